From an optimization exercise on the open Yosys and OpenROAD flow, aimed at a short achievable clock period and few clock cycles; shortcuts taken in it are not production practice. Function was checked by simulation only, so behaviour that the tests miss may differ from the original. The runs stand in the order in which they began. Some may have run side by side, so a run need not build on the results above it, and the first need not be the original design. Some runs may be left out. An edit can pass the tests and still lose a function that they never use. Power is estimated from default activity; no workload was simulated.

File: flow/run.sh
#!/bin/bash
# synth_recipe.tcl (not shown) runs the flow's synth.tcl, then flattens the netlist and writes it again
# the make line also repeats each setting of config.mk as NAME=value (left out here)
make -C /OpenROAD-flow-scripts/flow DESIGN_CONFIG=/design/flow/config.mk WORK_HOME=/design/flow/orfs CLKGATE_MAP_FILE= SYNTH_SCRIPT=/design/flow/synth_recipe.tcl finish
File: flow/constraint.sdc
create_clock -name core_clock -period 12.0 [get_ports {clk}]
set_input_delay 2.4000 -clock core_clock [delete_from_list [all_inputs] [get_ports {clk}]]
set_output_delay 2.4000 -clock core_clock [all_outputs]
set_load 0.01 [all_outputs]
File: flow/design.v
module t1_block_enc (
    input  wire       clk,
    input  wire       rst,           
    input  wire       wr_en,
    input  wire [2:0] wr_x,
    input  wire [2:0] wr_y,
    input  wire [9:0] wr_mag,
    input  wire       wr_sign,       
    input  wire       start,
    input  wire [3:0] cfg_w,         
    input  wire [3:0] cfg_h,         
    input  wire [1:0] cfg_orient,    
    output wire       busy,
    output reg  [3:0] nbp,           
    output reg        out_valid,
    input  wire       out_ready,
    output reg  [4:0] out_ctx,       
    output reg        out_bit,
    output reg        out_end        
);
    localparam S_IDLE = 3'd0;
    localparam S_PREP = 3'd1;
    localparam S_CELL = 3'd2;
    localparam S_SIGN = 3'd3;
    localparam S_RL   = 3'd4;
    localparam S_UNI1 = 3'd5;
    localparam S_UNI2 = 3'd6;
    localparam S_END  = 3'd7;
    localparam K_SPP = 2'd0;
    localparam K_MRP = 2'd1;
    localparam K_CUP = 2'd2;
    reg [9:0] mag  [0:63];
    reg       sgn  [0:63];
    reg       sig  [0:63];
    reg       vis  [0:63];
    reg       refd [0:63];
    reg [2:0] state;
    reg [1:0] kind;
    reg [3:0] plane;
    reg [2:0] cx;           
    reg [2:0] cy0;          
    reg [1:0] cr;           
    reg [2:0] rlen;         
    reg [3:0] w, h;
    reg [1:0] orient;
    assign busy = (state != S_IDLE);
    wire [2:0] cy = cy0 + {1'b0, cr};
    function automatic [11:0] nbr_flags(input [2:0] x, input [2:0] y);
        reg n, s, e, ww, ne, nw, se, sw;
        reg sn, ss, se_, sww;
        begin
            n   = (y != 3'd0)  ? sig[{y - 3'd1, x}] : 1'b0;
            s   = (y != 3'd7) ? sig[{y + 3'd1, x}] : 1'b0;
            e   = (x != 3'd7) ? sig[{y, x + 3'd1}] : 1'b0;
            ww  = (x != 3'd0)  ? sig[{y, x - 3'd1}] : 1'b0;
            ne  = (y != 3'd0  && x != 3'd7) ? sig[{y - 3'd1, x + 3'd1}] : 1'b0;
            nw  = (y != 3'd0  && x != 3'd0)  ? sig[{y - 3'd1, x - 3'd1}] : 1'b0;
            se  = (y != 3'd7 && x != 3'd7) ? sig[{y + 3'd1, x + 3'd1}] : 1'b0;
            sw  = (y != 3'd7 && x != 3'd0)  ? sig[{y + 3'd1, x - 3'd1}] : 1'b0;
            sn  = n  & ((y != 3'd0)  ? sgn[{y - 3'd1, x}] : 1'b0);
            ss  = s  & ((y != 3'd7) ? sgn[{y + 3'd1, x}] : 1'b0);
            sww = ww & ((x != 3'd0)  ? sgn[{y, x - 3'd1}] : 1'b0);
            se_ = e  & ((x != 3'd7) ? sgn[{y, x + 3'd1}] : 1'b0);
            nbr_flags = {se_, sww, ss, sn, sw, se, nw, ne, s, ww, e, n};
        end
    endfunction
    function automatic [4:0] sig_ctx(input [7:0] b, input [1:0] o);
        reg [1:0] hc, vc, a, c;
        reg [2:0] d, hv;
        begin
            hc = {1'b0, b[1]} + {1'b0, b[2]};
            vc = {1'b0, b[0]} + {1'b0, b[3]};
            d  = {2'b0, b[4]} + {2'b0, b[5]} + {2'b0, b[6]} + {2'b0, b[7]};
            if (o == 2'd3) begin
                hv = {1'b0, hc} + {1'b0, vc};
                if (d >= 3'd3)                 sig_ctx = 5'd8;
                else if (d == 3'd2)            sig_ctx = (hv >= 3'd1) ? 5'd7 : 5'd6;
                else if (d == 3'd1)            sig_ctx = (hv >= 3'd2) ? 5'd5 : (hv == 3'd1) ? 5'd4 : 5'd3;
                else                           sig_ctx = (hv >= 3'd2) ? 5'd2 : (hv == 3'd1) ? 5'd1 : 5'd0;
            end else begin
                if (o == 2'd1) begin a = vc; c = hc; end
                else           begin a = hc; c = vc; end
                if (a == 2'd2)                 sig_ctx = 5'd8;
                else if (a == 2'd1)            sig_ctx = (c != 2'd0) ? 5'd7 : (d != 3'd0) ? 5'd6 : 5'd5;
                else if (c == 2'd2)            sig_ctx = 5'd4;
                else if (c == 2'd1)            sig_ctx = 5'd3;
                else                           sig_ctx = (d >= 3'd2) ? 5'd2 : (d == 3'd1) ? 5'd1 : 5'd0;
            end
        end
    endfunction
    function automatic [5:0] sgn_ctx(input [11:0] f);
        reg [2:0] hs, vs;    
        reg [1:0] hcl, vcl;  
        reg [4:0] lab;
        reg       xb;
        begin
            hs = (f[1] ? (f[11] ? 3'b111 : 3'b001) : 3'b000)
               + (f[2] ? (f[10] ? 3'b111 : 3'b001) : 3'b000);
            vs = (f[0] ? (f[8]  ? 3'b111 : 3'b001) : 3'b000)
               + (f[3] ? (f[9]  ? 3'b111 : 3'b001) : 3'b000);
            hcl = (hs == 3'b000) ? 2'b00 : hs[2] ? 2'b11 : 2'b01;
            vcl = (vs == 3'b000) ? 2'b00 : vs[2] ? 2'b11 : 2'b01;
            if (hcl == 2'b00) begin
                lab = (vcl == 2'b00) ? 5'd9 : 5'd10;
                xb  = (vcl == 2'b11);
            end else begin
                lab = (vcl == 2'b00) ? 5'd12 : (vcl == hcl) ? 5'd13 : 5'd11;
                xb  = (hcl == 2'b11);
            end
            sgn_ctx = {xb, lab};
        end
    endfunction
    wire [5:0]  cidx   = {cy, cx};
    wire [11:0] cf     = nbr_flags(cx, cy);
    wire        c_sig  = sig[cidx];
    wire        c_vis  = vis[cidx];
    wire        c_ref  = refd[cidx];
    wire        c_sgn  = sgn[cidx];
    wire        c_bit  = mag[cidx][plane];
    wire [4:0]  c_sctx = sig_ctx(cf[7:0], orient);
    wire [5:0]  c_gctx = sgn_ctx(cf);
    wire [4:0]  c_rctx = c_ref ? 5'd16 : (cf[7:0] != 8'd0) ? 5'd15 : 5'd14;
    wire        col_full = ({1'b0, cy0} + 4'd3) < h;
    reg         col_rl;
    reg  [2:0]  col_rlen;
    reg  [11:0] kf;
    reg  [2:0]  ky;
    integer     k;
    always @(*) begin
        col_rl   = col_full;
        col_rlen = 3'd4;
        for (k = 3; k >= 0; k = k - 1) begin
            ky = cy0 + k[2:0];
            kf = nbr_flags(cx, ky);
            if (col_full) begin
                if (sig[{ky, cx}] || vis[{ky, cx}] || kf[7:0] != 8'd0)
                    col_rl = 1'b0;
                if (mag[{ky, cx}][plane])
                    col_rlen = k[2:0];
            end
        end
    end
    wire        last_row  = (cr == 2'd3) || ({1'b0, cy} + 4'd1 >= h);
    wire        last_col  = ({1'b0, cx} + 4'd1 >= w);
    wire        last_strp = ({1'b0, cy0} + 4'd4 >= h);
    wire        last_cell = last_row && last_col && last_strp;
    reg  [9:0]  mag_or;
    reg  [3:0]  nbp_calc;
    integer     ix, iy;
    always @(*) begin
        mag_or = 10'd0;
        for (iy = 0; iy < 8; iy = iy + 1)
            for (ix = 0; ix < 8; ix = ix + 1)
                if (ix < w && iy < h)
                    mag_or = mag_or | mag[iy * 8 + ix];
        nbp_calc = 4'd0;
        for (ix = 0; ix < 10; ix = ix + 1)
            if (mag_or[ix]) nbp_calc = ix[3:0] + 4'd1;
    end
    reg cell_emit;
    always @(*) begin
        out_valid = 1'b0;
        out_ctx   = 5'd0;
        out_bit   = 1'b0;
        out_end   = 1'b0;
        cell_emit = 1'b0;
        case (state)
            S_CELL: begin
                case (kind)
                    K_SPP: cell_emit = !c_sig && !c_vis && (cf[7:0] != 8'd0);
                    K_MRP: cell_emit = c_sig && !c_vis;
                    default: cell_emit = !(cr == 2'd0 && col_rl) && !c_sig && !c_vis;
                endcase
                out_valid = cell_emit;
                out_ctx   = (kind == K_MRP) ? c_rctx : c_sctx;
                out_bit   = c_bit;
            end
            S_SIGN: begin
                out_valid = 1'b1;
                out_ctx   = c_gctx[4:0];
                out_bit   = c_sgn ^ c_gctx[5];
            end
            S_RL: begin
                out_valid = 1'b1;
                out_ctx   = 5'd18;
                out_bit   = (col_rlen != 3'd4);
            end
            S_UNI1: begin
                out_valid = 1'b1;
                out_ctx   = 5'd17;
                out_bit   = rlen[1];
            end
            S_UNI2: begin
                out_valid = 1'b1;
                out_ctx   = 5'd17;
                out_bit   = rlen[0];
            end
            S_END: begin
                out_valid = 1'b1;
                out_ctx   = {3'd0, kind};
                out_end   = 1'b1;
            end
            default: ;
        endcase
    end
    wire fire = out_valid && out_ready;
    task automatic advance;
        begin
            if (last_cell) begin
                state <= S_END;
            end else begin
                state <= S_CELL;
                if (!last_row) begin
                    cr <= cr + 2'd1;
                end else if (!last_col) begin
                    cr <= 2'd0;
                    cx <= cx + 3'd1;
                end else begin
                    cr  <= 2'd0;
                    cx  <= 3'd0;
                    cy0 <= cy0 + 3'd4;
                end
            end
        end
    endtask
    task automatic next_column;
        begin
            cr <= 2'd0;
            if (last_col && last_strp) begin
                state <= S_END;
            end else if (!last_col) begin
                state <= S_CELL;
                cx    <= cx + 3'd1;
            end else begin
                state <= S_CELL;
                cx    <= 3'd0;
                cy0   <= cy0 + 3'd4;
            end
        end
    endtask
    integer i;
    always @(posedge clk) begin
        if (rst) begin
            state <= S_IDLE;
            nbp   <= 4'd0;
            kind  <= K_CUP;
            plane <= 4'd0;
            cx    <= 3'd0;
            cy0   <= 3'd0;
            cr    <= 2'd0;
            rlen  <= 3'd0;
            w     <= 4'd1;
            h     <= 4'd1;
            orient <= 2'd0;
        end else begin
            case (state)
                S_IDLE: begin
                    if (wr_en) begin
                        mag[{wr_y, wr_x}] <= wr_mag;
                        sgn[{wr_y, wr_x}] <= wr_sign;
                    end
                    if (start) begin
                        w      <= cfg_w;
                        h      <= cfg_h;
                        orient <= cfg_orient;
                        state  <= S_PREP;
                    end
                end
                S_PREP: begin
                    nbp   <= nbp_calc;
                    kind  <= K_CUP;
                    plane <= nbp_calc - 4'd1;
                    cx    <= 3'd0;
                    cy0   <= 3'd0;
                    cr    <= 2'd0;
                    state <= (nbp_calc == 4'd0) ? S_IDLE : S_CELL;
                end
                S_CELL: begin
                    case (kind)
                        K_SPP: begin
                            if (!cell_emit) advance();
                            else if (fire) begin
                                vis[cidx] <= 1'b1;
                                if (c_bit) state <= S_SIGN;
                                else       advance();
                            end
                        end
                        K_MRP: begin
                            if (!cell_emit) advance();
                            else if (fire) begin
                                refd[cidx] <= 1'b1;
                                advance();
                            end
                        end
                        default: begin
                            if (cr == 2'd0 && col_rl) begin
                                state <= S_RL;
                            end else if (!cell_emit) begin
                                vis[cidx] <= 1'b0;
                                advance();
                            end else if (fire) begin
                                if (c_bit) state <= S_SIGN;
                                else begin
                                    vis[cidx] <= 1'b0;
                                    advance();
                                end
                            end
                        end
                    endcase
                end
                S_SIGN: begin
                    if (fire) begin
                        sig[cidx] <= 1'b1;
                        if (kind == K_CUP) vis[cidx] <= 1'b0;
                        advance();
                    end
                end
                S_RL: begin
                    if (fire) begin
                        rlen <= col_rlen;
                        if (col_rlen == 3'd4) begin
                            next_column();
                        end else begin
                            state <= S_UNI1;
                        end
                    end
                end
                S_UNI1: if (fire) state <= S_UNI2;
                S_UNI2: begin
                    if (fire) begin
                        cr    <= rlen[1:0];
                        state <= S_SIGN;
                    end
                end
                S_END: begin
                    if (fire) begin
                        cx  <= 3'd0;
                        cy0 <= 3'd0;
                        cr  <= 2'd0;
                        case (kind)
                            K_SPP: begin kind <= K_MRP; state <= S_CELL; end
                            K_MRP: begin kind <= K_CUP; state <= S_CELL; end
                            default: begin
                                if (plane == 4'd0) state <= S_IDLE;
                                else begin
                                    plane <= plane - 4'd1;
                                    kind  <= K_SPP;
                                    state <= S_CELL;
                                end
                            end
                        endcase
                    end
                end
                default: state <= S_IDLE;
            endcase
        end
        if (!rst && state == S_IDLE && start) begin
            for (i = 0; i < 64; i = i + 1) begin
                sig[i]  <= 1'b0;
                vis[i]  <= 1'b0;
                refd[i] <= 1'b0;
            end
        end
    end
endmodule
File: flow/config.mk
export PLATFORM = sky130hd
export DESIGN_NAME = t1_block_enc
export DESIGN_NICKNAME = t1_block_enc
export VERILOG_FILES = /design/flow/design.v
export SDC_FILE = /design/flow/constraint.sdc
export NUM_CORES = 4
export LEC_CHECK = 0
export CAP_MARGIN = 20
export CORE_MARGIN = 2
export CORE_UTILIZATION = 30
export PLACE_DENSITY = 0.45
export SLEW_MARGIN = 20
==> flow_summary_export.csv, run 1 <==
group,metric,value,unit
status,run_status,"no timing/DRC/antenna violations",
cells_and_area,syn2layout_area_growth,14.1,%
place,dpl_cell_area,62600,µm²
yosys,syn_area,58300,µm²
cts,postCtsHoldBufs,0,
yosys,post_synth_inst_count,5186,
cells_and_area,num-nets-final,5247,
yosys,yosysUniqueCellTypes,107,
cells_and_area,drive_above_1_share,20.2,%
place,post-place-ws,2.42,ns
routing,route.top_layer_used,"met5",
sta,final_hold_viol_count,0,
routing,via_count,55891,
routing,route.antenna.remaining_nets,0,
sta,finalCriticalPeriod,10.41,ns
floorplan,initial_core_util,30.2,%
sta,fin_tns_setup,0,ns
routing,detail_route_met3_wl,47.4,mm
sta,min_setup_slack_post_route,1.59,ns
pwr,power.ir.vdd_worst,0.119,mV
yosys,synth_warnings,1,
floorplan,die_width,445,µm
place,place_hpwl,289,mm
sta,tightestPinTransition,1.29,ns
routing,drt-pass1-iter-count,8,
routing,route.met2.wl,166,mm
setup_path,critical_path.startpoint,"cx[0]$_SDFFE_PP0P_",
setup_path,crit_fanout,39,
pwr,total_leakage_power,20.3,nW
floorplan,design.die.area,198000,µm²
yosys,synth_enable_flop_cells,704,
place,buffer_ports.inserted,44,
routing,met1_length,151,mm
routing,post_drt_wl_per_cell,51.0,µm
sta,fin_crit_sh,86.8,%
setup_path,startpoint_type,"flip-flop",
global_routing,track_usage,39.0,%
routing,drt_first_iter_violations,9633,
setup_path,critPathRequiredTime,9.60,ns
cts,cts-htree-levels,3,
yosys,synth-main-ff-cell,"edfxtp_1",
sta,setup_violations,0,
cts,cts_root_buf,"clkbuf_16",
sta,grt_setup_unrepaired,"no",
floorplan,fp-row-count,161,
floorplan,design.core.area,193000,µm²
sta,hold-worst-slack,0.459,ns
routing,detail_route.vias_per_cell,7.17,
setup_path,crit-reg2reg-launch,"cx[0]$_SDFFE_PP0P_",
global_routing,via_count_of_the_first_global_routing_pass,51401,
yosys,synth_seq_cells,935,
global_routing,grt_antenna_before_repair,33,
setup_path,critical_path_class,"reg -> out",
worst_hold_path,min-delay-start,"nbp[0]$_SDFFE_PP0P_",
setup_path,arrival_time_reported_for_the_critical_path_endpoint,8.01,ns
cts,cts_tree,"done",
job,timing.max_cap.violations,0,
cells_and_area,post-route-cell-area,66500,µm²
place,place_congestion,1.06,
cts,cts-buffers-inserted,112,
sta,maxSlewViolCount,0,
pwr,cellPowerDensity,206,nW/µm²
global_routing,grt_first_pass_wirelength,517,mm
yosys,synth.avg_cell_area,11.2,µm²
yosys,ys_async_sr_fraction,0,%
cts,cts-root-to-sink-buffers,3,
cells_and_area,utilization,34.5,%
worst_hold_path,hold_path.class,"reg -> reg",
floorplan,boundaryPins,45,
setup_path,critical_path.endpoint_type,"output port",
floorplan,die_height,445,µm
cells_and_area,most_common_library_cell_in_the_layout_ignoring_fill_and_taps,"edfxtp_1",
sta,clock.fmax,96.0,MHz
cts,postCtsResizedCells,0,
sta,final.setup_skew,0.0623,ns
routing,detail_route.drc_violations,0,
yosys,synth_sequential_area_ratio,44.2,%
cts,post-cts-setup-buffers,0,
global_routing,grt_overflow_total,0,
sta,maxSlewHeadroom,12.1,%
cts,clock-sinks,935,
routing,route.final.wire_length,397,mm
cts,clock_edge_transition_at_the_registers_on_the_reported_setup_and_hold_paths,0.06,ns
yosys,syn-num-nets,5274,
cts,insertion_delay,0.82,ns
cells_and_area,most-common-layout-cells,"704 x edfxtp_1, 348 x nor2_1, 320 x nand2_1",
global_routing,grt_start_max_net_pins,102,
## power breakdown
part	internal (W)	switching [W]	leakage [nW]
logic	0.00174	0.00462	10.2
registers	0.00351	0.000129	8.20
clock network	0.00213	0.00157	1.86
## synthesized netlist by cell type (all sizes together), types with 54 or more instances
master | n | share of area [%]
edfxtp | 704 | 36
nor2 | 417 | 2.7
nand2 | 324 | 2.1
mux4 | 301 | 12
mux2i | 292 | 5.0
a21oi | 291 | 2.5
clkbuf | 256 | 1.6
a22oi | 237 | 3.1
dfxtp | 231 | 7.9
buf | 218 | 2.2
o21ai | 143 | 1.2
a31oi | 111 | 1.2
nor3 | 110 | 0.94
nand3 | 105 | 0.90
a32o | 83 | 1.4
a311oi | 81 | 1.3
mux2 | 81 | 1.6
o22ai | 77 | 0.83
a221oi | 68 | 1.0
a211oi | 63 | 0.86
a22o | 56 | 0.84
inv | 56 | 0.36
nand4 | 56 | 0.60
o211ai | 55 | 0.71
a32oi | 54 | 0.81
## critical path, stage by stage, from the launching register on
cell and delay [ns]:
dfxtp_4 0.67, buf_4 0.64, nand2b_1 0.72, nor2_4 0.26, buf_4 0.49, a22oi_1 0.16, and3_1 0.28, a21oi_1 0.81
mux2i_1 0.22, o21ai_0 0.28, buf_4 0.16, nand2_1 0.07, fa_1 0.46, nor3b_1 0.37, ha_1 0.34, or3_1 0.37
a221o_1 0.38, clkdlybuf4s50_1 0.49
## worst paths after layout
path	endpoint	slack [ns]	depth (start not counted)
worst max-delay path	out_ctx[1]	1.59	17
worst min-delay path	nbp[0]$_SDFFE_PP0P_	0.46	2
worst min register to register	nbp[0]$_SDFFE_PP0P_	0.46	2
worst max register to register	vis[53]$_SDFFE_PP0P_	4.49	15
## logic make-up after synthesis
logic type | Yosys count | synth area share (%)
adder cells (fa/ha/maj) | 62 | 1.37
AO/OA/AOI/OAI | 1643 | 20.8
multiplexers | 674 | 18.2
flip-flops | 935 | 44.2
AND/OR/NAND/NOR | 1328 | 11.0
buffers and inverters | 534 | 4.25
XOR/XNOR | 10 | 0.163
## per-stage QoR
| stage | instances | power, W |
|---|---|---|
| 6_report | 7797 | 0.0137 |
| 5_1_grt | 7782 | 0.0138 |
| 4_1_cts | 7780 | 0.0134 |
| 3_5_place_dp | 7569 | 0.00973 |
| 3_3_place_gp | 7563 | 0.00977 |
| 2_1_floorplan | 5186 | 0.00669 |
## state kept, by name, summed over array words and instances, names as in the netlist, named ones only
| register | cells |
|---|---|
| h | 4 |
| rlen | 2 |
| cx | 3 |
| sgn | 64 |
| mag | 640 |
| state | 3 |
| plane | 4 |
| vis | 64 |
| cr | 2 |
| orient | 2 |
| nbp | 4 |
| sig | 64 |
| kind | 2 |
| cy0 | 3 |
| refd | 64 |
| w | 4 |
## layer usage
layer / up-vias / GRT usage, %
li1: 21193 / -
met3: 1199 / 13.3
met2: 4554 / 56.9
met4: 32 / 25.3
met5: - / 0
met1: 28913 / 49.1
## area by class of cell
cell class              count  area (µm²)
fillers                 19106      126000
multi-input cells        3717       30700
flip-flops and latches    935       25800
well taps                2526        3160
clock buffers             138        2960
repair buffers            333        2680
clock inverters            73         921
inverters                  60         228
diodes                     15        37.5
Testbench counts, summed over its fixed seeds: cycles 311,801.
==> inputs of run 2 (changes only) <==
==> flow/design.v (replaced) <==
module t1_block_enc (
    input  wire       clk,
    input  wire       rst,           
    input  wire       wr_en,
    input  wire [2:0] wr_x,
    input  wire [2:0] wr_y,
    input  wire [9:0] wr_mag,
    input  wire       wr_sign,       
    input  wire       start,
    input  wire [3:0] cfg_w,         
    input  wire [3:0] cfg_h,         
    input  wire [1:0] cfg_orient,    
    output wire       busy,
    output reg  [3:0] nbp,           
    output wire       out_valid,
    input  wire       out_ready,
    output wire [4:0] out_ctx,       
    output wire       out_bit,
    output wire       out_end        
);
    localparam K_SPP = 2'd0;
    localparam K_MRP = 2'd1;
    localparam K_CUP = 2'd2;
    localparam QD = 8;               
    localparam NS = 12;              
    localparam DW = NS * 6 + 2;      
    integer i, j, k, xx, ss;
    reg [9:0]  mag [0:63];
    reg [63:0] sgn;
    reg [63:0] sig;
    reg [63:0] vis;
    reg [63:0] refd;
    reg [63:0] bp;            
    reg        busy_q;
    reg        prep;          
    reg        eng;           
    reg [1:0]  kind;
    reg [3:0]  plane;
    reg [7:0]  xs;            
    reg        st;            
    reg [3:0]  w, h;
    reg [1:0]  orient;
    assign busy = busy_q;
    reg  [9:0]  mag_or;
    reg  [3:0]  nbp_calc;
    always @(*) begin
        mag_or = 10'd0;
        for (i = 0; i < 8; i = i + 1)
            for (j = 0; j < 8; j = j + 1)
                if (j < w && i < h)
                    mag_or = mag_or | mag[i * 8 + j];
        nbp_calc = 4'd0;
        for (i = 0; i < 10; i = i + 1)
            if (mag_or[i]) nbp_calc = i[3:0] + 4'd1;
    end
    function automatic [63:0] plane_bits(input [3:0] pl);
        integer c;
        begin
            for (c = 0; c < 64; c = c + 1)
                plane_bits[c] = (pl < 4'd10) ? mag[c][pl] : 1'b0;
        end
    endfunction
    reg [17:0] wsig, wsgn;
    reg [3:0]  csig, cvis, cref, cbp, csgn;
    always @(*) begin
        wsig = 18'd0;
        wsgn = 18'd0;
        csig = 4'd0; cvis = 4'd0; cref = 4'd0; cbp = 4'd0; csgn = 4'd0;
        for (ss = 0; ss < 2; ss = ss + 1)
            for (xx = 0; xx < 8; xx = xx + 1)
                if (xs[xx] && (st == ss[0])) begin
                    for (j = 0; j < 6; j = j + 1)
                        for (i = 0; i < 3; i = i + 1)
                            if (ss * 4 - 1 + j >= 0 && ss * 4 - 1 + j < 8 &&
                                xx - 1 + i >= 0 && xx - 1 + i < 8) begin
                                wsig[j * 3 + i] = sig[(ss * 4 - 1 + j) * 8 + xx - 1 + i];
                                wsgn[j * 3 + i] = sgn[(ss * 4 - 1 + j) * 8 + xx - 1 + i];
                            end
                    for (j = 0; j < 4; j = j + 1) begin
                        csig[j] = sig[(ss * 4 + j) * 8 + xx];
                        cvis[j] = vis[(ss * 4 + j) * 8 + xx];
                        cref[j] = refd[(ss * 4 + j) * 8 + xx];
                        cbp[j]  = bp[(ss * 4 + j) * 8 + xx];
                        csgn[j] = sgn[(ss * 4 + j) * 8 + xx];
                    end
                end
    end
    function automatic [4:0] sig_ctx(input [1:0] hc, input [1:0] vc, input [2:0] d,
                                     input [1:0] o);
        reg [1:0] a, c;
        reg [2:0] hv;
        begin
            if (o == 2'd3) begin
                hv = {1'b0, hc} + {1'b0, vc};
                if (d >= 3'd3)                 sig_ctx = 5'd8;
                else if (d == 3'd2)            sig_ctx = (hv >= 3'd1) ? 5'd7 : 5'd6;
                else if (d == 3'd1)            sig_ctx = (hv >= 3'd2) ? 5'd5 : (hv == 3'd1) ? 5'd4 : 5'd3;
                else                           sig_ctx = (hv >= 3'd2) ? 5'd2 : (hv == 3'd1) ? 5'd1 : 5'd0;
            end else begin
                if (o == 2'd1) begin a = vc; c = hc; end
                else           begin a = hc; c = vc; end
                if (a == 2'd2)                 sig_ctx = 5'd8;
                else if (a == 2'd1)            sig_ctx = (c != 2'd0) ? 5'd7 : (d != 3'd0) ? 5'd6 : 5'd5;
                else if (c == 2'd2)            sig_ctx = 5'd4;
                else if (c == 2'd1)            sig_ctx = 5'd3;
                else                           sig_ctx = (d >= 3'd2) ? 5'd2 : (d == 3'd1) ? 5'd1 : 5'd0;
            end
        end
    endfunction
    function automatic [1:0] sgn_sum(input s1, input n1, input s2, input n2);
        reg [2:0] t;
        begin
            t = (s1 ? (n1 ? 3'b111 : 3'b001) : 3'b000)
              + (s2 ? (n2 ? 3'b111 : 3'b001) : 3'b000);
            sgn_sum = (t == 3'b000) ? 2'b00 : t[2] ? 2'b11 : 2'b01;
        end
    endfunction
    function automatic [5:0] sgn_ctx(input [1:0] hcl, input [1:0] vcl);
        reg [4:0] lab;
        reg       xb;
        begin
            if (hcl == 2'b00) begin
                lab = (vcl == 2'b00) ? 5'd9 : 5'd10;
                xb  = (vcl == 2'b11);
            end else begin
                lab = (vcl == 2'b00) ? 5'd12 : (vcl == hcl) ? 5'd13 : 5'd11;
                xb  = (hcl == 2'b11);
            end
            sgn_ctx = {xb, lab};
        end
    endfunction
    wire [3:0] y0      = {st, 3'b000} >> 1;          
    wire [3:0] xnum;
    assign xnum = xs[0] ? 4'd0 : xs[1] ? 4'd1 : xs[2] ? 4'd2 : xs[3] ? 4'd3 :
                  xs[4] ? 4'd4 : xs[5] ? 4'd5 : xs[6] ? 4'd6 : 4'd7;
    wire       last_col  = (xnum + 4'd1 >= w);
    wire       last_strp = st || (h <= 4'd4);
    wire       pass_end  = last_col && last_strp;
    wire       final_col = pass_end && (kind == K_CUP) && (plane == 4'd0);
    reg [3:0]  rowv;          
    reg        rl;            
    reg [2:0]  rfirst;
    reg [3:0]  nsig;          
    reg [3:0]  sv, gv;        
    reg [4:0]  sctx [0:3];
    reg [5:0]  gctx [0:3];
    reg [4:0]  rctx [0:3];
    reg        nn, ns, ne, nw, nne, nnw, nse, nsw, nsn;
    reg [1:0]  hc, vc, hcl, vcl;
    reg [2:0]  dc;
    reg        anyn;
    reg [NS-1:0] dmask;
    reg [DW-1:0] ddata;
    always @(*) begin
        for (j = 0; j < 4; j = j + 1)
            rowv[j] = ({1'b0, y0[2:0]} + j) < h;
        rl = (kind == K_CUP) && rowv[3] && (wsig == 18'd0) && (cvis == 4'd0);
        rfirst = cbp[0] ? 3'd0 : cbp[1] ? 3'd1 : cbp[2] ? 3'd2 : cbp[3] ? 3'd3 : 3'd4;
        for (j = 0; j < 4; j = j + 1) begin
            nn  = (j == 0) ? wsig[1] : nsig[j - 1];
            nsn = (j == 0) ? wsgn[1] : csgn[j - 1];
            ns  = wsig[(j + 2) * 3 + 1];
            nw  = wsig[(j + 1) * 3 + 0];
            ne  = wsig[(j + 1) * 3 + 2];
            nnw = wsig[j * 3 + 0];
            nne = wsig[j * 3 + 2];
            nsw = wsig[(j + 2) * 3 + 0];
            nse = wsig[(j + 2) * 3 + 2];
            hc  = {1'b0, nw} + {1'b0, ne};
            vc  = {1'b0, nn} + {1'b0, ns};
            dc  = {2'b0, nnw} + {2'b0, nne} + {2'b0, nsw} + {2'b0, nse};
            anyn = nn | ns | nw | ne | nnw | nne | nsw | nse;
            sctx[j] = sig_ctx(hc, vc, dc, orient);
            rctx[j] = cref[j] ? 5'd16 : anyn ? 5'd15 : 5'd14;
            hcl = sgn_sum(nw, wsgn[(j + 1) * 3 + 0], ne, wsgn[(j + 1) * 3 + 2]);
            vcl = sgn_sum(nn, nsn, ns, wsgn[(j + 2) * 3 + 1]);
            gctx[j] = sgn_ctx(hcl, vcl);
            case (kind)
                K_SPP: begin
                    sv[j] = rowv[j] && !csig[j] && !cvis[j] && anyn;
                    gv[j] = sv[j] && cbp[j];
                end
                K_MRP: begin
                    sv[j] = rowv[j] && csig[j] && !cvis[j];
                    gv[j] = 1'b0;
                end
                default: begin
                    sv[j] = rowv[j] && !csig[j] && !cvis[j] && !(rl && j <= rfirst);
                    gv[j] = (sv[j] && cbp[j]) || (rl && j == rfirst);
                end
            endcase
            nsig[j] = csig[j] | gv[j];
        end
        dmask = {NS{1'b0}};
        ddata = {DW{1'b0}};
        dmask[0] = rl;
        dmask[1] = rl && !rfirst[2];
        dmask[2] = rl && !rfirst[2];
        ddata[0 * 6 +: 6] = {5'd18, !rfirst[2]};
        ddata[1 * 6 +: 6] = {5'd17, rfirst[1]};
        ddata[2 * 6 +: 6] = {5'd17, rfirst[0]};
        for (j = 0; j < 4; j = j + 1) begin
            dmask[3 + 2 * j] = sv[j];
            dmask[4 + 2 * j] = gv[j];
            ddata[(3 + 2 * j) * 6 +: 6] = {(kind == K_MRP) ? rctx[j] : sctx[j], cbp[j]};
            ddata[(4 + 2 * j) * 6 +: 6] = {gctx[j][4:0], csgn[j] ^ gctx[j][5]};
        end
        dmask[11] = pass_end;
        ddata[11 * 6 +: 6] = {3'd0, kind, 1'b0};
        ddata[NS * 6 +: 2] = {final_col, 1'b0};
    end
    reg [NS-1:0] qmask [0:QD-1];
    reg [DW-1:0] qdata [0:QD-1];
    reg [2:0]    wp, rp;
    reg [3:0]    qcnt;
    wire eng_step = eng && (qcnt != QD);
    wire push     = eng_step && (dmask != {NS{1'b0}});
    reg [NS-1:0] dm;
    reg [DW-1:0] dd;
    reg          o_valid, o_end, o_bit, o_last;
    reg [4:0]    o_ctx;
    assign out_valid = o_valid;
    assign out_ctx   = o_ctx;
    assign out_bit   = o_bit;
    assign out_end   = o_end;
    wire fire   = o_valid && out_ready;
    wire o_free = !o_valid || out_ready;
    reg [NS-1:0] pick;        
    reg [5:0]    psym;
    always @(*) begin
        pick = dm & (~dm + 1'b1);
        psym = 6'd0;
        for (k = 0; k < NS; k = k + 1)
            if (pick[k]) psym = psym | dd[k * 6 +: 6];
    end
    wire d_any    = (dm != {NS{1'b0}});
    wire take     = o_free && d_any;
    wire d_single = ((dm & (dm - 1'b1)) == {NS{1'b0}});
    wire d_free   = !d_any || (take && d_single);
    wire pop      = d_free && (qcnt != 4'd0);
    always @(posedge clk) begin
        if (rst) begin
            busy_q  <= 1'b0;
            prep    <= 1'b0;
            eng     <= 1'b0;
            nbp     <= 4'd0;
            kind    <= K_CUP;
            plane   <= 4'd0;
            xs      <= 8'd1;
            st      <= 1'b0;
            w       <= 4'd1;
            h       <= 4'd1;
            orient  <= 2'd0;
            wp      <= 3'd0;
            rp      <= 3'd0;
            qcnt    <= 4'd0;
            dm      <= {NS{1'b0}};
            o_valid <= 1'b0;
            o_end   <= 1'b0;
            o_bit   <= 1'b0;
            o_ctx   <= 5'd0;
            o_last  <= 1'b0;
        end else begin
            if (!busy_q) begin
                if (wr_en) begin
                    mag[{wr_y, wr_x}] <= wr_mag;
                    sgn[{wr_y, wr_x}] <= wr_sign;
                end
                if (start) begin
                    w      <= cfg_w;
                    h      <= cfg_h;
                    orient <= cfg_orient;
                    busy_q <= 1'b1;
                    prep   <= 1'b1;
                    sig    <= 64'd0;
                    vis    <= 64'd0;
                    refd   <= 64'd0;
                end
            end
            if (prep) begin
                prep  <= 1'b0;
                nbp   <= nbp_calc;
                kind  <= K_CUP;
                plane <= nbp_calc - 4'd1;
                bp    <= plane_bits(nbp_calc - 4'd1);
                xs    <= 8'd1;
                st    <= 1'b0;
                eng   <= (nbp_calc != 4'd0);
                if (nbp_calc == 4'd0) busy_q <= 1'b0;
            end
            if (eng_step) begin
                for (ss = 0; ss < 2; ss = ss + 1)
                    for (xx = 0; xx < 8; xx = xx + 1)
                        if (xs[xx] && st == ss[0])
                            for (j = 0; j < 4; j = j + 1) begin
                                sig[(ss * 4 + j) * 8 + xx] <= nsig[j];
                                case (kind)
                                    K_SPP: vis[(ss * 4 + j) * 8 + xx] <= cvis[j] | sv[j];
                                    K_MRP: refd[(ss * 4 + j) * 8 + xx] <= cref[j] | sv[j];
                                    default: vis[(ss * 4 + j) * 8 + xx] <= 1'b0;
                                endcase
                            end
                if (!last_col) begin
                    xs <= {xs[6:0], 1'b0};
                end else begin
                    xs <= 8'd1;
                    st <= !last_strp;
                end
                if (pass_end) begin
                    case (kind)
                        K_SPP: kind <= K_MRP;
                        K_MRP: kind <= K_CUP;
                        default: begin
                            kind <= K_SPP;
                            if (plane == 4'd0) eng <= 1'b0;
                            else begin
                                plane <= plane - 4'd1;
                                bp    <= plane_bits(plane - 4'd1);
                            end
                        end
                    endcase
                end
            end
            if (push) wp <= wp + 3'd1;
            if (pop)  rp <= rp + 3'd1;
            qcnt <= qcnt + {3'd0, push} - {3'd0, pop};
            if (pop) begin
                dm <= qmask[rp];
                dd <= qdata[rp];
            end else if (take) begin
                dm <= dm & ~pick;
            end
            if (o_free) begin
                o_valid <= d_any;
                o_ctx   <= psym[5:1];
                o_bit   <= psym[0];
                o_end   <= pick[NS - 1];
                o_last  <= pick[NS - 1] && dd[NS * 6 + 1];
            end
            if (fire && o_last) busy_q <= 1'b0;
        end
        if (push) begin
            qmask[wp] <= dmask;
            qdata[wp] <= ddata;
        end
    end
endmodule
==> run 2 against run 1 <==
Maximum frequency shrank 5.9%. Clock power is 51% higher. Combinational power decreased by 37%. Largest cell class is now sequential cells.
==> flow_summary_export.csv, run 2 <==
group,metric,value,unit
cells_and_area,largest_register_by_flop_count,"mag",
global_routing,grt_first_pass_wirelength,536,mm
yosys,synth_enable_flop_cells,1462,
cells_and_area,most_common_library_cell_in_the_layout_ignoring_fill_and_taps,"edfxtp_1",
cells_and_area,drive_above_1_share,14.2,%
setup_path,timing.critical_path.mode_cell,"nor2_1",
pwr,sequentialPowerShare,41.2,%
cts,cts_root_buf,"clkbuf_16",
floorplan,design.core.area,263000,µm²
worst_hold_path,hold_path.class,"reg -> reg",
setup_path,arrival_time_reported_for_the_critical_path_endpoint,11.76,ns
place,dpl_cell_area,84300,µm²
sta,finalCriticalPeriod,11.07,ns
routing,route.final.wire_length,396,mm
status,run_status,"no timing/DRC/antenna violations",
setup_path,startpoint_type,"flip-flop",
yosys,post_synth_inst_count,6517,
cts,postCtsHoldBufs,0,
setup_path,critical_path_depth,39,
setup_path,critical_path.startpoint,"xs[3]$_SDFFE_PP0P_",
setup_path,crit_path_top_delay_cell,"dfxtp_4",
job,timing.max_cap.violations,0,
cts,post-cts-setup-buffers,0,
floorplan,die_width,519,µm
cells_and_area,syn2layout_area_growth,13.7,%
setup_path,cp_top_family,"simple AND/OR/NAND/NOR gates",
pwr,power.ir.vdd_worst,0.161,mV
global_routing,grt_antenna_before_repair,38,
floorplan,design.die.area,269000,µm²
pwr,clock_power_share,34.2,%
routing,post_drt_wl_per_cell,39.1,µm
yosys,top_count_cell_post_synth,"edfxtp_1",
cts,cts-htree-levels,4,
place,place_hpwl,269,mm
pwr,share_comb_of_total_power,24.6,%
floorplan,initial_core_util,30.2,%
sta,clock.fmax,90.3,MHz
pwr,cellPowerDensity,181,nW/µm²
cts,cts_tree,"done",
yosys,synth.top_cells.by_area,"edfxtp_1 55%, mux4_2 7.2%, a21oi_1 2.8%",
place,place_congestion,1.02,
setup_path,r2r_slack,0.93,ns
cells_and_area,num-nets-final,6557,
cts,cts-buffers-inserted,176,
pwr,power.internal,0.0109,W
yosys,ys_async_sr_fraction,0,%
yosys,synth_sequential_area_ratio,56.9,%
routing,via_count,64767,
sta,maxSlewViolCount,0,
cells_and_area,post-route-cell-area,90300,µm²
yosys,synth.avg_cell_area,12.2,µm²
yosys,yosys.area.top_type_share,55.3,%
sta,grt_setup_unrepaired,"no",
global_routing,grt_start_max_net_pins,117,
setup_path,critical_path_class,"reg -> reg",
cells_and_area,biggestRegsByFlops,"mag: 640 flops, qdata: 368 flops, qmask: 88 flops",
cts,clock_edge_transition_at_the_registers_on_the_reported_setup_and_hold_paths,0.06,ns
setup_path,endpoint,"qcnt[2]$_SDFF_PP0_",
yosys,syn-num-nets,6622,
routing,drt_first_iter_violations,9693,
yosys,synth.top_cells.by_count,"1462 x edfxtp_1, 485 x nand2_1, 440 x a21oi_1, 429 x nor2_1, 356 x o21ai_0",
sta,tightestPinTransition,1.24,ns
setup_path,worstRegToRegCells,39,
setup_path,critPathRequiredTime,12.69,ns
place,post-place-ws,1.12,ns
setup_path,crit-reg2reg-launch,"xs[3]$_SDFFE_PP0P_",
setup_path,critical_path.endpoint_type,"flip-flop",
setup_path,reg2reg_to,"qcnt[2]$_SDFF_PP0_",
floorplan,boundaryPins,45,
routing,detail_route.drc_violations,0,
cts,postCtsResizedCells,0,
setup_path,path_buf_inv,6,
sta,fin_crit_sh,92.2,%
global_routing,via_count_of_the_first_global_routing_pass,60904,
yosys,synth-main-ff-cell,"edfxtp_1",
cts,cts-root-to-sink-buffers,3,
cells_and_area,most-common-layout-cells,"1462 x edfxtp_1, 484 x nand2_1, 437 x a21oi_1",
yosys,synth_warnings,4,
yosys,yosysUniqueCellTypes,102,
sta,final.setup_skew,0.0714,ns
sta,maxSlewHeadroom,16.6,%
pwr,switching_power,0.00540,W
sta,min_setup_slack_post_route,0.931,ns
yosys,synth_seq_cells,1528,
yosys,yosysTopAreaCell,"edfxtp_1",
pwr,total_power,0.0163,W
yosys,syn_area,79400,µm²
pwr,total_leakage_power,29.0,nW
cts,insertion_delay,0.87,ns
global_routing,track_usage,28.5,%
routing,detail_route.vias_per_cell,6.38,
routing,drt-pass1-iter-count,7,
floorplan,die_height,519,µm
routing,route.antenna.remaining_nets,0,
pwr,power.share.switching,33.1,%
floorplan,fp-row-count,188,
setup_path,crit_fanout,69,
setup_path,critical_path_max_stage_delay,0.92,ns
global_routing,grt_overflow_total,0,
cells_and_area,number_of_flip_flops_under_the_largest_register_name,640,
sta,setup_violations,0,
place,buffer_ports.inserted,44,
sta,final_hold_viol_count,0,
cts,clock-sinks,1528,
[run 2: worst min-delay path by stage]
stage / start / end / depth (start not counted)
after floorplan: o_last$_SDFFE_PP0N_ / o_last$_SDFFE_PP0N_ / 2
after global placement: nbp[0]$_SDFFE_PP0P_ / nbp[0]$_SDFFE_PP0P_ / 2
after detailed placement: o_end$_SDFFE_PP0N_ / o_end$_SDFFE_PP0N_ / 2
after CTS: o_end$_SDFFE_PP0N_ / o_end$_SDFFE_PP0N_ / 2
after global routing: o_end$_SDFFE_PP0N_ / o_end$_SDFFE_PP0N_ / 2
final: o_end$_SDFFE_PP0N_ / o_end$_SDFFE_PP0N_ / 2
[run 2: area by class of cell]
type | instances | area [µm²]
antenna | 27 | 67.6
clock buffer | 223 | 4680
clock inverter | 106 | 1200
fill | 25766 | 172000
inverter | 104 | 403
multi-input combinational | 4378 | 32100
sequential | 1528 | 45300
tap | 3515 | 4400
timing repair buffer | 264 | 2180
[run 2: worst register-to-register path, delay by kind of cell (launching register included)]
kind / cells / cell delay, ns
buf+inv: 6 / 1.15
simple gates: 15 / 4.31
compound gates: 11 / 2.97
xor+xnor: 1 / 0.15
flops: 1 / 0.92
fa+ha+maj: 6 / 1.48
[run 2: cells by family after synthesis]
logic type                 synth area share, %
adders and majority gates                 1.42
buffers and inverters                     3.06
xor gates and xnor gates                 0.254
AOI/OAI and AO/OA                         16.6
and+or+nand+nor                           11.2
DFF                                       56.9
muxes                                     10.6
[run 2: power groups by stage]
stage	combinational [W]	clock [W]	sequential, W
detailed placement	0.00395	0	0.00683
CTS	0.00397	0.00566	0.00672
finish	0.00401	0.00558	0.00673
floorplan	0.00249	0	0.00656
global route	0.00422	0.00584	0.00675
global placement	0.00395	0	0.00683
[run 2: layer usage]
metal  GRT usage [%]  vias up  routed length, µm
met5               0        -                220
met2            42.4     4427             172000
met1            38.0    33292             158000
li1                -    25992                  -
met3            6.57     1028              39800
met4            16.3       28              26400
[run 2: metrics by stage]
| step | hold slack, ns | std cells | util, % | setup TNS [ns] |
|---|---|---|---|---|
| after floorplan | 0.432 | 6517 | - | -161.69 |
| after global placement | 0.450 | 9785 | 32.1 | 0 |
| after detailed placement | 0.455 | 9786 | 32.1 | 0 |
| after CTS | 0.464 | 10115 | 34.3 | 0 |
| after global routing | 0.486 | 10131 | 34.3 | 0 |
| final | 0.464 | 10145 | 34.4 | 0 |
Testbench counts for the RTL of run 2, summed over its fixed seeds: cycles 130,021.
==> inputs of run 3 (changes only) <==
==> flow/design.v (replaced) <==
module t1_block_enc (
    input  wire       clk,
    input  wire       rst,           
    input  wire       wr_en,
    input  wire [2:0] wr_x,
    input  wire [2:0] wr_y,
    input  wire [9:0] wr_mag,
    input  wire       wr_sign,       
    input  wire       start,
    input  wire [3:0] cfg_w,         
    input  wire [3:0] cfg_h,         
    input  wire [1:0] cfg_orient,    
    output wire       busy,
    output reg  [3:0] nbp,           
    output wire       out_valid,
    input  wire       out_ready,
    output wire [4:0] out_ctx,       
    output wire       out_bit,
    output wire       out_end        
);
    localparam K_SPP = 2'd0;
    localparam K_MRP = 2'd1;
    localparam K_CUP = 2'd2;
    localparam QD = 6;               
    localparam NS = 12;              
    localparam DW = NS * 6 + 1;      
    integer i, j, k, r, c;
    reg [9:0]  mag  [0:63];
    reg [63:0] sgn;
    reg        wq_en;
    reg [5:0]  wq_a;
    reg [9:0]  wq_mag;
    reg        wq_sgn;
    reg [63:0] S, V, R, B, G;
    reg        busy_q;
    reg        prep;          
    reg        prep2;         
    reg [9:0]  mor_q;         
    reg        eng;           
    reg [1:0]  kind;
    reg        ks, km, kc;    
    reg [9:0]  pl;            
    reg [7:0]  xoh;           
    reg        st;            
    reg [7:0]  lim;           
    reg [7:0]  colm, rowm;    
    reg        tall;          
    reg [7:0]  mv_rot;
    reg        mv_pend, mv_str;
    reg [1:0]  orient;
    assign busy = busy_q;
    reg  [9:0]  mor;          
    reg  [9:0]  tor;          
    reg  [9:0]  top;          
    reg  [3:0]  nbp_calc;
    reg  [63:0] topbits, nextbits;
    always @(*) begin
        mor = 10'd0;
        for (i = 0; i < 8; i = i + 1)
            for (j = 0; j < 8; j = j + 1)
                if (rowm[i] && colm[j])
                    mor = mor | mag[i * 8 + j];
        tor = mor_q | (mor_q >> 1);
        tor = tor | (tor >> 2);
        tor = tor | (tor >> 4);
        tor = tor | (tor >> 8);
        top = tor & ~(tor >> 1);
        nbp_calc = 4'd0;
        for (i = 0; i < 10; i = i + 1)
            if (top[i]) nbp_calc = nbp_calc | (i[3:0] + 4'd1);
        for (i = 0; i < 64; i = i + 1) begin
            topbits[i]  = |(mag[i] & top);
            nextbits[i] = |(mag[i] & {1'b0, pl[9:1]});
        end
    end
    wire       pass_end  = mv_pend;
    wire       last_pl   = pl[0];
    wire       first_col = xoh[0];
    wire       x7        = xoh[7];
    wire [3:0] cs, cv, cr, cb;
    reg  [3:0] rowv;          
    wire [5:0] ws, es;
    wire       nrow = S[3 * 8 + 0] & st;         
    wire       srow = S[4 * 8 + 0] & !st;        
    genvar gi;
    generate
        for (gi = 0; gi < 4; gi = gi + 1) begin : g_col
            assign cs[gi] = st ? S[(gi + 4) * 8] : S[gi * 8];
            assign cv[gi] = st ? V[(gi + 4) * 8] : V[gi * 8];
            assign cr[gi] = st ? R[(gi + 4) * 8] : R[gi * 8];
            assign cb[gi] = st ? B[(gi + 4) * 8] : B[gi * 8];
            assign ws[gi + 1] = (st ? S[(gi + 4) * 8 + 7] : S[gi * 8 + 7]) & !first_col;
            assign es[gi + 1] = (st ? S[(gi + 4) * 8 + 1] : S[gi * 8 + 1]) & !x7;
        end
    endgenerate
    assign ws[0] = S[3 * 8 + 7] & !first_col & st;
    assign ws[5] = S[4 * 8 + 7] & !first_col & !st;
    assign es[0] = S[3 * 8 + 1] & !x7 & st;
    assign es[5] = S[4 * 8 + 1] & !x7 & !st;
    reg        rl;
    reg [2:0]  rfirst;
    reg [3:0]  nsig, sv, gv, oth;
    always @(*) begin
        rl = kc && rowv[3] && (ws == 6'd0) && (es == 6'd0) &&
             !nrow && !srow && (cs == 4'd0) && (cv == 4'd0);
        rfirst = cb[0] ? 3'd0 : cb[1] ? 3'd1 : cb[2] ? 3'd2 : cb[3] ? 3'd3 : 3'd4;
        for (j = 0; j < 4; j = j + 1) begin
            oth[j] = ws[j] | ws[j + 1] | ws[j + 2] | es[j] | es[j + 1] | es[j + 2] |
                     ((j == 3) ? srow : cs[(j + 1) % 4]);
            if (ks) begin
                    sv[j] = rowv[j] && !cs[j] && !cv[j] &&
                            (oth[j] || ((j == 0) ? nrow : nsig[(j + 3) % 4]));
                    gv[j] = sv[j] && cb[j];
            end else if (km) begin
                    sv[j] = rowv[j] && cs[j] && !cv[j];
                    gv[j] = 1'b0;
            end else begin
                    sv[j] = rowv[j] && !cs[j] && !cv[j] && !(rl && j <= rfirst);
                    gv[j] = (sv[j] && cb[j]) || (rl && j == rfirst);
            end
            nsig[j] = cs[j] | gv[j];
        end
    end
    reg  [3:0] qcnt;
    wire       step = eng && (qcnt <= QD - 2);
    reg [63:0] S1, V1, R1;
    reg [63:0] Sn, Vn, Rn, Bn, Gn;
    reg [7:0]  rot;
    always @(*) begin
        S1 = S; V1 = V; R1 = R;
        for (r = 0; r < 8; r = r + 1)
            if (st == (r >= 4)) begin
                S1[r * 8] = nsig[r % 4];
                V1[r * 8] = ks ? (cv[r % 4] | sv[r % 4]) : km ? cv[r % 4] : 1'b0;
                R1[r * 8] = km ? (cr[r % 4] | sv[r % 4]) : cr[r % 4];
            end
        rot = mv_rot;
        for (r = 0; r < 8; r = r + 1)
            for (c = 0; c < 8; c = c + 1) begin
                Sn[r * 8 + c] = 1'b0; Vn[r * 8 + c] = 1'b0; Rn[r * 8 + c] = 1'b0;
                Bn[r * 8 + c] = 1'b0; Gn[r * 8 + c] = 1'b0;
                for (k = 0; k < 8; k = k + 1)
                    if (rot[k]) begin
                        i = r * 8 + (c + k) % 8;
                        Sn[r * 8 + c] = S1[i];
                        Vn[r * 8 + c] = V1[i];
                        Rn[r * 8 + c] = R1[i];
                        Bn[r * 8 + c] = B[i];
                        Gn[r * 8 + c] = G[i];
                    end
            end
    end
    reg [63:0] sb;            
    reg [63:0] cc;            
    reg [7:0]  ccol;          
    reg        ost;           
    reg [7:0]  cr1;           
    reg [7:0]  pk;            
    reg [7:0]  x1;            
    reg [7:0]  back;          
    reg [7:0]  n_rot;
    reg        n_pend, n_str;
    always @(*) begin
        sb = S | B;
        for (r = 0; r < 8; r = r + 1)
            for (c = 0; c < 8; c = c + 1) begin
                if (ks) cc[r * 8 + c] = !S[r * 8 + c] && !V[r * 8 + c] &&
                               (sb[((r + 7) % 8) * 8 + (c + 7) % 8] | sb[((r + 7) % 8) * 8 + c] |
                                sb[((r + 7) % 8) * 8 + (c + 1) % 8] | sb[r * 8 + (c + 7) % 8] |
                                sb[r * 8 + (c + 1) % 8] | sb[((r + 1) % 8) * 8 + (c + 7) % 8] |
                                sb[((r + 1) % 8) * 8 + c] | sb[((r + 1) % 8) * 8 + (c + 1) % 8]);
                else if (km) cc[r * 8 + c] = S[r * 8 + c] && !V[r * 8 + c];
                else cc[r * 8 + c] = !S[r * 8 + c] && !V[r * 8 + c];
            end
        for (c = 0; c < 8; c = c + 1)
            ccol[c] = lim[c] && (st ?
                        ((rowv[0] && cc[32 + c]) || (rowv[1] && cc[40 + c]) ||
                         (rowv[2] && cc[48 + c]) || (rowv[3] && cc[56 + c])) :
                        ((rowv[0] && cc[c]) || (rowv[1] && cc[8 + c]) ||
                         (rowv[2] && cc[16 + c]) || (rowv[3] && cc[24 + c])));
        ost = 1'b0;
        for (r = 4; r < 8; r = r + 1)
            for (c = 0; c < 8; c = c + 1)
                if (rowm[r]) ost = ost | cc[r * 8 + c];
        ost = ost && tall && !st;
        cr1 = 8'd0;
        x1  = 8'd0;
        for (k = 1; k < 8; k = k + 1)
            if (mv_rot[k]) begin
                cr1 = ccol >> k;
                x1  = (xoh << k) | (xoh >> (8 - k));
            end
        cr1[0] = 1'b0;
        pk = cr1 & (~cr1 + 1'b1);
        for (k = 0; k < 8; k = k + 1)
            back[k] = x1[(8 - k) % 8];
        if (mv_pend || mv_str) begin
            n_pend = 1'b0;
            n_str  = 1'b0;
            n_rot  = 8'b0000_0010;
            if (!colm[1]) begin
                n_rot = 8'b0000_0001;
                if (mv_str) begin
                    n_pend = 1'b1;
                end else if (tall) begin
                    n_str = 1'b1;
                end else begin
                    n_pend = 1'b1;
                end
            end
        end else if (pk != 8'd0) begin
            n_pend = 1'b0;
            n_str  = 1'b0;
            n_rot  = pk;
        end else begin
            n_rot  = back;
            n_str  = ost;
            n_pend = !ost;
        end
    end
    reg        p_v;                   
    reg [1:0]  p_kind;
    reg        p_pend, p_fin, p_rl;
    reg [2:0]  p_rf;
    reg [5:0]  p_ws, p_es;            
    reg [3:0]  p_wg, p_eg;            
    reg        p_nrow, p_srow, p_ng, p_sg;
    reg [3:0]  p_cs, p_ns, p_cg, p_cb, p_cr, p_sv, p_gv;
    function automatic [4:0] sig_ctx(input [1:0] hc, input [1:0] vc, input [2:0] d,
                                     input [1:0] o);
        reg [1:0] a, cc;
        reg [2:0] hv;
        begin
            if (o == 2'd3) begin
                hv = {1'b0, hc} + {1'b0, vc};
                if (d >= 3'd3)                 sig_ctx = 5'd8;
                else if (d == 3'd2)            sig_ctx = (hv >= 3'd1) ? 5'd7 : 5'd6;
                else if (d == 3'd1)            sig_ctx = (hv >= 3'd2) ? 5'd5 : (hv == 3'd1) ? 5'd4 : 5'd3;
                else                           sig_ctx = (hv >= 3'd2) ? 5'd2 : (hv == 3'd1) ? 5'd1 : 5'd0;
            end else begin
                if (o == 2'd1) begin a = vc; cc = hc; end
                else           begin a = hc; cc = vc; end
                if (a == 2'd2)                 sig_ctx = 5'd8;
                else if (a == 2'd1)            sig_ctx = (cc != 2'd0) ? 5'd7 : (d != 3'd0) ? 5'd6 : 5'd5;
                else if (cc == 2'd2)           sig_ctx = 5'd4;
                else if (cc == 2'd1)           sig_ctx = 5'd3;
                else                           sig_ctx = (d >= 3'd2) ? 5'd2 : (d == 3'd1) ? 5'd1 : 5'd0;
            end
        end
    endfunction
    function automatic [1:0] sgn_sum(input s1, input n1, input s2, input n2);
        reg [2:0] t;
        begin
            t = (s1 ? (n1 ? 3'b111 : 3'b001) : 3'b000)
              + (s2 ? (n2 ? 3'b111 : 3'b001) : 3'b000);
            sgn_sum = (t == 3'b000) ? 2'b00 : t[2] ? 2'b11 : 2'b01;
        end
    endfunction
    function automatic [5:0] sgn_ctx(input [1:0] hcl, input [1:0] vcl);
        reg [4:0] lab;
        reg       xb;
        begin
            if (hcl == 2'b00) begin
                lab = (vcl == 2'b00) ? 5'd9 : 5'd10;
                xb  = (vcl == 2'b11);
            end else begin
                lab = (vcl == 2'b00) ? 5'd12 : (vcl == hcl) ? 5'd13 : 5'd11;
                xb  = (hcl == 2'b11);
            end
            sgn_ctx = {xb, lab};
        end
    endfunction
    reg [4:0]    sctx, rctx;
    reg [5:0]    gctx;
    reg          nn, ns, ng, sg, anyn;
    reg [1:0]    hc, vc;
    reg [2:0]    dc;
    reg [NS-1:0] dmask;
    reg [DW-1:0] ddata;
    always @(*) begin
        dmask = {NS{1'b0}};
        ddata = {DW{1'b0}};
        dmask[0] = p_rl;
        dmask[1] = p_rl && !p_rf[2];
        dmask[2] = p_rl && !p_rf[2];
        ddata[0 * 6 +: 6] = {5'd18, !p_rf[2]};
        ddata[1 * 6 +: 6] = {5'd17, p_rf[1]};
        ddata[2 * 6 +: 6] = {5'd17, p_rf[0]};
        for (j = 0; j < 4; j = j + 1) begin
            nn = (j == 0) ? p_nrow : p_ns[(j + 3) % 4];
            ng = (j == 0) ? p_ng   : p_cg[(j + 3) % 4];
            ns = (j == 3) ? p_srow : p_cs[(j + 1) % 4];
            sg = (j == 3) ? p_sg   : p_cg[(j + 1) % 4];
            hc = {1'b0, p_ws[j + 1]} + {1'b0, p_es[j + 1]};
            vc = {1'b0, nn} + {1'b0, ns};
            dc = {2'b0, p_ws[j]} + {2'b0, p_es[j]} + {2'b0, p_ws[j + 2]} + {2'b0, p_es[j + 2]};
            anyn = (hc != 2'd0) || (vc != 2'd0) || (dc != 3'd0);
            sctx = sig_ctx(hc, vc, dc, orient);
            rctx = p_cr[j] ? 5'd16 : anyn ? 5'd15 : 5'd14;
            gctx = sgn_ctx(sgn_sum(p_ws[j + 1], p_wg[j], p_es[j + 1], p_eg[j]),
                           sgn_sum(nn, ng, ns, sg));
            dmask[3 + 2 * j] = p_sv[j];
            dmask[4 + 2 * j] = p_gv[j];
            ddata[(3 + 2 * j) * 6 +: 6] = {(p_kind == K_MRP) ? rctx : sctx, p_cb[j]};
            ddata[(4 + 2 * j) * 6 +: 6] = {gctx[4:0], p_cg[j] ^ gctx[5]};
        end
        dmask[11] = p_pend;
        ddata[11 * 6 +: 6] = {3'd0, p_kind, 1'b0};
        ddata[NS * 6] = p_fin;
    end
    wire d_new = p_v && (dmask != {NS{1'b0}});
    reg [NS-1:0] qmask [0:QD-1];
    reg [DW-1:0] qdata [0:QD-1];
    reg [2:0]    wp, rp;
    reg          o_valid, o_end, o_bit, o_last;
    reg [4:0]    o_ctx;
    reg          k_valid, k_end, k_bit, k_last;
    reg [4:0]    k_ctx;
    assign out_valid = o_valid;
    assign out_ctx   = o_ctx;
    assign out_bit   = o_bit;
    assign out_end   = o_end;
    wire o_free = !k_valid;
    wire         q_any = (qcnt != 4'd0);
    wire [NS-1:0] hm   = qmask[rp];
    wire [DW-1:0] hd   = qdata[rp];
    wire [NS-1:0] sm   = q_any ? hm : (p_v ? dmask : {NS{1'b0}});
    reg  [NS-1:0] pick;               
    reg  [5:0]    psym;
    always @(*) begin
        pick = sm & (~sm + 1'b1);
        psym = 6'd0;
        for (k = 0; k < NS; k = k + 1)
            if (pick[k]) psym = psym | (q_any ? hd[k * 6 +: 6] : ddata[k * 6 +: 6]);
    end
    wire          s_any  = (sm != {NS{1'b0}});
    wire          take   = o_free && s_any;
    wire [NS-1:0] rest   = take ? (sm & ~pick) : sm;
    wire          s_last = take && pick[NS - 1] && (q_any ? hd[NS * 6] : ddata[NS * 6]);
    wire          pop    = q_any && take && (rest == {NS{1'b0}});
    wire          push   = d_new && (q_any || (rest != {NS{1'b0}}));
    always @(posedge clk) begin
        wq_en  <= wr_en && !busy_q && !rst;
        wq_a   <= {wr_y, wr_x};
        wq_mag <= wr_mag;
        wq_sgn <= wr_sign;
        if (wq_en) begin
            mag[wq_a] <= wq_mag;
            sgn[wq_a] <= wq_sgn;
        end
        if (rst) begin
            busy_q  <= 1'b0;
            prep    <= 1'b0;
            prep2   <= 1'b0;
            eng     <= 1'b0;
            nbp     <= 4'd0;
            p_v     <= 1'b0;
            wp      <= 3'd0;
            rp      <= 3'd0;
            qcnt    <= 4'd0;
            o_valid <= 1'b0;
            o_last  <= 1'b0;
            k_valid <= 1'b0;
        end else begin
            if (!busy_q && start) begin
                busy_q <= 1'b1;
                prep   <= 1'b1;
                orient <= cfg_orient;
                tall   <= (cfg_h > 4'd4);
                for (i = 0; i < 8; i = i + 1) begin
                    colm[i] <= (i < cfg_w);
                    rowm[i] <= (i < cfg_h);
                end
            end
            if (prep && !wq_en) begin
                prep  <= 1'b0;
                prep2 <= 1'b1;
                mor_q <= mor;
            end
            if (prep2) begin
                prep2     <= 1'b0;
                nbp       <= nbp_calc;
                pl        <= top;
                kind      <= K_CUP;
                ks        <= 1'b0;
                km        <= 1'b0;
                kc        <= 1'b1;
                xoh       <= 8'd1;
                st        <= 1'b0;
                lim       <= colm;
                rowv      <= rowm[3:0];
                mv_rot    <= colm[1] ? 8'b0000_0010 : 8'b0000_0001;
                mv_str    <= !colm[1] && tall;
                mv_pend   <= !colm[1] && !tall;
                S <= 64'd0; V <= 64'd0; R <= 64'd0;
                B <= topbits;
                G <= sgn;
                eng <= (mor_q != 10'd0);
                if (mor_q == 10'd0) busy_q <= 1'b0;
            end
            p_v <= step;
            if (step) begin
                S <= Sn; V <= Vn; R <= Rn; B <= Bn; G <= Gn;
                mv_rot  <= n_rot;
                mv_pend <= n_pend;
                mv_str  <= n_str;
                if (mv_pend || mv_str) begin
                    xoh  <= 8'd1;
                    lim  <= colm;
                    st   <= mv_str;
                    rowv <= mv_str ? rowm[7:4] : rowm[3:0];
                end else begin
                    xoh  <= x1;
                    for (k = 1; k < 8; k = k + 1)
                        if (mv_rot[k]) lim <= lim >> k;
                end
                if (pass_end) begin
                    ks <= kc;
                    km <= ks;
                    kc <= km;
                    case (kind)
                        K_SPP: kind <= K_MRP;
                        K_MRP: kind <= K_CUP;
                        default: begin
                            kind <= K_SPP;
                            V    <= 64'd0;
                            if (last_pl) eng <= 1'b0;
                            else begin
                                pl <= {1'b0, pl[9:1]};
                                B  <= nextbits;
                            end
                        end
                    endcase
                end
                p_kind <= kind;
                p_pend <= pass_end;
                p_fin  <= pass_end && kc && last_pl;
                p_rl   <= rl;
                p_rf   <= rfirst;
                p_ws   <= ws;
                p_es   <= es;
                for (j = 0; j < 4; j = j + 1) begin
                    p_wg[j] <= st ? G[(j + 4) * 8 + 7] : G[j * 8 + 7];
                    p_eg[j] <= st ? G[(j + 4) * 8 + 1] : G[j * 8 + 1];
                    p_cg[j] <= st ? G[(j + 4) * 8] : G[j * 8];
                end
                p_nrow <= nrow;
                p_srow <= srow;
                p_ng   <= G[3 * 8];
                p_sg   <= G[4 * 8];
                p_cs   <= cs;
                p_ns   <= nsig;
                p_cb   <= cb;
                p_cr   <= cr;
                p_sv   <= sv;
                p_gv   <= gv;
            end
            if (push) wp <= (wp == QD - 1) ? 3'd0 : wp + 3'd1;
            if (pop)  rp <= (rp == QD - 1) ? 3'd0 : rp + 3'd1;
            if (q_any && take && !pop) qmask[rp] <= rest;
            if (p_v) begin
                qmask[wp] <= q_any ? dmask : rest;
                qdata[wp] <= ddata;
            end
            qcnt <= qcnt + {3'd0, push} - {3'd0, pop};
            if (!o_valid || out_ready) begin
                if (k_valid) begin
                    o_valid <= 1'b1;
                    o_ctx   <= k_ctx;
                    o_bit   <= k_bit;
                    o_end   <= k_end;
                    o_last  <= k_last;
                    k_valid <= 1'b0;
                end else begin
                    o_valid <= s_any;
                    o_ctx   <= psym[5:1];
                    o_bit   <= psym[0];
                    o_end   <= pick[NS - 1];
                    o_last  <= s_last;
                end
            end else if (!k_valid) begin
                k_valid <= s_any;
                k_ctx   <= psym[5:1];
                k_bit   <= psym[0];
                k_end   <= pick[NS - 1];
                k_last  <= s_last;
            end
            if (o_valid && out_ready && o_last) busy_q <= 1'b0;
        end
    end
endmodule
==> flow/flow/run.sh (new file) <==
#!/bin/bash
set -euo pipefail
WORK=$(cd "$(dirname "$0")/.." && pwd)
cd "$WORK"
export SETUP_SLACK_MARGIN=${FLOW_SETUP_MARGIN:-8.5}
bash standard.sh synth > synth.log 2>&1
bash standard.sh > layout.log 2>&1
==> flow/standard.sh (new file) <==
#!/bin/bash
# synth_recipe.tcl (not shown) runs the flow's synth.tcl, then flattens the netlist and writes it again
# the make line also repeats each setting of config.mk as NAME=value (left out here)
make -C /OpenROAD-flow-scripts/flow DESIGN_CONFIG=/design/flow/config.mk WORK_HOME=/design/flow/orfs CLKGATE_MAP_FILE= SYNTH_SCRIPT=/design/flow/synth_recipe.tcl "${@:-finish}"
--- a/flow/config.mk
+++ b/flow/config.mk
@@ -5,8 +5,8 @@
 export SDC_FILE = /design/flow/constraint.sdc
 export NUM_CORES = 4
 export LEC_CHECK = 0
-export CAP_MARGIN = 20
+export CAP_MARGIN = 60
 export CORE_MARGIN = 2
 export CORE_UTILIZATION = 30
 export PLACE_DENSITY = 0.45
-export SLEW_MARGIN = 20
+export SLEW_MARGIN = 60
removed: flow/run.sh
==> run 3 against run 2 <==
Routed wire length increased by 30%. Utilization increased by 2.2 points. Cell count increased by 27%. Via count increased by 38%. Worst setup slack improved by 7.0 ns. Area after synthesis increased by 15%.
==> flow_summary_export.csv, run 3 <==
group,metric,value,unit
cts,clock_edge_transition_at_the_registers_on_the_reported_setup_and_hold_paths,0.06,ns
global_routing,grt_first_pass_wirelength,701,mm
routing,detail_route.drc_violations,0,
sta,maxSlewViolCount,0,
worst_hold_path,worst_hold_path.endpoint,"busy_q$_SDFF_PP0_",
yosys,yosys.area.top_type_share,49.8,%
sta,fin_tns_setup,0,ns
cells_and_area,syn2layout_area_growth,21.1,%
global_routing,grt_overflow_total,0,
yosys,synth.avg_cell_area,10.4,µm²
place,place_hpwl,337,mm
job,timing.max_cap.violations,0,
cts,cts-htree-levels,4,
routing,route.antenna.remaining_nets,0,
cells_and_area,utilization,36.5,%
sta,clock.fmax,246,MHz
floorplan,die_height,556,µm
cts,cts-buffers-inserted,194,
routing,drt-pass1-iter-count,10,
yosys,synth-main-ff-cell,"edfxtp_1",
setup_path,crit_fanout,7,
routing,post_drt_wl_per_cell,39.8,µm
worst_hold_path,whs_path_depth,1,
setup_path,reg2reg_to,"qcnt[3]$_SDFF_PP0_",
pwr,cellPowerDensity,148,nW/µm²
yosys,ys_async_sr_fraction,0,%
global_routing,via_count_of_the_first_global_routing_pass,81857,
cells_and_area,biggestRegsByFlops,"mag: 640 flops, qdata: 276 flops, qmask: 72 flops",
routing,route.final.wire_length,515,mm
place,buffer_ports.inserted,44,
setup_path,worstRegToRegCells,20,
worst_hold_path,min-delay-start,"o_last$_SDFFE_PP0P_",
sta,tightestPinTransition,0.720,ns
sta,maxSlewHeadroom,52.0,%
floorplan,design.core.area,303000,µm²
cells_and_area,num-nets-final,8869,
setup_path,startpoint_type,"flip-flop",
routing,via_count,89216,
yosys,syn_area,91500,µm²
yosys,synth_warnings,1,
cells_and_area,number_of_flip_flops_under_the_largest_register_name,640,
cells_and_area,largest_register_by_flop_count,"mag",
sta,grt_setup_unrepaired,"yes",
cells_and_area,most-common-layout-cells,"1517 x edfxtp_1, 824 x nand2_1, 592 x o21ai_0",
yosys,synth.top_cells.by_count,"1517 x edfxtp_1, 844 x nand2_1, 832 x clkbuf_1, 649 x o21ai_0, 588 x nor2_1",
floorplan,fp-row-count,202,
routing,drt_first_iter_violations,16061,
cells_and_area,drive_above_1_share,19.8,%
floorplan,design.die.area,310000,µm²
setup_path,critPathRequiredTime,12.78,ns
pwr,total_leakage_power,35.5,nW
setup_path,critical_path_class,"reg -> reg",
sta,setup_violations,0,
cts,cts-root-to-sink-buffers,4,
pwr,power.ir.vdd_worst,0.119,mV
yosys,yosysUniqueCellTypes,112,
cts,cts_tree,"done",
yosys,synth_seq_cells,1560,
cts,cts_root_buf,"clkbuf_16",
global_routing,track_usage,31.9,%
routing,detail_route.vias_per_cell,6.90,
yosys,syn-num-nets,8921,
yosys,yosysTopAreaCell,"edfxtp_1",
yosys,synth_sequential_area_ratio,50.7,%
yosys,synth.top_cells.by_area,"edfxtp_1 50%, a221oi_1 4.9%, o21ai_0 3.5%",
global_routing,grt_start_max_net_pins,91,
sta,final.setup_skew,0.127,ns
floorplan,boundaryPins,45,
sta,finalCriticalPeriod,4.06,ns
cells_and_area,most_common_library_cell_in_the_layout_ignoring_fill_and_taps,"edfxtp_1",
cts,insertion_delay,0.99,ns
status,run_status,"no timing/DRC/antenna violations",
setup_path,arrival_time_reported_for_the_critical_path_endpoint,4.84,ns
floorplan,die_width,556,µm
yosys,post_synth_inst_count,8818,
setup_path,r2r_slack,7.94,ns
setup_path,critical_path.endpoint_type,"flip-flop",
global_routing,grt_antenna_before_repair,41,
sta,final_hold_viol_count,0,
floorplan,initial_core_util,30.2,%
setup_path,crit-reg2reg-launch,"qcnt[2]$_SDFF_PP0_",
sta,fin_crit_sh,33.8,%
place,place_congestion,1.06,
yosys,synth_enable_flop_cells,1517,
worst_hold_path,hold_path.class,"reg -> reg",
cts,clock-sinks,1560,
yosys,top_count_cell_post_synth,"edfxtp_1",
run 3: where the power goes:
group	total, W	switching [W]	leakage (nW)	internal [W]
registers	0.00646	0.000218	14.2	0.00624
clock network	0.00612	0.00263	3.08	0.00349
logic	0.00379	0.00242	18.2	0.00137
run 3: final cells by class:
| cell class | instances | area [µm²] |
|---|---|---|
| multi-input combinational | 6089 | 44300 |
| clock inverter | 136 | 1430 |
| sequential | 1560 | 46500 |
| timing repair buffer | 767 | 8010 |
| fill | 29760 | 192000 |
| clock buffer | 223 | 4980 |
| antenna | 16 | 40.0 |
| tap | 3978 | 4980 |
| inverter | 154 | 616 |
run 3: logic make-up (layout without fill, tap and decap cells):
group / after synthesis / in the layout / share of synthesized area, %
other: 0 / 16 / 0
and+or+nand+nor: 2229 / 2232 / 11.2
muxes: 239 / 239 / 3.39
adders and majority gates: 76 / 76 / 1.23
AOI/OAI and AO/OA: 3470 / 3471 / 27.9
buffers and inverters: 1173 / 1280 / 4.89
DFF: 1560 / 1560 / 50.7
xor gates and xnor gates: 71 / 71 / 0.679
run 3: metrics by stage:
step	instance area, µm²	setup WS [ns]	std cells	hold WS, ns	total power [W]
after CTS	108000	7.96	12761	0.449	0.0160
after global placement	95700	6.52	12102	0.433	0.00945
after floorplan	91600	4.14	8818	0.421	0.00827
final	111000	7.94	12923	0.442	0.0164
after global routing	111000	7.86	12909	0.463	0.0168
after detailed placement	98900	7.08	12267	0.441	0.00958
run 3: worst max-delay path: stages, from the launching register on:
cell and delay, ns:
dfxtp_2 0.32, inv_2 0.07, ha_4 0.14, or3b_4 0.40
buf_12 0.16, o21ai_4 0.07, a221oi_4 0.06, buf_2 0.16
or4_4 0.53, nand3b_4 0.20, or3_4 0.41, o211ai_4 0.24
nor2_4 0.08, ha_4 0.27, inv_2 0.04, ha_4 0.16
buf_4 0.13, a21o_1 0.16, a21oi_2 0.14, xnor2_1 0.14
nor2_1 0.05
run 3: repair_timing:
item	CTS	global route
hold buffers	0	0
endpoints found under the setup margin	674	347
setup buffers	115	109
gates cloned	20	5
pin swaps	75	129
gates resized for setup	371	265
run 3: worst max-delay path by stage:
| stage | startpoint | end | cells after the start |
|---|---|---|---|
| 3_5_place_dp | flip-flop | qcnt[3]$_SDFF_PP0_ | 17 |
| 4_1_cts | qcnt[3]$_SDFF_PP0_ | qcnt[1]$_SDFF_PP0_ | 18 |
| 5_1_grt | qcnt[2]$_SDFF_PP0_ | qcnt[3]$_SDFF_PP0_ | 20 |
| 6_report | qcnt[2]$_SDFF_PP0_ | qcnt[3]$_SDFF_PP0_ | 20 |
| 3_3_place_gp | rst | V[35]$_SDFFCE_PN0P_ | 4 |
| 2_1_floorplan | rst | G[0]$_DFFE_PP_ | 3 |
run 3: per-layer routing:
| metal | global-route usage, % | share of wire, % |
|---|---|---|
| met1 | 40.8 | 38 |
| met2 | 47.7 | 43 |
| met3 | 9.00 | 12 |
| met4 | 18.7 | 7.5 |
| met5 | 0.234 | 0.053 |
Testbench counts for the RTL of run 3, summed over its fixed seeds: cycles 126,599.
==> inputs of run 4 (changes only) <==
--- a/flow/design.v
+++ b/flow/design.v
@@ -27,12 +27,10 @@
     integer i, j, k, r, c;
     reg [9:0]  mag  [0:63];
     reg [63:0] sgn;
-    reg        wq_en;
-    reg [5:0]  wq_a;
-    reg [9:0]  wq_mag;
-    reg        wq_sgn;
-    reg [63:0] S, V, R, B, G;
+    reg [63:0] S, V, B;
+    reg [63:0] R;
     reg        busy_q;
+    reg        idle;          
     reg        prep;          
     reg        prep2;         
     reg [9:0]  mor_q;         
@@ -42,7 +40,9 @@
     reg [9:0]  pl;            
     reg [7:0]  xoh;           
     reg        st;            
-    reg [7:0]  lim;           
+    reg [7:0]  ccr;           
+    reg        ostr;          
+    reg        land;          
     reg [7:0]  colm, rowm;    
     reg        tall;          
     reg [7:0]  mv_rot;
@@ -87,7 +87,7 @@
         for (gi = 0; gi < 4; gi = gi + 1) begin : g_col
             assign cs[gi] = st ? S[(gi + 4) * 8] : S[gi * 8];
             assign cv[gi] = st ? V[(gi + 4) * 8] : V[gi * 8];
-            assign cr[gi] = st ? R[(gi + 4) * 8] : R[gi * 8];
+            assign cr[gi] = |(xoh & (st ? R[(gi + 4) * 8 +: 8] : R[gi * 8 +: 8]));
             assign cb[gi] = st ? B[(gi + 4) * 8] : B[gi * 8];
             assign ws[gi + 1] = (st ? S[(gi + 4) * 8 + 7] : S[gi * 8 + 7]) & !first_col;
             assign es[gi + 1] = (st ? S[(gi + 4) * 8 + 1] : S[gi * 8 + 1]) & !x7;
@@ -121,32 +121,28 @@
             nsig[j] = cs[j] | gv[j];
         end
     end
-    reg  [3:0] qcnt;
-    wire       step = eng && (qcnt <= QD - 2);
-    reg [63:0] S1, V1, R1;
-    reg [63:0] Sn, Vn, Rn, Bn, Gn;
+    reg  [QD:1] qt;           
+    wire       step = eng && !qt[QD - 1];
+    reg [63:0] S1, V1;
+    reg [63:0] Sn, Vn, Bn;
     reg [7:0]  rot;
     always @(*) begin
-        S1 = S; V1 = V; R1 = R;
+        S1 = S; V1 = V;
         for (r = 0; r < 8; r = r + 1)
             if (st == (r >= 4)) begin
                 S1[r * 8] = nsig[r % 4];
                 V1[r * 8] = ks ? (cv[r % 4] | sv[r % 4]) : km ? cv[r % 4] : 1'b0;
-                R1[r * 8] = km ? (cr[r % 4] | sv[r % 4]) : cr[r % 4];
             end
         rot = mv_rot;
         for (r = 0; r < 8; r = r + 1)
             for (c = 0; c < 8; c = c + 1) begin
-                Sn[r * 8 + c] = 1'b0; Vn[r * 8 + c] = 1'b0; Rn[r * 8 + c] = 1'b0;
-                Bn[r * 8 + c] = 1'b0; Gn[r * 8 + c] = 1'b0;
+                Sn[r * 8 + c] = 1'b0; Vn[r * 8 + c] = 1'b0; Bn[r * 8 + c] = 1'b0;
                 for (k = 0; k < 8; k = k + 1)
                     if (rot[k]) begin
                         i = r * 8 + (c + k) % 8;
                         Sn[r * 8 + c] = S1[i];
                         Vn[r * 8 + c] = V1[i];
-                        Rn[r * 8 + c] = R1[i];
                         Bn[r * 8 + c] = B[i];
-                        Gn[r * 8 + c] = G[i];
                     end
             end
     end
@@ -173,7 +169,7 @@
                 else cc[r * 8 + c] = !S[r * 8 + c] && !V[r * 8 + c];
             end
         for (c = 0; c < 8; c = c + 1)
-            ccol[c] = lim[c] && (st ?
+            ccol[c] = colm[c] && (st ?
                         ((rowv[0] && cc[32 + c]) || (rowv[1] && cc[40 + c]) ||
                          (rowv[2] && cc[48 + c]) || (rowv[3] && cc[56 + c])) :
                         ((rowv[0] && cc[c]) || (rowv[1] && cc[8 + c]) ||
@@ -187,11 +183,12 @@
         x1  = 8'd0;
         for (k = 1; k < 8; k = k + 1)
             if (mv_rot[k]) begin
-                cr1 = ccol >> k;
+                cr1 = ccr >> k;
                 x1  = (xoh << k) | (xoh >> (8 - k));
             end
         cr1[0] = 1'b0;
-        pk = cr1 & (~cr1 + 1'b1);
+        pk = cr1 & ~{cr1[6:0] | {cr1[5:0], 1'b0} | {cr1[4:0], 2'b0} | {cr1[3:0], 3'b0} |
+                     {cr1[2:0], 4'b0} | {cr1[1:0], 5'b0} | {cr1[0], 6'b0}, 1'b0};
         for (k = 0; k < 8; k = k + 1)
             back[k] = x1[(8 - k) % 8];
         if (mv_pend || mv_str) begin
@@ -208,14 +205,23 @@
                     n_pend = 1'b1;
                 end
             end
+        end else if (land) begin
+            n_pend = 1'b0;
+            n_str  = 1'b0;
+            n_rot  = 8'b0000_0010;
+            if (!colm[2]) begin
+                n_rot  = 8'b1000_0000;
+                n_str  = ost;
+                n_pend = !ost;
+            end
         end else if (pk != 8'd0) begin
             n_pend = 1'b0;
             n_str  = 1'b0;
             n_rot  = pk;
         end else begin
             n_rot  = back;
-            n_str  = ost;
-            n_pend = !ost;
+            n_str  = ostr;
+            n_pend = !ostr;
         end
     end
     reg        p_v;                   
@@ -311,7 +317,7 @@
     wire d_new = p_v && (dmask != {NS{1'b0}});
     reg [NS-1:0] qmask [0:QD-1];
     reg [DW-1:0] qdata [0:QD-1];
-    reg [2:0]    wp, rp;
+    reg [QD-1:0] wp, rp;              
     reg          o_valid, o_end, o_bit, o_last;
     reg [4:0]    o_ctx;
     reg          k_valid, k_end, k_bit, k_last;
@@ -321,49 +327,61 @@
     assign out_bit   = o_bit;
     assign out_end   = o_end;
     wire o_free = !k_valid;
-    wire         q_any = (qcnt != 4'd0);
-    wire [NS-1:0] hm   = qmask[rp];
-    wire [DW-1:0] hd   = qdata[rp];
+    wire         q_any = qt[1];
+    reg  [NS-1:0] hm;
+    reg  [DW-1:0] hd;
+    always @(*) begin
+        hm = {NS{1'b0}};
+        hd = {DW{1'b0}};
+        for (k = 0; k < QD; k = k + 1)
+            if (rp[k]) begin
+                hm = hm | qmask[k];
+                hd = hd | qdata[k];
+            end
+    end
     wire [NS-1:0] sm   = q_any ? hm : (p_v ? dmask : {NS{1'b0}});
     reg  [NS-1:0] pick;               
+    reg  [NS-1:0] below;              
     reg  [5:0]    psym;
     always @(*) begin
-        pick = sm & (~sm + 1'b1);
+        below[0] = 1'b0;
+        for (k = 1; k < NS; k = k + 1)
+            below[k] = below[k - 1] | sm[k - 1];
+        pick = sm & ~below;
         psym = 6'd0;
         for (k = 0; k < NS; k = k + 1)
             if (pick[k]) psym = psym | (q_any ? hd[k * 6 +: 6] : ddata[k * 6 +: 6]);
     end
     wire          s_any  = (sm != {NS{1'b0}});
     wire          take   = o_free && s_any;
-    wire [NS-1:0] rest   = take ? (sm & ~pick) : sm;
+    wire [NS-1:0] rest   = take ? (sm & below) : sm;
+    wire          multi  = ((sm & below) != {NS{1'b0}});
     wire          s_last = take && pick[NS - 1] && (q_any ? hd[NS * 6] : ddata[NS * 6]);
-    wire          pop    = q_any && take && (rest == {NS{1'b0}});
-    wire          push   = d_new && (q_any || (rest != {NS{1'b0}}));
+    wire          pop    = q_any && take && !multi;
+    wire          push   = d_new && (q_any || !take || multi);
     always @(posedge clk) begin
-        wq_en  <= wr_en && !busy_q && !rst;
-        wq_a   <= {wr_y, wr_x};
-        wq_mag <= wr_mag;
-        wq_sgn <= wr_sign;
-        if (wq_en) begin
-            mag[wq_a] <= wq_mag;
-            sgn[wq_a] <= wq_sgn;
+        if (!rst && idle && wr_en) begin
+            mag[{wr_y, wr_x}] <= wr_mag;
+            sgn[{wr_y, wr_x}] <= wr_sign;
         end
         if (rst) begin
             busy_q  <= 1'b0;
+            idle    <= 1'b1;
             prep    <= 1'b0;
             prep2   <= 1'b0;
             eng     <= 1'b0;
             nbp     <= 4'd0;
             p_v     <= 1'b0;
-            wp      <= 3'd0;
-            rp      <= 3'd0;
-            qcnt    <= 4'd0;
+            wp      <= 1;
+            rp      <= 1;
+            qt      <= {QD{1'b0}};
             o_valid <= 1'b0;
             o_last  <= 1'b0;
             k_valid <= 1'b0;
         end else begin
-            if (!busy_q && start) begin
+            if (idle && start) begin
                 busy_q <= 1'b1;
+                idle   <= 1'b0;
                 prep   <= 1'b1;
                 orient <= cfg_orient;
                 tall   <= (cfg_h > 4'd4);
@@ -372,7 +390,7 @@
                     rowm[i] <= (i < cfg_h);
                 end
             end
-            if (prep && !wq_en) begin
+            if (prep) begin
                 prep  <= 1'b0;
                 prep2 <= 1'b1;
                 mor_q <= mor;
@@ -387,32 +405,45 @@
                 kc        <= 1'b1;
                 xoh       <= 8'd1;
                 st        <= 1'b0;
-                lim       <= colm;
+                land      <= 1'b1;
                 rowv      <= rowm[3:0];
                 mv_rot    <= colm[1] ? 8'b0000_0010 : 8'b0000_0001;
                 mv_str    <= !colm[1] && tall;
                 mv_pend   <= !colm[1] && !tall;
                 S <= 64'd0; V <= 64'd0; R <= 64'd0;
                 B <= topbits;
-                G <= sgn;
                 eng <= (mor_q != 10'd0);
-                if (mor_q == 10'd0) busy_q <= 1'b0;
+                if (mor_q == 10'd0) begin
+                    busy_q <= 1'b0;
+                    idle   <= 1'b1;
+                end
             end
             p_v <= step;
             if (step) begin
-                S <= Sn; V <= Vn; R <= Rn; B <= Bn; G <= Gn;
+                S <= Sn; V <= Vn; B <= Bn;
+                if (km)
+                    for (r = 0; r < 8; r = r + 1)
+                        for (c = 0; c < 8; c = c + 1)
+                            if (xoh[c] && st == (r >= 4) && sv[r % 4])
+                                R[r * 8 + c] <= 1'b1;
                 mv_rot  <= n_rot;
                 mv_pend <= n_pend;
                 mv_str  <= n_str;
+                land <= mv_pend || mv_str;
+                if (land) begin
+                    ostr <= ost;
+                    for (k = 0; k < 8; k = k + 1)
+                        if (mv_rot[k]) ccr <= ccol >> k;
+                end else begin
+                    for (k = 0; k < 8; k = k + 1)
+                        if (mv_rot[k]) ccr <= ccr >> k;
+                end
                 if (mv_pend || mv_str) begin
                     xoh  <= 8'd1;
-                    lim  <= colm;
                     st   <= mv_str;
                     rowv <= mv_str ? rowm[7:4] : rowm[3:0];
                 end else begin
                     xoh  <= x1;
-                    for (k = 1; k < 8; k = k + 1)
-                        if (mv_rot[k]) lim <= lim >> k;
                 end
                 if (pass_end) begin
                     ks <= kc;
@@ -440,14 +471,14 @@
                 p_ws   <= ws;
                 p_es   <= es;
                 for (j = 0; j < 4; j = j + 1) begin
-                    p_wg[j] <= st ? G[(j + 4) * 8 + 7] : G[j * 8 + 7];
-                    p_eg[j] <= st ? G[(j + 4) * 8 + 1] : G[j * 8 + 1];
-                    p_cg[j] <= st ? G[(j + 4) * 8] : G[j * 8];
+                    p_wg[j] <= |({xoh[0], xoh[7:1]} & (st ? sgn[(j + 4) * 8 +: 8] : sgn[j * 8 +: 8]));
+                    p_eg[j] <= |({xoh[6:0], xoh[7]} & (st ? sgn[(j + 4) * 8 +: 8] : sgn[j * 8 +: 8]));
+                    p_cg[j] <= |(xoh & (st ? sgn[(j + 4) * 8 +: 8] : sgn[j * 8 +: 8]));
                 end
                 p_nrow <= nrow;
                 p_srow <= srow;
-                p_ng   <= G[3 * 8];
-                p_sg   <= G[4 * 8];
+                p_ng   <= |(xoh & sgn[3 * 8 +: 8]);
+                p_sg   <= |(xoh & sgn[4 * 8 +: 8]);
                 p_cs   <= cs;
                 p_ns   <= nsig;
                 p_cb   <= cb;
@@ -455,14 +486,17 @@
                 p_sv   <= sv;
                 p_gv   <= gv;
             end
-            if (push) wp <= (wp == QD - 1) ? 3'd0 : wp + 3'd1;
-            if (pop)  rp <= (rp == QD - 1) ? 3'd0 : rp + 3'd1;
-            if (q_any && take && !pop) qmask[rp] <= rest;
-            if (p_v) begin
-                qmask[wp] <= q_any ? dmask : rest;
-                qdata[wp] <= ddata;
+            if (push) wp <= {wp[QD-2:0], wp[QD-1]};
+            if (pop)  rp <= {rp[QD-2:0], rp[QD-1]};
+            for (k = 0; k < QD; k = k + 1) begin
+                if (rp[k] && q_any && take && multi) qmask[k] <= rest;
+                if (wp[k] && p_v) begin
+                    qmask[k] <= q_any ? dmask : rest;
+                    qdata[k] <= ddata;
+                end
             end
-            qcnt <= qcnt + {3'd0, push} - {3'd0, pop};
+            if (push && !pop) qt <= {qt[QD-1:1], 1'b1};
+            if (pop && !push) qt <= {1'b0, qt[QD:2]};
             if (!o_valid || out_ready) begin
                 if (k_valid) begin
                     o_valid <= 1'b1;
@@ -485,7 +519,10 @@
                 k_end   <= pick[NS - 1];
                 k_last  <= s_last;
             end
-            if (o_valid && out_ready && o_last) busy_q <= 1'b0;
+            if (o_valid && out_ready && o_last) begin
+                busy_q <= 1'b0;
+                idle   <= 1'b1;
+            end
         end
     end
 endmodule
==> run 4 against run 3 <==
Still clean on timing, DRC and antenna. Register-to-register slack better by 0.30 ns. Sequential cell count is 74 lower. Combinational power is 58% lower. Critical path depth is 19 lower. First-iteration DRC count is 5.4% lower. Synthesized cell count is 8.6% lower. Via count is 9.1% lower. Sequential share of layout area is 1.5 points higher. Final area is 7.8% lower. Global-route usage is 0.79 points lower. Routed wire length is 9.5% lower.
==> flow_summary_export.csv, run 4 <==
group,metric,value,unit
yosys,yosysUniqueCellTypes,100,
worst_hold_path,min-delay-start,"prep$_SDFF_PP0_",
yosys,synth_enable_flop_cells,1455,
cells_and_area,most-common-layout-cells,"1455 x edfxtp_1, 649 x nand2_1, 513 x a22oi_1",
cells_and_area,most_common_library_cell_in_the_layout_ignoring_fill_and_taps,"edfxtp_1",
floorplan,design.die.area,284000,µm²
yosys,synth-main-ff-cell,"edfxtp_1",
place,place_congestion,1.10,
routing,via_count,81087,
cts,cts-buffers-inserted,180,
cts,cts-root-to-sink-buffers,4,
global_routing,grt_antenna_before_repair,25,
place,place_hpwl,304,mm
setup_path,critical_path.startpoint,"nbp[1]$_SDFFE_PP0P_",
sta,maxSlewViolCount,0,
sta,tightestPinTransition,0.848,ns
yosys,post_synth_inst_count,8061,
routing,drt_first_iter_violations,15200,
yosys,synth.top_cells.by_count,"1455 x edfxtp_1, 773 x clkbuf_1, 681 x nand2_1, 538 x nor2_1, 531 x a21oi_1",
setup_path,crit_chain,"buf_6",
sta,final_hold_viol_count,0,
yosys,synth_sequential_area_ratio,52.8,%
place,dpl_cell_area,91200,µm²
floorplan,initial_core_util,30.1,%
routing,detail_route.vias_per_cell,6.80,
global_routing,grt_first_pass_wirelength,631,mm
cells_and_area,biggestRegsByFlops,"mag: 640 flops, qdata: 276 flops, qmask: 72 flops",
worst_hold_path,hold_path.class,"reg -> reg",
yosys,yosys.area.top_type_share,52.1,%
global_routing,grt_start_max_net_pins,124,
routing,route.antenna.remaining_nets,0,
yosys,syn_area,83900,µm²
yosys,ys_async_sr_fraction,0,%
setup_path,critical_path.endpoint_type,"output port",
setup_path,startpoint_type,"flip-flop",
setup_path,critical_path_max_stage_delay,0.47,ns
cells_and_area,num-nets-final,8141,
place,buffer_ports.inserted,44,
pwr,total_leakage_power,32.8,nW
setup_path,critPathRequiredTime,9.60,ns
setup_path,arrival_time_reported_for_the_critical_path_endpoint,1.49,ns
sta,final.setup_skew,0.102,ns
routing,detail_route.drc_violations,0,
floorplan,boundaryPins,45,
sta,grt_setup_unrepaired,"yes",
yosys,synth_seq_cells,1486,
cells_and_area,largest_register_by_flop_count,"mag",
routing,post_drt_wl_per_cell,39.1,µm
yosys,synth.avg_cell_area,10.4,µm²
sta,maxSlewHeadroom,42.0,%
cts,insertion_delay,0.94,ns
pwr,cellPowerDensity,127,nW/µm²
setup_path,path_buf_inv,1,
yosys,top_count_cell_post_synth,"edfxtp_1",
cts,cts-htree-levels,4,
cells_and_area,post-route-cell-area,102000,µm²
floorplan,die_height,533,µm
sta,fin_tns_setup,0,ns
setup_path,crit_path_top_delay_cell,"dfxtp_4",
sta,fin_crit_sh,32.4,%
cells_and_area,ff_latch_area,44400,µm²
cts,clock-sinks,1486,
sta,setup_violations,0,
routing,drt-pass1-iter-count,13,
setup_path,critical_path_class,"reg -> out",
floorplan,die_width,533,µm
yosys,synth.top_cells.by_area,"edfxtp_1 52%, a22oi_1 4.7%, a221oi_1 4.0%",
routing,route.final.wire_length,466,mm
yosys,synth_warnings,3,
floorplan,fp-row-count,194,
cells_and_area,syn2layout_area_growth,21.9,%
sta,clock.fmax,257,MHz
status,run_status,"no timing/DRC/antenna violations",
setup_path,cp_top_family,"flip-flops",
job,timing.max_cap.violations,0,
pwr,power.ir.vdd_worst,0.101,mV
cts,cts_tree,"done",
sta,finalCriticalPeriod,3.89,ns
global_routing,track_usage,31.1,%
floorplan,design.core.area,279000,µm²
cells_and_area,drive_above_1_share,19.5,%
cts,clock_edge_transition_at_the_registers_on_the_reported_setup_and_hold_paths,0.05,ns
cts,postCtsHoldBufs,0,
cells_and_area,multi_input_comb_area,39100,µm²
setup_path,crit_fanout,2,
cells_and_area,number_of_flip_flops_under_the_largest_register_name,640,
global_routing,via_count_of_the_first_global_routing_pass,74723,
setup_path,crit-reg2reg-launch,"p_ws[2]$_DFFE_PP_",
cts,cts_root_buf,"clkbuf_16",
cells_and_area,fillCellCount,27426,
yosys,syn-num-nets,8159,
global_routing,grt_overflow_total,0,
yosys,yosysTopAreaCell,"edfxtp_1",
-- run 4: layer usage --
metal / share of wire (%) / vias up / GRT usage [%]
met2: 42 / 6471 / 46.0
met5: 0.050 / - / 0.0337
met3: 13 / 1527 / 9.67
met1: 37 / 40682 / 39.5
li1: - / 32387 / -
met4: 7.9 / 20 / 19.0
-- run 4: final timing paths --
check	end	slack, ns	cells past startpoint
max	nbp[1]	8.11	1
min	prep$_SDFF_PP0_	0.44	1
max reg2reg	o_ctx[1]$_DFFE_PP_	8.24	14
min reg2reg	prep$_SDFF_PP0_	0.44	1
-- run 4: repair_timing --
action / in CTS / in global routing
endpoints found under the hold margin: 0 / 0
pin swaps: 86 / 96
setup buffers: 111 / 78
cloned: 10 / 10
endpoints found under the setup margin: 1500 / 531
resized for setup: 330 / 250
-- run 4: power breakdown --
part / switching, W / total, W / internal (W) / leakage [nW]
clock: 0.00233 / 0.00549 / 0.00316 / 2.79
combinational: 0.00110 / 0.00161 / 0.000510 / 16.6
sequential: 0.0000845 / 0.00587 / 0.00579 / 13.5
total: 0.00352 / 0.0130 / 0.00945 / 32.8
-- run 4: per-stage QoR --
step	power, W	instances	hold WS [ns]	util (%)	setup WS (ns)
floorplan	0.00669	8061	0.389	-	5.68
CTS	0.0129	11769	0.432	35.6	8.11
global route	0.0133	11917	0.442	36.7	8.10
detailed placement	0.00735	11319	0.419	32.7	6.88
global placement	0.00729	11182	0.402	31.8	6.47
finish	0.0130	11925	0.437	36.7	8.11
-- run 4: cell families (layout without fill, tap and decap cells) --
logic type | after synthesis | after routing | synth area share (%)
mux | 143 | 143 | 1.80
other cells | 0 | 11 | 0
fa+ha+maj | 70 | 70 | 1.25
simple gates | 2007 | 2007 | 11.1
buf+inv | 1124 | 1252 | 5.07
flops | 1486 | 1486 | 52.8
compound gates | 3169 | 3170 | 27.3
xor+xnor | 62 | 62 | 0.647
-- run 4: area by class of cell --
cell class,instances,share of cell area [%]
Clock buffer,226,4.66
Timing Repair inverter,1,0.00857
Timing Repair Buffer,717,7.28
Tap cell,3724,4.56
Antenna cell,11,0.0269
Multi-Input combinational cell,5452,38.3
Sequential cell,1486,43.4
Inverter,205,0.822
Clock inverter,103,0.975
Testbench counts for the RTL of run 4, summed over its fixed seeds: cycles 126,888.
==> inputs of run 5 (changes only) <==
==> flow/run.sh (new file) <==
#!/bin/bash
# synth_recipe.tcl (not shown) runs the flow's synth.tcl, then flattens the netlist and writes it again
# the make line also repeats each setting of config.mk as NAME=value (left out here)
make -C /OpenROAD-flow-scripts/flow DESIGN_CONFIG=/design/flow/config.mk WORK_HOME=/design/flow/orfs CLKGATE_MAP_FILE= SYNTH_SCRIPT=/design/flow/synth_recipe.tcl finish
--- a/flow/config.mk
+++ b/flow/config.mk
@@ -9,4 +9,5 @@
 export CORE_MARGIN = 2
 export CORE_UTILIZATION = 30
 export PLACE_DENSITY = 0.45
+export SETUP_SLACK_MARGIN = 5
 export SLEW_MARGIN = 60
removed: flow/flow/run.sh
removed: flow/standard.sh
==> run 5 against run 4 <==
Hold slack worse by 0.0071 ns. Clock-buffer cell count fell by 11. First-iteration DRC count is 2.6% lower. Critical path depth up 6. Final area is 4.7% lower. Cell count shrank 1.9%.
==> flow_summary_export.csv, run 5 <==
group,metric,value,unit
yosys,ys_async_sr_fraction,0,%
yosys,yosysTopAreaCell,"edfxtp_1",
cts,cts-root-to-sink-buffers,4,
cts,cts-buffers-inserted,179,
setup_path,critPathRequiredTime,12.48,ns
cts,clock-sinks,1486,
worst_hold_path,min-delay-start,"prep$_SDFF_PP0_",
yosys,synth_adder_area_share,1.25,%
cells_and_area,fillCellCount,27735,
setup_path,critical_path_class,"in -> reg",
yosys,synth.top_cells.by_area,"edfxtp_1 52%, a22oi_1 4.7%, a221oi_1 4.0%",
cts,insertion_delay,0.92,ns
sta,maxSlewViolCount,0,
yosys,yosysUniqueCellTypes,100,
place,place_hpwl,299,mm
yosys,syn_area,83900,µm²
routing,post_drt_wl_per_cell,38.9,µm
cts,post-cts-setup-buffers,0,
floorplan,die_height,533,µm
cells_and_area,final_cells,11703,
cts,cts-htree-levels,4,
setup_path,arrival_time_reported_for_the_critical_path_endpoint,5.27,ns
routing,drt-pass1-iter-count,11,
routing,detail_route.drc_violations,0,
yosys,post_synth_mux_area_share,1.80,%
global_routing,via_count_of_the_first_global_routing_pass,73476,
sta,setup_violations,0,
sta,tightestPinTransition,0.746,ns
setup_path,critical_path.endpoint_type,"flip-flop",
cells_and_area,multi_input_comb_area,36900,µm²
cells_and_area,largest_register_by_flop_count,"mag",
yosys,synth.avg_cell_area,10.4,µm²
yosys,synth.top_cells.by_count,"1455 x edfxtp_1, 773 x clkbuf_1, 681 x nand2_1, 538 x nor2_1, 531 x a21oi_1",
yosys,synth-main-ff-cell,"edfxtp_1",
global_routing,grt_overflow_total,0,
job,timing.max_cap.violations,0,
cts,cts_root_buf,"clkbuf_16",
cts,postCtsResizedCells,0,
yosys,yosys.area.top_type_share,52.1,%
yosys,syn-num-nets,8159,
sta,fin_tns_setup,0,ns
sta,fin_crit_sh,39.9,%
cts,postCtsHoldBufs,0,
yosys,synth_simple_gate_area_share,11.1,%
global_routing,grt_start_max_net_pins,85,
cells_and_area,biggestRegsByFlops,"mag: 640 flops, qdata: 276 flops, qmask: 72 flops",
yosys,top_count_cell_post_synth,"edfxtp_1",
yosys,post_synth_inst_count,8061,
routing,route.final.wire_length,455,mm
floorplan,design.core.area,279000,µm²
pwr,cellPowerDensity,135,nW/µm²
cts,cts_tree,"done",
cells_and_area,most_common_library_cell_in_the_layout_ignoring_fill_and_taps,"edfxtp_1",
routing,detail_route.vias_per_cell,6.80,
yosys,synthXorXnorAreaFrac,0.648,%
floorplan,design.die.area,284000,µm²
setup_path,startpoint_type,"input port",
pwr,total_leakage_power,31.1,nW
sta,maxSlewHeadroom,50.3,%
global_routing,grt_first_pass_wirelength,623,mm
cells_and_area,number_of_flip_flops_under_the_largest_register_name,640,
routing,route.antenna.remaining_nets,0,
sta,final.setup_skew,0.105,ns
sta,grt_setup_unrepaired,"no",
sta,final_hold_viol_count,0,
yosys,synth_sequential_area_ratio,52.8,%
sta,finalCriticalPeriod,4.79,ns
cells_and_area,syn2layout_area_growth,16.1,%
cells_and_area,drive_above_1_share,14.2,%
sta,hold-worst-slack,0.429,ns
cts,clock_edge_transition_at_the_registers_on_the_reported_setup_and_hold_paths,0.06,ns
yosys,synth_compound_gate_area_share,27.3,%
routing,via_count,79559,
worst_hold_path,whs_path_depth,1,
status,run_status,"no timing/DRC/antenna violations",
yosys,synth_enable_flop_cells,1455,
floorplan,die_width,533,µm
floorplan,fp-row-count,194,
cells_and_area,most-common-layout-cells,"1455 x edfxtp_1, 674 x nand2_1, 526 x a22oi_1",
yosys,largest_family_of_logic_cells_by_synthesized_area,"compound AO/OA/AOI/OAI gates",
worst_hold_path,worst_hold_path.endpoint,"prep$_SDFF_PP0_",
sta,clock.fmax,209,MHz
place,cell_count_after_placement,11299,
global_routing,grt_antenna_before_repair,40,
routing,drt_first_iter_violations,14811,
setup_path,crit-reg2reg-launch,"st$_DFFE_PN_",
pwr,power.ir.vdd_worst,0.0980,mV
cells_and_area,num-nets-final,7915,
setup_path,worstRegToRegCells,11,
yosys,synth_warnings,3,
floorplan,initial_core_util,30.1,%
cells_and_area,ff_latch_area,44300,µm²
yosys,synth_seq_cells,1486,
place,buffer_ports.inserted,44,
global_routing,track_usage,30.6,%
worst_hold_path,hold_path.class,"reg -> reg",
setup_path,crit_fanout,69,
floorplan,boundaryPins,45,
setup_path,r2r_slack,7.36,ns
place,place_congestion,1.10,
setup_path,reg2reg_to,"V[59]$_SDFFCE_PN0P_",
==> run 5: cell count changes in the layout (fill, tap and decap cells not counted), sizes merged, moves of 2 or more <==
cell / change
buf: -235
bufbuf: -6
bufinv: +15
clkbuf: -19
clkdlybuf4s15: +4
clkdlybuf4s50: +20
clkinv: -19
clkinvlp: +4
diode: +8
dlymetal6s2s: +2
inv: +5
==> run 5: where the power goes <==
part           total [W]  internal (W)  switching, W  leakage [nW]
registers        0.00588       0.00579     0.0000958          13.5
clock network    0.00583       0.00345       0.00238          2.93
logic            0.00142      0.000406       0.00101          14.7
==> run 5: final cells by class <==
type / instances / area share [%]
flip-flops and latches: 1486 / 45.5
clock buffers: 215 / 4.81
multi-input cells: 5451 / 37.9
well taps: 3724 / 4.79
diodes: 19 / 0.0488
clock inverters: 109 / 1.42
repair buffers: 494 / 4.72
inverters: 205 / 0.808
==> run 5: metal layers <==
metal  share of wire (%)  vias to the layer above  wire [µm]  track usage (%)
met4                 7.5                       34      33900             18.6
li1                    -                    31913          -                -
met2                  42                     6312     191000             44.4
met1                  38                    39875     172000             39.2
met3                  13                     1425      58100             9.89
met5               0.070                        -        320            0.304
==> run 5: cells by family after synthesis <==
group | Yosys count
buffers and inverters | 1124
and+or+nand+nor | 2007
DFF | 1486
AOI/OAI and AO/OA | 3169
xor gates and xnor gates | 62
muxes | 143
adders and majority gates | 70
==> run 5: critical path, cell delays in order <==
cell and delay [ns]:
clkdlybuf4s50_1 0.45, nand2_1 0.35, nor2_4 0.22, buf_8 0.43, nand2_1 0.13, or3_2 0.73, nor2_2 0.50
==> run 5: worst max-delay path by stage <==
| stage | from | endpoint | slack (ns) | cells after the start |
|---|---|---|---|---|
| floorplan | rst | S[10]$_SDFFCE_PN0P_ | 5.00 | 3 |
| finish | wr_en | mag[42][3]$_DFFE_PP_ | 7.21 | 7 |
| CTS | wr_en | mag[10][4]$_DFFE_PP_ | 7.27 | 7 |
| global placement | wr_en | mag[6][8]$_DFFE_PP_ | 5.61 | 6 |
| global route | wr_x[1] | sgn[11]$_DFFE_PP_ | 7.05 | 10 |
| detailed placement | wr_en | mag[10][2]$_DFFE_PP_ | 6.35 | 7 |
==> run 5: per-stage QoR <==
stage               power, W  setup WS [ns]  utilization, %  area [µm²]
floorplan            0.00667           5.00               -       83900
global placement     0.00726           5.61            31.5       87700
detailed placement   0.00732           6.35            32.4       90300
CTS                   0.0131           7.27            34.6       96400
global route          0.0134           7.05            34.9       97300
finish                0.0131           7.21            34.9       97300
==> inputs of run 6 (changes only) <==
--- a/flow/design.v
+++ b/flow/design.v
@@ -50,11 +50,15 @@
     reg [1:0]  orient;
     assign busy = busy_q;
     reg  [9:0]  mor;          
+    reg  [9:0]  mall;         
     reg  [9:0]  tor;          
     reg  [9:0]  top;          
     reg  [3:0]  nbp_calc;
     reg  [63:0] topbits, nextbits;
     always @(*) begin
+        mall = 10'd0;
+        for (i = 0; i < 64; i = i + 1)
+            mall = mall | mag[i];
         mor = 10'd0;
         for (i = 0; i < 8; i = i + 1)
             for (j = 0; j < 8; j = j + 1)
@@ -382,7 +386,9 @@
             if (idle && start) begin
                 busy_q <= 1'b1;
                 idle   <= 1'b0;
-                prep   <= 1'b1;
+                prep   <= !(cfg_w == 4'd8 && cfg_h == 4'd8 && !wr_en);
+                prep2  <= cfg_w == 4'd8 && cfg_h == 4'd8 && !wr_en;
+                mor_q  <= mall;
                 orient <= cfg_orient;
                 tall   <= (cfg_h > 4'd4);
                 for (i = 0; i < 8; i = i + 1) begin
==> flow/flow/run.sh (new file) <==
#!/bin/bash
set -euo pipefail
WORK=$(cd "$(dirname "$0")/.." && pwd)
cd "$WORK"
export SETUP_SLACK_MARGIN=${FLOW_SETUP_MARGIN:-8.5}
bash standard.sh synth > synth.log 2>&1
bash standard.sh > layout.log 2>&1
==> flow/standard.sh (new file) <==
#!/bin/bash
# synth_recipe.tcl (not shown) runs the flow's synth.tcl, then flattens the netlist and writes it again
# the make line also repeats each setting of config.mk as NAME=value (left out here)
make -C /OpenROAD-flow-scripts/flow DESIGN_CONFIG=/design/flow/config.mk WORK_HOME=/design/flow/orfs CLKGATE_MAP_FILE= SYNTH_SCRIPT=/design/flow/synth_recipe.tcl "${@:-finish}"
--- a/flow/config.mk
+++ b/flow/config.mk
@@ -9,5 +9,4 @@
 export CORE_MARGIN = 2
 export CORE_UTILIZATION = 30
 export PLACE_DENSITY = 0.45
-export SETUP_SLACK_MARGIN = 5
 export SLEW_MARGIN = 60
removed: flow/run.sh
==> run 6 against run 5 <==
Register-to-register slack gained 0.99 ns. Die area grew 0.75%. Area after synthesis grew 0.75%. Clock-buffer cell count is the same. Combinational power shrank 22%. Utilization grew 1.5 points. Worst setup slack gained 0.85 ns. Routed wire length grew 17%. Largest power group unchanged. Highest routed layer unchanged.
==> flow_summary_export.csv, run 6 <==
group,metric,value,unit
pwr,cellPowerDensity,121,nW/µm²
cells_and_area,fillCellCount,27403,
cells_and_area,syn2layout_area_growth,20.8,%
yosys,yosysUniqueCellTypes,107,
yosys,synth.top_cells.by_area,"edfxtp_1 52%, a22oi_1 4.9%, a221oi_1 4.6%",
global_routing,grt_antenna_before_repair,59,
cells_and_area,drive_above_1_share,20.5,%
cts,insertion_delay,0.94,ns
place,place_congestion,1.13,
sta,fin_tns_setup,0,ns
floorplan,die_width,535,µm
sta,maxSlewViolCount,0,
pwr,share_comb_of_total_power,9.0,%
routing,detail_route.drc_violations,0,
routing,drt-pass1-iter-count,14,
setup_path,crit_fanout,1,
setup_path,path_buf_inv,1,
pwr,sequentialPowerShare,47.2,%
pwr,power.share.switching,25.6,%
cells_and_area,utilization,36.5,%
routing,drt_first_iter_violations,15085,
sta,clock.fmax,254,MHz
yosys,post_synth_inst_count,7939,
global_routing,grt_first_pass_wirelength,710,mm
pwr,clock_power_share,43.8,%
setup_path,critPathRequiredTime,9.60,ns
setup_path,critical_path_class,"reg -> out",
floorplan,boundaryPins,45,
cts,cts-root-to-sink-buffers,4,
yosys,yosysTopAreaCell,"edfxtp_1",
sta,finalCriticalPeriod,3.94,ns
yosys,syn_area,84500,µm²
setup_path,cp_top_family,"flip-flops",
cts,clock_edge_transition_at_the_registers_on_the_reported_setup_and_hold_paths,0.06,ns
job,timing.max_cap.violations,0,
place,place_hpwl,374,mm
routing,route.antenna.remaining_nets,0,
yosys,synth_seq_cells,1486,
cts,cts-htree-levels,4,
cts,clock-sinks,1486,
cts,cts_tree,"done",
setup_path,critical_path.endpoint_type,"output port",
yosys,synth.top_cells.by_count,"1455 x edfxtp_1, 733 x clkbuf_1, 555 x a22oi_1, 551 x nand2_1, 521 x nor2_1",
global_routing,track_usage,35.8,%
pwr,switching_power,0.00315,W
routing,via_count,83285,
sta,tightestPinTransition,0.860,ns
routing,post_drt_wl_per_cell,45.0,µm
floorplan,design.core.area,280000,µm²
place,buffer_ports.inserted,44,
sta,fin_crit_sh,32.9,%
setup_path,critical_path_max_stage_delay,0.43,ns
sta,setup_violations,0,
worst_hold_path,hold_path.class,"reg -> reg",
sta,final_hold_viol_count,0,
cells_and_area,largest_register_by_flop_count,"mag",
floorplan,design.die.area,286000,µm²
pwr,total_leakage_power,32.0,nW
cells_and_area,most_common_library_cell_in_the_layout_ignoring_fill_and_taps,"edfxtp_1",
yosys,synth.avg_cell_area,10.6,µm²
routing,detail_route.vias_per_cell,7.05,
yosys,synth_warnings,3,
pwr,power.ir.vdd_worst,0.134,mV
yosys,ys_async_sr_fraction,0,%
sta,final.setup_skew,0.0969,ns
sta,maxSlewHeadroom,42.7,%
cts,cts_root_buf,"clkbuf_16",
setup_path,startpoint_type,"flip-flop",
yosys,top_count_cell_post_synth,"edfxtp_1",
yosys,synth_enable_flop_cells,1455,
yosys,synth_sequential_area_ratio,52.4,%
global_routing,grt_overflow_total,0,
setup_path,crit_path_top_delay_cell,"edfxtp_1",
sta,grt_setup_unrepaired,"yes",
routing,route.final.wire_length,531,mm
floorplan,die_height,535,µm
cells_and_area,number_of_flip_flops_under_the_largest_register_name,640,
pwr,power.internal,0.00916,W
yosys,synth-main-ff-cell,"edfxtp_1",
cells_and_area,biggestRegsByFlops,"mag: 640 flops, qdata: 276 flops, qmask: 72 flops",
yosys,syn-num-nets,8037,
setup_path,crit_chain,"buf_2",
floorplan,fp-row-count,194,
global_routing,grt_start_max_net_pins,82,
setup_path,arrival_time_reported_for_the_critical_path_endpoint,1.54,ns
status,run_status,"no timing/DRC/antenna violations",
cells_and_area,num-nets-final,8022,
yosys,yosys.area.top_type_share,51.7,%
floorplan,initial_core_util,30.2,%
global_routing,via_count_of_the_first_global_routing_pass,76250,
cts,cts-buffers-inserted,180,
cells_and_area,most-common-layout-cells,"1455 x edfxtp_1, 541 x a22oi_1, 532 x nand2_1",
-- run 6: cell count changes after synthesis, sizes merged, moves of 29 or more --
cell,change
nor4,+159
a22oi,+29
clkbuf,-38
a22o,+54
nand4,+31
a221oi,+61
o21ai,-92
a21oi,-249
nand2,-129
a221o,+38
-- run 6: through the flow --
stage | total power [W] | worst slack [ns] | hold slack, ns | instances | area [µm²]
floorplan | 0.00640 | 5.69 | 0.424 | 7939 | 85600
global placement | 0.00687 | 6.47 | 0.472 | 11117 | 89700
detailed placement | 0.00690 | 6.61 | 0.496 | 11256 | 92600
CTS | 0.0123 | 7.98 | 0.474 | 11646 | 99900
global route | 0.0126 | 8.01 | 0.518 | 11777 | 102000
finish | 0.0123 | 8.06 | 0.483 | 11811 | 102000
-- run 6: worst paths after layout --
path | cells after the start | endpoint | slack, ns | startpoint
setup / recovery | 1 | out_ctx[3] | 8.06 | o_ctx[3]$_DFFE_PP_
hold / removal | 2 | wp[2]$_SDFFE_PP0P_ | 0.48 | wp[1]$_SDFFE_PP0P_
setup reg to reg | 9 | ccr[2]$_DFFE_PP_ | 8.35 | colm[4]$_DFFE_PP_
hold reg to reg | 2 | wp[2]$_SDFFE_PP0P_ | 0.48 | wp[1]$_SDFFE_PP0P_
-- run 6: power groups by stage --
stage / Sequential (W) / Combinational [W] / Clock, W
2_1_floorplan: 0.00588 / 0.000526 / 0
3_5_place_dp: 0.00592 / 0.000983 / 0
5_1_grt: 0.00581 / 0.00113 / 0.00564
6_report: 0.00581 / 0.00111 / 0.00539
3_3_place_gp: 0.00592 / 0.000945 / 0
4_1_cts: 0.00581 / 0.00102 / 0.00544
-- run 6: cells by family after synthesis --
logic type      share of synthesized area [%]
buf+inv                                  4.98
flops                                    52.4
fa+ha+maj                                1.24
xor+xnor                                0.570
simple gates                             12.1
compound gates                           26.8
mux                                      1.93
-- run 6: area by class of cell --
type / count / area [µm²] / share of cell area [%]
diodes: 39 / 97.6 / 0.0956
clock buffers: 215 / 4760 / 4.66
clock inverters: 91 / 856 / 0.838
inverters: 204 / 815 / 0.798
multi-input cells: 5366 / 40000 / 39.2
flip-flops and latches: 1486 / 44400 / 43.4
well taps: 3724 / 4660 / 4.56
repair buffers: 686 / 6550 / 6.41
-- run 6: per-layer routing --
metal  vias to the layer above  wire length (µm)  GRT usage [%]
li1                      32524                 -              -
met1                     42013            194000           43.1
met2                      6801            230000           54.1
met3                      1911             59000           11.4
met4                        36             48500           25.3
met5                         -               336              0
-- run 6: timing repair --
action                     in CTS  in global routing
setup endpoints to repair    1060                415
setup buffers                  73                 76
gates resized for setup       266                175
gates cloned                   11                  7
hold buffers                    0                  0
pin swaps                      58                 75
Testbench counts for the RTL of run 6, summed over its fixed seeds: cycles 126,623.

afterwards: timing with drivers on the ports:
In the flow no input, the clock included, has a driving cell. The finished layouts below were timed again as built, in two steps.
Step 1 (the two cells are an assumption about what drives the block):
set clk [get_ports {clk}]
set_driving_cell -lib_cell sky130_fd_sc_hd__clkbuf_16 $clk
set_driving_cell -lib_cell sky130_fd_sc_hd__buf_2 [delete_from_list [all_inputs] $clk]
Step 2 times the ports against the registers' clock, not the clock port: input delays grow and output delays shrink by t, the midpoint of the rising clock arrivals with the driver on.
Slacks: ideal / step 1 / step 2; pairs: ideal / step 1.
| run | t, ns | setup slack, ns | worst slew at a driven data input, ns | cell pins on the clock port's net |
|---|---|---|---|---|
| run 1 | 0.883 | 1.589 / 1.491 / 2.373 | 0.09 | 1 |
| run 2 | 0.939 | 0.931 / 0.931 / 0.931 | 0.09 | 1 |
| run 3 | 1.028 | 7.940 / 7.940 / 7.546 | 0.04 | 1 |
| run 4 | 0.979 | 8.109 / 8.020 / 7.579 | 0.07 | 1 |
| run 5 | 0.970 | 7.211 / 7.289 / 6.320 | 0.10 | 1 |
| run 6 | 0.982 | 8.057 / 7.962 / 7.542 | 0.09 | 1 |
After both steps every run listed still meets setup and hold. For run 5, which loses most, drivers alone change the setup slack by +0.078 ns; drivers and shift together by -0.891 ns.
